What follows belongs to an exercise in optimizing a design on an open flow for small area and few clock cycles; a production flow would make more cautious choices. RTL that was checked went through simulation tests only; none was proved equivalent to the original. The runs stand in the order in which they began. Some may have run side by side, so a run need not build on the results above it, and the first need not be the original design. Not every run is shown, and edits may drop behaviour that the tests do not exercise. The RTL of run 5 was laid out without a check of its function. Power and IR drop assume default switching activity.

==> flow/design.v <==
module adc16_tapcal (
    input  wire         clk,
    input  wire         rst,           
    input  wire         start,         
    input  wire [7:0]   cfg_deskew,    
    input  wire [15:0]  cfg_iter,      
    input  wire [15:0]  cfg_snaplen,   
    output wire         busy,
    output reg          done,          
    output reg          done_err,      
    output reg          ev_valid,
    input  wire         ev_ready,
    output reg  [1:0]   ev_op,         
    output reg  [4:0]   ev_tap,
    output reg  [7:0]   ev_mask,
    input  wire         smp_valid,
    input  wire [31:0]  smp_data,
    input  wire         cap_fail,
    output reg          err_valid,
    output reg  [4:0]   err_tap,
    output wire [255:0] err_count,     
    output wire [63:0]  cal_result,    
    output wire [255:0] good_map,      
    output reg          heur_slip
);
    localparam OP_SETTAP  = 2'd0;
    localparam OP_BITSLIP = 2'd1;
    localparam OP_CAPTURE = 2'd2;
    localparam K_NONE    = 2'd0;
    localparam K_TAP     = 2'd1;
    localparam K_EMPTY   = 2'd2;
    localparam K_WRAPPED = 2'd3;
    localparam WRAP_SPAN = 16;
    localparam S_IDLE   = 3'd0;
    localparam S_EVENT  = 3'd1;    
    localparam S_CAP    = 3'd2;    
    localparam S_DECIDE = 3'd3;
    localparam S_APPLY  = 3'd4;    
    localparam S_DONE   = 3'd5;
    localparam P_PROBE0  = 3'd0;
    localparam P_PROBE31 = 3'd1;
    localparam P_SLIP    = 3'd2;
    localparam P_SWEEP   = 3'd3;
    localparam P_APPLY   = 3'd4;
    reg [2:0]  state;
    reg [2:0]  phase;
    reg [7:0]  deskew;
    reg [15:0] iter;
    reg [15:0] snaplen;
    reg [15:0] itercnt;
    reg [15:0] beatcnt;
    reg [4:0]  tapcnt;
    reg [2:0]  lane;
    reg        straddle;
    reg [31:0] acc   [0:7];
    reg [31:0] gmap  [0:7];
    reg [7:0]  cres  [0:7];
    assign busy = (state != S_IDLE);
    genvar g;
    generate
        for (g = 0; g < 8; g = g + 1) begin : g_out
            assign err_count [32*g +: 32] = acc[g];
            assign good_map  [32*g +: 32] = gmap[g];
            assign cal_result[8*g  +: 8]  = cres[g];
        end
    endgenerate
    function [7:0] window;
        input [31:0] gm;
        integer i;
        reg [5:0] cnt;
        reg [5:0] seen;
        reg [4:0] lo, hi, mid;
        reg       found;
        begin
            cnt = 6'd0;
            for (i = 0; i < 32; i = i + 1)
                cnt = cnt + {5'd0, gm[i]};
            lo = 5'd0;
            found = 1'b0;
            for (i = 0; i < 32; i = i + 1)
                if (gm[i] && !found) begin
                    lo = i[4:0];
                    found = 1'b1;
                end
            hi = 5'd0;
            for (i = 0; i < 32; i = i + 1)
                if (gm[i])
                    hi = i[4:0];
            mid = 5'd0;
            seen = 6'd0;
            for (i = 0; i < 32; i = i + 1)
                if (gm[i]) begin
                    if (seen == (cnt >> 1))
                        mid = i[4:0];
                    seen = seen + 6'd1;
                end
            if (cnt == 6'd0)
                window = {K_EMPTY, 6'd0};
            else if ({1'b0, hi} - {1'b0, lo} > WRAP_SPAN)
                window = {K_WRAPPED, 6'd0};
            else
                window = {K_TAP, 1'b0, mid};
        end
    endfunction
    wire       last_beat  = (beatcnt == snaplen - 16'd1);
    wire       last_iter  = (itercnt == iter - 16'd1);
    integer    li;
    reg [31:0] acc_next [0:7];
    integer    ch;
    always @(*) begin
        for (li = 0; li < 8; li = li + 1)
            acc_next[li] = acc[li];
        for (ch = 0; ch < 4; ch = ch + 1)
            if (smp_data[8*ch +: 8] != deskew) begin
                if (beatcnt[0])
                    acc_next[4 + ch] = acc[4 + ch] + 32'd1;
                else
                    acc_next[ch] = acc[ch] + 32'd1;
            end
    end
    reg [7:0] next_zero;
    always @(*) begin
        for (li = 0; li < 8; li = li + 1)
            next_zero[li] = (acc_next[li] == 32'd0);
    end
    integer k;
    always @(posedge clk) begin
        done      <= 1'b0;
        done_err  <= 1'b0;
        err_valid <= 1'b0;
        if (rst) begin
            state     <= S_IDLE;
            phase     <= P_PROBE0;
            ev_valid  <= 1'b0;
            ev_op     <= OP_SETTAP;
            ev_tap    <= 5'd0;
            ev_mask   <= 8'd0;
            heur_slip <= 1'b0;
            err_tap   <= 5'd0;
            deskew    <= 8'd0;
            iter      <= 16'd1;
            snaplen   <= 16'd2;
            itercnt   <= 16'd0;
            beatcnt   <= 16'd0;
            tapcnt    <= 5'd0;
            lane      <= 3'd0;
            straddle  <= 1'b0;
            for (k = 0; k < 8; k = k + 1) begin
                acc[k]  <= 32'd0;
                gmap[k] <= 32'd0;
                cres[k] <= 8'd0;
            end
        end else begin
            case (state)
            S_IDLE: begin
                if (start) begin
                    deskew    <= cfg_deskew;
                    iter      <= cfg_iter;
                    snaplen   <= cfg_snaplen;
                    heur_slip <= 1'b0;
                    straddle  <= 1'b0;
                    for (k = 0; k < 8; k = k + 1) begin
                        gmap[k] <= 32'd0;
                        cres[k] <= {K_NONE, 6'd0};
                    end
                    phase    <= P_PROBE0;
                    tapcnt   <= 5'd0;
                    ev_valid <= 1'b1;
                    ev_op    <= OP_SETTAP;
                    ev_tap   <= 5'd0;
                    ev_mask  <= 8'hFF;
                    state    <= S_EVENT;
                end
            end
            S_EVENT: begin
                if (ev_ready) begin
                    ev_valid <= 1'b0;
                    if (ev_op == OP_CAPTURE) begin
                        beatcnt <= 16'd0;
                        state   <= S_CAP;
                    end else if (phase == P_APPLY) begin
                        lane  <= lane + 3'd1;
                        state <= (lane == 3'd7) ? S_DONE : S_APPLY;
                    end else if (phase == P_SLIP) begin
                        phase    <= P_SWEEP;
                        tapcnt   <= 5'd0;
                        ev_valid <= 1'b1;
                        ev_op    <= OP_SETTAP;
                        ev_tap   <= 5'd0;
                        ev_mask  <= 8'hFF;
                    end else begin
                        itercnt <= 16'd0;
                        for (k = 0; k < 8; k = k + 1)
                            acc[k] <= 32'd0;
                        ev_valid <= 1'b1;
                        ev_op    <= OP_CAPTURE;
                    end
                end
            end
            S_CAP: begin
                if (cap_fail) begin
                    done     <= 1'b1;
                    done_err <= 1'b1;
                    state    <= S_IDLE;
                end else if (smp_valid) begin
                    for (k = 0; k < 8; k = k + 1)
                        acc[k] <= acc_next[k];
                    beatcnt <= beatcnt + 16'd1;
                    if (last_beat) begin
                        if (!last_iter) begin
                            itercnt  <= itercnt + 16'd1;
                            ev_valid <= 1'b1;
                            ev_op    <= OP_CAPTURE;
                            state    <= S_EVENT;
                        end else begin
                            case (phase)
                            P_PROBE0: begin
                                straddle <= |next_zero;
                                phase    <= P_PROBE31;
                                tapcnt   <= 5'd31;
                                ev_valid <= 1'b1;
                                ev_op    <= OP_SETTAP;
                                ev_tap   <= 5'd31;
                                ev_mask  <= 8'hFF;
                                state    <= S_EVENT;
                            end
                            P_PROBE31: begin
                                if (straddle || (|next_zero)) begin
                                    phase     <= P_SLIP;
                                    heur_slip <= 1'b1;
                                    ev_valid  <= 1'b1;
                                    ev_op     <= OP_BITSLIP;
                                end else begin
                                    phase    <= P_SWEEP;
                                    tapcnt   <= 5'd0;
                                    ev_valid <= 1'b1;
                                    ev_op    <= OP_SETTAP;
                                    ev_tap   <= 5'd0;
                                    ev_mask  <= 8'hFF;
                                end
                                state <= S_EVENT;
                            end
                            default: begin  
                                err_valid <= 1'b1;
                                err_tap   <= tapcnt;
                                for (k = 0; k < 8; k = k + 1)
                                    gmap[k][tapcnt] <= next_zero[k];
                                if (tapcnt == 5'd31) begin
                                    state <= S_DECIDE;
                                end else begin
                                    tapcnt   <= tapcnt + 5'd1;
                                    ev_valid <= 1'b1;
                                    ev_op    <= OP_SETTAP;
                                    ev_tap   <= tapcnt + 5'd1;
                                    ev_mask  <= 8'hFF;
                                    state    <= S_EVENT;
                                end
                            end
                            endcase
                        end
                    end
                end
            end
            S_DECIDE: begin
                for (k = 0; k < 8; k = k + 1)
                    cres[k] <= window(gmap[k]);
                phase <= P_APPLY;
                lane  <= 3'd0;
                state <= S_APPLY;
            end
            S_APPLY: begin
                if (cres[lane][7:6] == K_TAP) begin
                    ev_valid <= 1'b1;
                    ev_op    <= OP_SETTAP;
                    ev_tap   <= cres[lane][4:0];
                    ev_mask  <= 8'd1 << lane;
                    state    <= S_EVENT;
                end else begin
                    lane  <= lane + 3'd1;
                    state <= (lane == 3'd7) ? S_DONE : S_APPLY;
                end
            end
            S_DONE: begin
                done  <= 1'b1;
                state <= S_IDLE;
            end
            default: state <= S_IDLE;
            endcase
        end
    end
endmodule
==> flow/run.sh <==
#!/bin/bash
# synth_recipe.tcl (not shown) runs the flow's synth.tcl, then flattens the netlist and writes it again
# the make line also repeats each setting of config.mk as NAME=value (left out here)
make -C /OpenROAD-flow-scripts/flow DESIGN_CONFIG=/design/flow/config.mk WORK_HOME=/design/flow/orfs CLKGATE_MAP_FILE= SYNTH_SCRIPT=/design/flow/synth_recipe.tcl finish
==> flow/config.mk <==
export PLATFORM = sky130hd
export DESIGN_NAME = adc16_tapcal
export DESIGN_NICKNAME = adc16_tapcal
export VERILOG_FILES = /design/flow/design.v
export SDC_FILE = /design/flow/constraint.sdc
export NUM_CORES = 4
export LEC_CHECK = 0
export CAP_MARGIN = 20
export CORE_MARGIN = 2
export CORE_UTILIZATION = 40
export SLEW_MARGIN = 20
==> flow/constraint.sdc <==
create_clock -name core_clock -period 25.0 [get_ports {clk}]
set_input_delay 5.0000 -clock core_clock [delete_from_list [all_inputs] [get_ports {clk}]]
set_output_delay 5.0000 -clock core_clock [all_outputs]
set_load 0.01 [all_outputs]
==> impl_metrics.json, run 1 <==
{
  "grt_pass1_vias": 96600,
  "crit_family": "adder cells",
  "drt_iter0_drc": 9953,
  "crit_type": "register to register",
  "nets": 14900,
  "fp.dieW_um": 511,
  "final_common_cell": "nor2_1",
  "synthMuxAreaShare": 0.0203,
  "synth-simple-area-share": 0.258,
  "cts_buffer_depth": 3,
  "hold_path_class": "register to register",
  "via_count": 105000,
  "cts_root_buffer": "clkbuf_16",
  "ys.flop_type": "dfxtp_1",
  "grt_pass1_wl_mm": 618,
  "finalSetupViolations": 0,
  "status": "complete, no violations",
  "drv_cap": 0,
  "grt_max_degree": 216,
  "hold_slack_ns": 0.481,
  "synth_comb_area_leader": "simple AND/OR/NAND/NOR gates",
  "ys_seq_area_frac": 0.132,
  "fill_cells": 25900,
  "detail-route-antenna-nets": 0,
  "synth_edf_count": 0,
  "dp_hpwl_mm": 320,
  "drt-wirelength-per-cell_um": 23.4,
  "synth_compound_area_frac": 0.206,
  "finalHoldViolCount": 0,
  "cp_slowest_cell": "dfxtp_1",
  "final_max_slew_viol_count": 0,
  "clock-sinks": 680,
  "wirelength_mm": 414,
  "multi_input_area_sq_um": 84200,
  "critical-path-max-stage-delay_ns": 0.49,
  "cp.buffers_inverters": 10,
  "relSlewSlack": 0.163,
  "p_leak_nw": 45.3,
  "tns_ns": 0,
  "start_util": 0.401,
  "synthArstFlopShare": 0,
  "start_kind": "register",
  "worst_ep_required_time_ns": 25.61,
  "post_cts_resized": 0,
  "yosys.area_share.xor_xnor": 0.243,
  "arrival_ns": 23.00,
  "fin_skew_ns": 0.0643,
  "fp.dieH_um": 511,
  "ys_types": 144,
  "grtUsageTotal": 0.304,
  "htreeDepth": 3,
  "vdd_drop_max_mv": 0.0973,
  "gp_congestion": 0.986,
  "synth.avg_cell_area_sq_um": 7.34,
  "drive_gt1_frac": 0.0725,
  "postCtsHoldBufs": 0,
  "fin_crit_ns": 22.39,
  "layout_common_cells": "1538 x nor2_1, 1397 x nand2_1, 1378 x xnor2_1",
  "fmax_mhz": 44.7,
  "core.rowCount": 186,
  "syn-instance-count": 14000,
  "first_pass_iters": 9,
  "cts_inserted_buffers": 86,
  "post_cts_buffers": 0,
  "path_common_cell": "ha_1",
  "grt_antenna_before_repair": 29,
  "synth.cell_area_sq_um": 103000,
  "ios": 680,
  "synth-seq-cells": 680,
  "die_area_sq_um": 261000,
  "core_sq_um": 256000,
  "cp_max_fo": 9,
  "grt_setup_unrepaired": "no",
  "yosysWarnings": 5,
  "cp-end-kind": "register",
  "vias_per_cell": 5.92,
  "worstSkewPairLatency_ns": 0.77,
  "grt_overflow": 0,
  "area_growth_pct": 13.2,
  "seq_area_sq_um": 13600,
  "portBuffers": 671,
  "drt_drc_violations_left": 0,
  "tightest_slew_ns": 1.26,
  "powerDensity_nw_per_um2": 29.9,
  "path_clk_slew_ns": 0.07,
  "finalCritPeriodShare": 0.896,
  "synthAdderAreaFrac": 0.0850,
  "tritoncts": "done"
}
## power by group
part	switching [mW]	internal, mW	total (mW)
registers	0.0555	1.11	1.17
clock network	0.585	0.770	1.36
logic	0.745	0.217	0.962
total	1.39	2.10	3.49
## cell type report
cell class	count	area share
repair buffers	939	0.0753
multi-input cells	11900	0.724
well taps	3384	0.0364
clock buffers	116	0.0209
inverters	667	0.0216
clock inverters	42	0.00511
diodes	7	0.000150
flip-flops and latches	680	0.117
## sequential cells by signal, indices dropped and copies added (netlist names), 5 cells and up
signal / flops
iter: 16
tapcnt: 5
ev_tap: 5
acc: 256
deskew: 8
ev_mask: 8
beatcnt: 16
snaplen: 16
err_tap: 5
cres: 56
itercnt: 16
gmap: 256
## final timing paths
path           endpoint  cells after the start  startpoint  slack [ns]
max reg2reg  cres[0][3]                    111  gmap[0][1]        2.61
min reg2reg    iter[15]                      2    iter[15]        0.48
min            iter[15]                      2    iter[15]        0.48
max          cres[0][3]                    111  gmap[0][1]        2.61
## through the flow
step | util | cell area, sq um | setup WS, ns | power [mW] | std cells
finish | 0.454 | 116000 | 2.61 | 3.49 | 17700
global route | 0.454 | 116000 | 0.817 | 3.55 | 17700
CTS | 0.454 | 116000 | 2.86 | 3.46 | 17700
detailed placement | 0.442 | 113000 | 3.00 | 2.10 | 17600
global placement | 0.442 | 113000 | 3.27 | 2.10 | 17600
floorplan | - | 103000 | 5.17 | 1.54 | 14000
## Yosys cell counts, types with 233 or more instances
master / number / area, sq um
nand3_1: 509 / 2550
o21ai_0: 688 / 3440
dfxtp_1: 680 / 13600
nor3_1: 449 / 2250
inv_1: 633 / 2380
clkbuf_1: 624 / 2340
nor2_1: 1569 / 5890
nand2_1: 1400 / 5260
and3_1: 235 / 1470
a21oi_1: 753 / 3770
ha_1: 375 / 4690
nand4_1: 233 / 1460
xor2_1: 663 / 5810
xnor2_1: 1400 / 12300
a22oi_1: 351 / 2640
## layer usage
| layer | share of wire | vias up | global-route usage | wire, um |
|---|---|---|---|---|
| li1 | - | 50100 | - | - |
| met1 | 0.41 | 49800 | 0.390 | 171000 |
| met2 | 0.42 | 4190 | 0.460 | 175000 |
| met3 | 0.094 | 817 | 0.0735 | 38900 |
| met4 | 0.068 | 38 | 0.180 | 28400 |
| met5 | 0.00060 | - | 0 | 248 |
## kinds of logic after synthesis
family / Yosys count
DFF: 680
and+or+nand+nor: 5505
xor gates and xnor gates: 2396
muxes: 198
other: 1
adders and majority gates: 579
buffers and inverters: 1441
AOI/OAI and AO/OA: 3209
## worst reg2reg max path, delay by kind of cell (launching register included)
kind                     cells  cell delay (ns)
AO/OA/AOI/OAI               25             4.65
AND/OR/NAND/NOR             40             5.52
buffers and inverters       10             1.18
adder cells (fa/ha/maj)     29             9.11
XOR/XNOR                     2             0.41
flip-flops                   1             0.49
multiplexers                 5             0.93
==> run 2: changes to the inputs <==
==> flow/design.v (replaced) <==
module adc16_tapcal (
    input  wire         clk,
    input  wire         rst,           
    input  wire         start,         
    input  wire [7:0]   cfg_deskew,    
    input  wire [15:0]  cfg_iter,      
    input  wire [15:0]  cfg_snaplen,   
    output wire         busy,
    output reg          done,          
    output reg          done_err,      
    output wire         ev_valid,
    input  wire         ev_ready,
    output wire [1:0]   ev_op,         
    output wire [4:0]   ev_tap,
    output wire [7:0]   ev_mask,
    input  wire         smp_valid,
    input  wire [31:0]  smp_data,
    input  wire         cap_fail,
    output reg          err_valid,
    output wire [4:0]   err_tap,
    output wire [255:0] err_count,     
    output wire [63:0]  cal_result,    
    output wire [255:0] good_map,      
    output reg          heur_slip
);
    localparam OP_SETTAP  = 2'd0;
    localparam OP_BITSLIP = 2'd1;
    localparam OP_CAPTURE = 2'd2;
    localparam S_IDLE  = 3'd0;
    localparam S_SET   = 3'd1;    
    localparam S_CAPEV = 3'd2;    
    localparam S_CAP   = 3'd3;    
    localparam S_DEC0  = 3'd4;    
    localparam S_DEC   = 3'd5;    
    localparam S_APPLY = 3'd6;    
    localparam S_PAD   = 3'd7;    
    localparam P_PROBE0  = 2'd0;
    localparam P_PROBE31 = 2'd1;
    localparam P_SWEEP   = 2'd2;
    reg [2:0]  state;
    reg [1:0]  phase;
    reg [7:0]  deskew;
    reg [15:0] iter;
    reg [15:0] snaplen;
    reg [15:0] icnt;
    reg [15:0] bcnt;
    reg [4:0]  tap;        
    reg        straddle;
    reg [30:0] acc  [0:7];
    reg [7:0]  nz;         
    reg [31:0] gm   [0:7];
    assign busy = (state != S_IDLE);
    wire st_set   = (state == S_SET);
    wire st_capev = (state == S_CAPEV);
    wire st_cap   = (state == S_CAP);
    wire st_dec0  = (state == S_DEC0);
    wire st_dec   = (state == S_DEC);
    wire st_apply = (state == S_APPLY);
    wire st_pad   = (state == S_PAD);
    wire start_ok = (state == S_IDLE) && start;
    wire       slip_now  = st_set && (phase == P_SWEEP) && (tap == 5'd31) && !heur_slip &&
                           (straddle || (nz != 8'hFF));
    wire [4:0] set_tap   = (phase == P_PROBE31) ? 5'd31 : tap + 5'd1;
    wire [7:0] tapflag;
    wire [4:0] res_tap [0:7];
    wire [2:0] lane = tap[2:0];
    assign ev_valid = st_set || st_capev || (st_apply && tapflag[lane]);
    assign ev_op    = st_capev ? OP_CAPTURE : (slip_now ? OP_BITSLIP : OP_SETTAP);
    assign ev_tap   = st_apply ? res_tap[lane] : set_tap;
    assign ev_mask  = st_apply ? (8'd1 << lane) : 8'hFF;
    assign err_tap  = tap;
    wire set_take = st_set && ev_ready;
    wire       beat     = st_cap && smp_valid;
    wire [15:0] bcnt1   = bcnt + 16'd1;
    wire       last_beat = (bcnt1 == snaplen);
    wire [15:0] icnt1   = icnt + 16'd1;
    wire       last_iter = (icnt1 == iter);
    wire       odd      = bcnt[0];
    wire [3:0] mism;
    genvar g;
    generate
        for (g = 0; g < 4; g = g + 1) begin : g_cmp
            assign mism[g] = (smp_data[8*g +: 8] != deskew);
        end
    endgenerate
    wire clr  = rst || (set_take && !slip_now) || st_dec0 || st_pad;
    wire pass2 = tap[4];
    generate
        for (g = 0; g < 8; g = g + 1) begin : g_lane
            wire [30:0] q = acc[g];
            wire        b0  = gm[g][0];      
            wire        b16 = gm[g][16];     
            wire        inc = beat && mism[g & 3] && (odd == (g >= 4));
            wire i0 = st_dec && !pass2 && (b0 ^ b16);
            wire i1 = st_dec && (pass2 ? b16 : (!b0 && !b16));
            wire i7 = st_dec && !pass2 && !(b0 ^ b16);
            wire i8 = st_dec && (pass2 ? b0 : (b0 && !b16));
            wire [30:0] t;      
            wire [30:0] s = q ^ t;
            assign t[0] = st_dec ? i0 : inc;
            assign t[1] = (q[0] & t[0]) | i1;
            genvar k;
            for (k = 2; k < 7; k = k + 1) begin : g_c1
                assign t[k] = q[k-1] & t[k-1];
            end
            assign t[7] = st_dec ? i7 : (q[6] & t[6]);
            assign t[8] = (q[7] & t[7]) | i8;
            for (k = 9; k < 13; k = k + 1) begin : g_c2
                assign t[k] = q[k-1] & t[k-1];
            end
            wire f1le = !(s[6] || (s[5] && (s[4:0] != 5'd0)));       
            wire f2le = !(s[12] || (s[11] && (s[10:7] != 4'd0)));    
            wire x = q[19] || f1le;
            wire y = q[19] || f2le;
            wire j0 = st_dec && pass2 && (x ^ y);
            wire j1 = st_dec && pass2 && x && y;
            assign t[13] = st_dec ? j0 : (q[12] & t[12]);
            assign t[14] = (q[13] & t[13]) | j1;
            for (k = 15; k < 18; k = k + 1) begin : g_c3
                assign t[k] = q[k-1] & t[k-1];
            end
            wire setA = !pass2 && (b0 || b16);
            wire setB = pass2 ? !q[18] : (q[20] && b16);
            wire setS = !pass2 && b0;
            assign t[18] = st_dec ? (setA && !q[18]) : (q[17] & t[17]);
            assign t[19] = st_dec ? (setB && !q[19]) : (q[18] & t[18]);
            assign t[20] = st_dec ? (setS && !q[20]) : (q[19] & t[19]);
            for (k = 21; k < 31; k = k + 1) begin : g_c4
                assign t[k] = q[k-1] & t[k-1];
            end
            always @(posedge clk) begin
                if (clr) begin
                    acc[g] <= 31'd0;
                    nz[g]  <= 1'b0;
                end else begin
                    acc[g] <= s;
                    if (inc) nz[g] <= 1'b1;
                end
            end
            wire sh  = err_valid || st_dec || st_pad;
            wire gin = st_dec ? gm[g][0] : (err_valid && !nz[g]);
            always @(posedge clk) begin
                if (rst || start_ok)
                    gm[g] <= 32'd0;
                else if (sh)
                    gm[g] <= {gin, gm[g][31:1]};
            end
            assign tapflag[g] = q[18] && !q[19];
            assign res_tap[g] = q[17:13];
            assign err_count [32*g +: 32] = {1'b0, q};
            assign good_map  [32*g +: 32] = gm[g];
            assign cal_result[8*g  +: 8]  = {q[19], q[18], 1'b0, q[17:13]};
        end
    endgenerate
    always @(posedge clk) begin
        done      <= 1'b0;
        done_err  <= 1'b0;
        err_valid <= 1'b0;
        if (rst) begin
            state     <= S_IDLE;
            heur_slip <= 1'b0;
        end else begin
            case (state)
            S_IDLE: begin
                if (start) begin
                    deskew    <= cfg_deskew;
                    iter      <= cfg_iter;
                    snaplen   <= cfg_snaplen;
                    heur_slip <= 1'b0;
                    straddle  <= 1'b0;
                    phase     <= P_PROBE0;
                    tap       <= 5'd31;
                    state     <= S_SET;
                end
            end
            S_SET: begin
                if (phase == P_PROBE31 && nz != 8'hFF)
                    straddle <= 1'b1;
                if (ev_ready) begin
                    if (slip_now) begin
                        heur_slip <= 1'b1;
                    end else begin
                        tap   <= set_tap;
                        icnt  <= 16'd0;
                        state <= S_CAPEV;
                    end
                end
            end
            S_CAPEV: begin
                if (ev_ready) begin
                    bcnt  <= 16'd0;
                    state <= S_CAP;
                end
            end
            S_CAP: begin
                if (cap_fail) begin
                    state <= S_PAD;
                end else if (smp_valid) begin
                    bcnt <= bcnt1;
                    if (last_beat) begin
                        icnt <= icnt1;
                        if (!last_iter) begin
                            state <= S_CAPEV;
                        end else begin
                            case (phase)
                            P_PROBE0:  begin phase <= P_PROBE31; state <= S_SET; end
                            P_PROBE31: begin phase <= P_SWEEP;   state <= S_SET; end
                            default: begin
                                err_valid <= 1'b1;
                                state <= (tap == 5'd31) ? S_DEC0 : S_SET;
                            end
                            endcase
                        end
                    end
                end
            end
            S_DEC0: begin
                tap   <= tap + 5'd1;
                state <= S_DEC;
            end
            S_DEC: begin
                tap <= tap + 5'd1;
                if (tap == 5'd31)
                    state <= S_APPLY;
            end
            S_APPLY: begin
                if (!tapflag[lane] || ev_ready) begin
                    tap <= tap + 5'd1;
                    if (lane == 3'd7) begin
                        done  <= 1'b1;
                        state <= S_IDLE;
                    end
                end
            end
            S_PAD: begin
                tap <= tap + 5'd1;
                if (tap == 5'd31) begin
                    done     <= 1'b1;
                    done_err <= 1'b1;
                    state    <= S_IDLE;
                end
            end
            default: state <= S_IDLE;
            endcase
        end
    end
endmodule
==> impl_metrics.json, run 2 <==
{
  "synth.area.top_cells": "dfxtp_1 39%, ha_1 12%, edfxtp_1 9.0%, nand2_1 8.5%, a21oi_1 5.8%",
  "relSlewSlack": 0.289,
  "top_layer": "met4",
  "start_kind": "input port",
  "path_clk_slew_ns": 0.06,
  "finalCritPeriodShare": 0.567,
  "met1_length_mm": 35.4,
  "place_area_sq_um": 33300,
  "finalSetupViolations": 0,
  "grtUsageTotal": 0.243,
  "cts_inserted_buffers": 71,
  "reg_top3": "gm x256, acc x248",
  "syn-instance-count": 2840,
  "path_common_cell": "ha_1",
  "htreeDepth": 3,
  "wl_met2_mm": 42.6,
  "ios": 680,
  "cp-end-kind": "register",
  "fin_skew_ns": 0.0178,
  "synth.cell_area_sq_um": 26600,
  "p_leak_nw": 14.2,
  "ys.flop_type": "dfxtp_1",
  "ys_seq_area_frac": 0.481,
  "fp.dieH_um": 262,
  "layout_common_cells": "663 x clkdlybuf4s50_1, 599 x nand2_1, 519 x dfxtp_1",
  "powerDensity_nw_per_um2": 65.2,
  "vdd_drop_max_mv": 0.0449,
  "yosysWarnings": 3,
  "cp.buffers_inverters": 1,
  "yosys.area.top_type": "dfxtp_1",
  "synthArstFlopShare": 0,
  "grt_pass1_vias": 20500,
  "status": "complete, no violations",
  "synth_edf_count": 80,
  "grt_antenna_before_repair": 0,
  "synth.avg_cell_area_sq_um": 9.37,
  "dp_slack_ns": 10.24,
  "met3WireLength_mm": 5.35,
  "die_area_sq_um": 68600,
  "fill_cells": 5905,
  "start_util": 0.404,
  "fin_area_sq_um": 35700,
  "grt_overflow": 0,
  "synth.most_common_cell": "nand2_1",
  "grt_setup_unrepaired": "no",
  "tns_ns": 0,
  "critical-path-max-stage-delay_ns": 0.53,
  "finalHoldViolCount": 0,
  "core_sq_um": 65900,
  "wirelength_mm": 86.8,
  "vias_per_cell": 5.08,
  "largest_register_ffs": 256,
  "final_common_cell": "clkdlybuf4s50_1",
  "fmax_mhz": 70.5,
  "worstSkewPairLatency_ns": 0.60,
  "dp_hpwl_mm": 65.7,
  "worst_ep_required_time_ns": 25.44,
  "post_cts_resized": 0,
  "first_pass_iters": 6,
  "clock-sinks": 599,
  "cp_max_fo": 2,
  "synth_top_cell_area_share": 0.390,
  "post_cts_buffers": 0,
  "cp_slowest_cell": "nor4_1",
  "tightest_slew_ns": 1.07,
  "synth-seq-cells": 599,
  "regMostFlops": "gm",
  "fin_crit_ns": 14.19,
  "final_max_slew_viol_count": 0,
  "area_growth_pct": 34.0,
  "crit_type": "input port to register",
  "drt_drc_violations_left": 0,
  "crit_family": "adder cells",
  "drt_iter0_drc": 1480,
  "detail-route-antenna-nets": 0,
  "drv_cap": 0,
  "ys_types": 66,
  "power_mw": 2.32,
  "drt-wirelength-per-cell_um": 20.2,
  "cts_buffer_depth": 3,
  "fp.dieW_um": 262,
  "drive_gt1_frac": 0.0450,
  "synth_common_cells": "600 x nand2_1, 519 x dfxtp_1, 309 x a21oi_1",
  "portBuffers": 663,
  "tritoncts": "done",
  "via_count": 21800,
  "core.rowCount": 94,
  "cts_root_buffer": "clkbuf_16",
  "fin_ws_ns": 10.81,
  "nets": 3713,
  "hold_path_class": "register to register",
  "arrival_ns": 14.63,
  "utilization": 0.542,
  "grt_max_degree": 130,
  "gp_congestion": 0.855,
  "postCtsHoldBufs": 0,
  "grt_pass1_wl_mm": 127
}
-- run 2: cell count changes after synthesis, moves of 444 or more --
cell,change
xor2_1,-617
nor2_1,-1469
clkbuf_1,-487
xnor2_1,-1343
a21oi_1,-444
inv_1,-591
nand3_1,-484
nand2_1,-800
o21ai_0,-669
-- run 2: layout make-up --
class                   count  area [sq um]  area share
well taps                 864          1080      0.0303
repair buffers            686          6820       0.191
clock inverters            18           190     0.00533
diodes                      1          2.50   0.0000702
clock buffers             110          2140      0.0599
flip-flops and latches    599         12800       0.359
inverters                  42           158     0.00442
multi-input cells        1970         12500       0.350
-- run 2: per-stage QoR --
step,hold WS (ns),instances
finish,0.462,4290
global route,0.479,4289
CTS,0.464,4289
detailed placement,0.457,4161
global placement,0.453,4161
floorplan,0.439,2855
-- run 2: metal layers --
layer  global-route usage  up-vias
met2                0.418      689
met5                    0        -
li1                     -    10600
met4               0.0951        0
met3               0.0530      178
met1                0.297    10300
-- run 2: cell families (layout without fill, tap and decap cells) --
| family | count (synthesis) | count (layout) | synth area share |
|---|---|---|---|
| XOR/XNOR | 107 | 107 | 0.0375 |
| multiplexers | 22 | 22 | 0.00851 |
| flip-flops | 599 | 599 | 0.481 |
| other | 1 | 17 | 0.000141 |
| adder cells (fa/ha/maj) | 265 | 265 | 0.125 |
| AND/OR/NAND/NOR | 1086 | 1086 | 0.191 |
| buffers and inverters | 286 | 856 | 0.0542 |
| AO/OA/AOI/OAI | 474 | 474 | 0.104 |
-- run 2: where the power goes --
group          internal, mW  total, mW  switching [mW]
Clock                 0.620       1.03           0.409
Combinational        0.0854      0.256           0.171
Sequential             1.01       1.04          0.0332
-- run 2: worst reg2reg max path, delay by kind of cell, from the launching register on --
family | cells | cell delay, ns
flip-flops | 1 | 0.74
AO/OA/AOI/OAI | 10 | 1.40
XOR/XNOR | 2 | 0.31
AND/OR/NAND/NOR | 9 | 2.24
buffers and inverters | 2 | 0.74
adder cells (fa/ha/maj) | 28 | 5.09
-- run 2: final timing paths --
check / to / depth (start not counted) / slack, ns / start
worst max register to register: acc[3][30] / 51 / 14.35 / state[0]
worst max-delay path: acc[5][30] / 51 / 10.81 / smp_data[14]
worst min register to register: gm[1][25] / 2 / 0.46 / gm[1][25]
worst min-delay path: gm[1][25] / 2 / 0.46 / gm[1][25]
Testbench counts for the RTL of run 2, summed over its fixed seeds: cycles 202,129.
==> run 3: changes to the inputs <==
--- a/flow/design.v
+++ b/flow/design.v
@@ -42,6 +42,6 @@
     reg [7:0]  deskew;
-    reg [15:0] iter;
-    reg [15:0] snaplen;
-    reg [15:0] icnt;
-    reg [15:0] bcnt;
+    reg [15:0] itern;      
+    reg [15:0] snapn;      
+    reg [15:0] icnt;       
+    reg [15:0] bcnt;       
     reg [4:0]  tap;        
@@ -52,2 +52,3 @@
     assign busy = (state != S_IDLE);
+    genvar g;
     wire st_set   = (state == S_SET);
@@ -73,9 +74,20 @@
     wire       beat     = st_cap && smp_valid;
-    wire [15:0] bcnt1   = bcnt + 16'd1;
-    wire       last_beat = (bcnt1 == snaplen);
-    wire [15:0] icnt1   = icnt + 16'd1;
-    wire       last_iter = (icnt1 == iter);
-    wire       odd      = bcnt[0];
+    wire       capev_take = st_capev && ev_ready;
+    wire       last_beat = (bcnt == 16'hFFFE);
+    wire       last_iter = (icnt == 16'hFFFF);
+    wire       odd      = bcnt[0] ^ snapn[0];
+    wire [15:0] bt, it;
+    assign bt[0] = beat;
+    assign it[0] = capev_take;
+    generate
+        for (g = 1; g < 16; g = g + 1) begin : g_cc
+            assign bt[g] = bt[g-1] & bcnt[g-1];
+            assign it[g] = it[g-1] & icnt[g-1];
+        end
+    endgenerate
+    always @(posedge clk) begin
+        bcnt <= capev_take ? snapn : (bcnt ^ bt);
+        icnt <= (st_set && ev_ready) ? itern : (icnt ^ it);
+    end
     wire [3:0] mism;
-    genvar g;
     generate
@@ -87,2 +99,6 @@
     wire pass2 = tap[4];
+    wire gm_sh = err_valid || st_dec || st_pad;
+    wire gm_clr = rst || start_ok;
+    wire gm_a = gm_sh && !gm_clr;
+    wire gm_b = !gm_sh && !gm_clr;
     generate
@@ -139,10 +155,5 @@
             end
-            wire sh  = err_valid || st_dec || st_pad;
             wire gin = st_dec ? gm[g][0] : (err_valid && !nz[g]);
-            always @(posedge clk) begin
-                if (rst || start_ok)
-                    gm[g] <= 32'd0;
-                else if (sh)
-                    gm[g] <= {gin, gm[g][31:1]};
-            end
+            always @(posedge clk)
+                gm[g] <= ({gin, gm[g][31:1]} & {32{gm_a}}) | (gm[g] & {32{gm_b}});
             assign tapflag[g] = q[18] && !q[19];
@@ -166,4 +177,4 @@
                     deskew    <= cfg_deskew;
-                    iter      <= cfg_iter;
-                    snaplen   <= cfg_snaplen;
+                    itern     <= ~cfg_iter;
+                    snapn     <= ~cfg_snaplen;
                     heur_slip <= 1'b0;
@@ -183,3 +194,2 @@
                         tap   <= set_tap;
-                        icnt  <= 16'd0;
                         state <= S_CAPEV;
@@ -189,6 +199,4 @@
             S_CAPEV: begin
-                if (ev_ready) begin
-                    bcnt  <= 16'd0;
+                if (ev_ready)
                     state <= S_CAP;
-                end
             end
@@ -198,5 +206,3 @@
                 end else if (smp_valid) begin
-                    bcnt <= bcnt1;
                     if (last_beat) begin
-                        icnt <= icnt1;
                         if (!last_iter) begin
==> impl_metrics.json, run 3 <==
{
  "via_count": 18300,
  "cp-end-kind": "register",
  "hold_path_class": "register to register",
  "power_frac_comb": 0.100,
  "gp_congestion": 0.893,
  "post_cts_buffers": 0,
  "final_max_slew_viol_count": 0,
  "synth_compound_area_frac": 0.140,
  "diodes": 0,
  "cp_max_fo": 2,
  "fin_skew_ns": 0.0205,
  "drv_cap": 0,
  "synth_comb_area_leader": "adder cells",
  "drt-wirelength-per-cell_um": 22.1,
  "reg_top3": "gm x256, acc x248",
  "drt_iter0_drc": 1039,
  "postCtsHoldBufs": 0,
  "cts_root_buffer": "clkbuf_16",
  "ys.flop_type": "dfxtp_1",
  "grtUsageTotal": 0.239,
  "drt_drc_violations_left": 0,
  "tritoncts": "done",
  "arrival_ns": 14.51,
  "startpoint": "smp_data[24]",
  "cts_inserted_buffers": 68,
  "hp-start": "itern[15]",
  "power_frac_seq": 0.468,
  "grt_pass1_vias": 17900,
  "fp.dieH_um": 252,
  "dp_slack_ns": 10.28,
  "area_growth_pct": 35.8,
  "start_kind": "input port",
  "synth-simple-area-share": 0.106,
  "relSlewSlack": 0.275,
  "grt_overflow": 0,
  "synth_top_cell_area_share": 0.447,
  "layout_common_cells": "663 x clkdlybuf4s50_1, 551 x dfxtp_1, 293 x ha_1",
  "start_util": 0.402,
  "synth.avg_cell_area_sq_um": 11.3,
  "synth-seq-cells": 599,
  "fmax_mhz": 71.1,
  "place_area_sq_um": 31300,
  "p_sw_frac": 0.256,
  "powerDensity_nw_per_um2": 66.7,
  "detail-route-antenna-nets": 0,
  "core_sq_um": 61400,
  "grt_max_degree": 241,
  "yosys.area.top_type": "dfxtp_1",
  "worstSkewPairLatency_ns": 0.61,
  "syn-instance-count": 2184,
  "fin_crit_ns": 14.06,
  "grt_antenna_before_repair": 3,
  "synth_edf_count": 48,
  "fin_area_sq_um": 33500,
  "r2r_start": "state[1]",
  "finalHoldViolCount": 0,
  "post_cts_resized": 0,
  "fp.dieW_um": 252,
  "dp_hpwl_mm": 59.5,
  "grt_pass1_wl_mm": 115,
  "path_common_cell": "ha_1",
  "cp_slowest_cell": "clkdlybuf4s50_1",
  "finalCritPeriodShare": 0.563,
  "final_common_cell": "clkdlybuf4s50_1",
  "synthMuxAreaShare": 0.0247,
  "htreeDepth": 3,
  "grt_setup_unrepaired": "no",
  "fill_cells": 5358,
  "yosys.area_share.xor_xnor": 0.0192,
  "p_leak_nw": 14.5,
  "crit_type": "input port to register",
  "synth.area.top_cells": "dfxtp_1 45%, ha_1 15%, a22o_1 8.5%, and2_1 6.1%, edfxtp_1 5.8%",
  "portBuffers": 663,
  "synth.cell_area_sq_um": 24700,
  "worst_ep_required_time_ns": 25.45,
  "tightest_slew_ns": 1.09,
  "status": "complete, no violations",
  "nets": 3098,
  "wirelength_mm": 78.8,
  "critical-path-max-stage-delay_ns": 0.55,
  "clkPwrFrac": 0.432,
  "intPower_mw": 1.66,
  "fin_ws_ns": 10.94,
  "die_area_sq_um": 63700,
  "synthAdderAreaFrac": 0.149,
  "finalSetupViolations": 0,
  "vdd_drop_max_mv": 0.0454,
  "ios": 680,
  "clock-sinks": 599,
  "cts_buffer_depth": 3,
  "core.rowCount": 91,
  "path_clk_slew_ns": 0.06,
  "drive_gt1_frac": 0.0599,
  "first_pass_iters": 5,
  "vias_per_cell": 5.13,
  "synth_common_cells": "551 x dfxtp_1, 293 x ha_1, 242 x and2_1",
  "synth.most_common_cell": "dfxtp_1",
  "power_mw": 2.23,
  "placed_cells": 3445,
  "tns_ns": 0,
  "regMostFlops": "gm",
  "yosysWarnings": 3,
  "ys_seq_area_frac": 0.505,
  "switchingPower_mw": 0.573,
  "largest_register_ffs": 256,
  "synthArstFlopShare": 0,
  "ys_types": 60,
  "final_cells": 3562
}
## run 3: cell types whose count changed after synthesis, moves of 34 or more
cell	before	now
mux2_2	5	39
nor2_1	100	44
xor2_1	46	2
a22o_1	0	240
nand2_1	600	92
a21oi_1	309	39
## run 3: path summary, 6_finish.rpt
check	end	slack [ns]	cells after the start
worst max-delay path	acc[7][30]	10.94	51
worst min register to register	icnt[15]	0.46	2
worst max register to register	acc[7][30]	14.82	50
worst min-delay path	icnt[15]	0.46	2
## run 3: power by group through the flow
| stage | Clock [mW] | Sequential [mW] | Combinational (mW) |
|---|---|---|---|
| finish | 0.965 | 1.05 | 0.223 |
| global route | 1.03 | 1.05 | 0.246 |
| CTS | 0.990 | 1.05 | 0.223 |
| detailed placement | 0 | 1.07 | 0.222 |
| global placement | 0 | 1.07 | 0.217 |
| floorplan | 0 | 1.05 | 0.158 |
## run 3: critical path, delay by kind of cell
kind	cells	cell delay [ns]
compound gates	11	1.79
xor+xnor	3	0.44
fa+ha+maj	28	5.61
buf+inv	1	0.55
simple gates	8	1.10
## run 3: stage by stage
step	hold WS [ns]	util
after floorplan	0.418	-
after global placement	0.445	0.511
after detailed placement	0.451	0.511
after CTS	0.462	0.546
after global routing	0.484	0.546
final	0.462	0.546
## run 3: final cells by class
type / count / area [sq um] / share of cell area
clock buffer: 95 / 1950 / 0.0583
clock inverter: 20 / 205 / 0.00612
inverter: 57 / 214 / 0.00638
multi-input combinational: 1324 / 10900 / 0.326
sequential: 599 / 12500 / 0.372
tap: 790 / 988 / 0.0295
timing repair buffer: 677 / 6770 / 0.202
## run 3: logic make-up (layout without fill, tap and decap cells)
family,after synthesis,count (layout)
flops,599,599
mux,56,56
compound gates,436,436
simple gates,469,469
xor+xnor,54,54
buf+inv,276,849
other cells,1,16
fa+ha+maj,293,293
## run 3: metal layers
| metal | share of wire | wire length, um | up-vias | GRT usage |
|---|---|---|---|---|
| met5 | 0.00048 | 38 | - | 0 |
| met4 | 0.022 | 1760 | 6 | 0.0678 |
| met3 | 0.058 | 4580 | 114 | 0.0517 |
| met2 | 0.50 | 39500 | 498 | 0.421 |
| met1 | 0.42 | 33000 | 8873 | 0.292 |
| li1 | - | - | 8796 | - |
Testbench counts for the RTL of run 3, summed over its fixed seeds: cycles 202,129.
==> run 4: changes to the inputs <==
==> flow/flow/run.sh (new file) <==
#!/bin/bash
# Layout flow: the standard flow, with two changes after the standard synthesis:
#  * every port still gets its buffer, but a sky130_fd_sc_hd__buf_1 one;
#  * clock tree built from clkbuf_4 cells without dummy loads.
# Each tool's full output goes to a log file in the work folder.
set -euo pipefail
bash standard.sh synth > flow_synth.log 2>&1
export BUFFER_PORTS_ARGS="-buffer_cell sky130_fd_sc_hd__buf_1"
export CTS_ARGS="-sink_clustering_enable -repair_clock_nets -dont_use_dummy_load -buf_list sky130_fd_sc_hd__clkbuf_4"
bash standard.sh > flow_layout.log 2>&1
==> flow/standard.sh (new file) <==
#!/bin/bash
# synth_recipe.tcl (not shown) runs the flow's synth.tcl, then flattens the netlist and writes it again
# the make line also repeats each setting of config.mk as NAME=value (left out here)
make -C /OpenROAD-flow-scripts/flow DESIGN_CONFIG=/design/flow/config.mk WORK_HOME=/design/flow/orfs CLKGATE_MAP_FILE= SYNTH_SCRIPT=/design/flow/synth_recipe.tcl "${@:-finish}"
removed: flow/run.sh
==> impl_metrics.json, run 4 <==
{
  "dp_hpwl_mm": 57.9,
  "synth.avg_cell_area_sq_um": 11.3,
  "tritoncts": "done",
  "cp_slowest_cell": "or4_1",
  "hold_path_class": "register to register",
  "tns_ns": 0,
  "synth_edf_count": 48,
  "cp-end-kind": "register",
  "grt_max_degree": 241,
  "drv_cap": 0,
  "synth.area.top_cells": "dfxtp_1 45%, ha_1 15%, a22o_1 8.5%, and2_1 6.1%, edfxtp_1 5.8%",
  "fill_cells": 5910,
  "drt_drc_violations_left": 0,
  "clock-sinks": 599,
  "fp.dieH_um": 252,
  "grt_antenna_before_repair": 3,
  "ff2ff_path_depth": 51,
  "nets": 3198,
  "whs_path_depth": 2,
  "post_cts_resized": 0,
  "via_count": 19000,
  "grt_setup_unrepaired": "no",
  "path_clk_slew_ns": 0.06,
  "synth_top_cell_area_share": 0.447,
  "fin_skew_ns": 0.108,
  "cp_max_fo": 2,
  "seq_area_sq_um": 12500,
  "worstSkewPairLatency_ns": 0.95,
  "grt_pass1_vias": 18800,
  "grt_pass1_wl_mm": 114,
  "ys.flop_type": "dfxtp_1",
  "relSlewSlack": 0.216,
  "grt_overflow": 0,
  "status": "complete, no violations",
  "worst_ep_required_time_ns": 25.73,
  "syn-instance-count": 2184,
  "cts_inserted_buffers": 163,
  "p_leak_nw": 12.6,
  "fmax_mhz": 74.4,
  "drive_gt1_frac": 0.0821,
  "drt_iter0_drc": 1072,
  "regMostFlops": "gm",
  "fin_crit_ns": 13.44,
  "critical-path-max-stage-delay_ns": 0.50,
  "first_pass_iters": 6,
  "power_mw": 1.90,
  "hold_slack_ns": 0.452,
  "reg_top3": "gm x256, acc x248",
  "finalHoldViolCount": 0,
  "area_growth_pct": 15.4,
  "yosys.area.top_type": "dfxtp_1",
  "synth_common_cells": "551 x dfxtp_1, 293 x ha_1, 242 x and2_1",
  "synth-seq-cells": 599,
  "ys_types": 60,
  "synthArstFlopShare": 0,
  "cts_buffer_depth": 3,
  "gp_congestion": 0.938,
  "tightest_slew_ns": 1.18,
  "die_area_sq_um": 63700,
  "crit_type": "input port to register",
  "start_util": 0.402,
  "postCtsHoldBufs": 0,
  "finalCritPeriodShare": 0.537,
  "fin_ws_ns": 11.56,
  "utilization": 0.464,
  "detail-route-antenna-nets": 0,
  "fp.dieW_um": 252,
  "synth.cell_area_sq_um": 24700,
  "post_cts_buffers": 0,
  "arrival_ns": 14.17,
  "final_max_slew_viol_count": 0,
  "start_kind": "input port",
  "largest_register_ffs": 256,
  "powerDensity_nw_per_um2": 66.8,
  "grtUsageTotal": 0.236,
  "portBuffers": 663,
  "finalSetupViolations": 0,
  "dp_slack_ns": 10.72,
  "htreeDepth": 4,
  "yosysWarnings": 3,
  "synth.most_common_cell": "dfxtp_1",
  "path_common_cell": "ha_1",
  "cts_root_buffer": "clkbuf_4",
  "vias_per_cell": 5.24,
  "drt-wirelength-per-cell_um": 21.3,
  "core_sq_um": 61400,
  "multi_input_area_sq_um": 10900,
  "vdd_drop_max_mv": 0.0406,
  "core.rowCount": 91,
  "ys_seq_area_frac": 0.505,
  "final_common_cell": "buf_1",
  "wirelength_mm": 77.3,
  "layout_common_cells": "663 x buf_1, 551 x dfxtp_1, 293 x ha_1",
  "ios": 680
}
-- run 4: cell counts after synthesis --
Identical to the previous run, type by type.
-- run 4: critical path, delay by kind of cell --
kind | cells | cell delay, ns
adders and majority gates | 28 | 5.41
xor gates and xnor gates | 3 | 0.50
buffers and inverters | 1 | 0.08
AOI/OAI and AO/OA | 11 | 1.92
and+or+nand+nor | 8 | 1.25
-- run 4: cells by family (layout without fill, tap and decap cells) --
| kind of cell | after synthesis | after routing | synth area share |
|---|---|---|---|
| XOR/XNOR | 54 | 54 | 0.0192 |
| AO/OA/AOI/OAI | 436 | 436 | 0.140 |
| multiplexers | 56 | 56 | 0.0247 |
| adder cells (fa/ha/maj) | 293 | 293 | 0.149 |
| other | 1 | 22 | 0.000152 |
| flip-flops | 599 | 599 | 0.505 |
| AND/OR/NAND/NOR | 469 | 469 | 0.106 |
| buffers and inverters | 276 | 902 | 0.0565 |
-- run 4: layer usage --
layer / global-route usage / vias to the layer above / wire length, um
met5: 0 / - / 13
met4: 0.109 / 2 / 2760
met3: 0.0598 / 155 / 4630
met2: 0.394 / 663 / 37700
met1: 0.286 / 9166 / 32200
li1: - / 8983 / -
-- run 4: layout make-up --
| type | instances | area share |
|---|---|---|
| antenna | 6 | 0.000527 |
| clock buffer | 163 | 0.0429 |
| inverter | 57 | 0.00751 |
| multi-input combinational | 1324 | 0.383 |
| sequential | 599 | 0.438 |
| tap | 790 | 0.0347 |
| timing repair buffer | 682 | 0.0934 |
-- run 4: per-stage QoR --
stage          instances  instance area (sq um)
2_1_floorplan       2199                  24700
3_3_place_gp        3451                  27200
3_5_place_dp        3451                  27200
4_1_cts             3614                  28500
5_1_grt             3617                  28500
6_report            3621                  28500
-- run 4: power by group --
part	internal, mW	total, mW	switching, mW
Combinational	0.0727	0.206	0.133
Sequential	1.01	1.05	0.0355
Clock	0.294	0.650	0.356
Total	1.38	1.90	0.524
-- run 4: path summary, 6_finish.rpt --
| check | startpoint | end | slack (ns) |
|---|---|---|---|
| worst min-delay path | snapn[15] | bcnt[15] | 0.45 |
| worst max-delay path | smp_data[19] | acc[6][30] | 11.56 |
| worst min register to register | snapn[15] | bcnt[15] | 0.45 |
| worst max register to register | state[0] | acc[6][30] | 14.89 |
==> run 5: changes to the inputs <==
--- a/flow/design.v
+++ b/flow/design.v
@@ -115,3 +115,3 @@
             wire [30:0] s = q ^ t;
-            assign t[0] = st_dec ? i0 : inc;
+            assign t[0] = i0 | inc;                  
             assign t[1] = (q[0] & t[0]) | i1;
@@ -121,3 +121,3 @@
             end
-            assign t[7] = st_dec ? i7 : (q[6] & t[6]);
+            assign t[7] = (q[6] & t[6]) | i7;        
             assign t[8] = (q[7] & t[7]) | i8;
@@ -128,18 +128,18 @@
             wire f2le = !(s[12] || (s[11] && (s[10:7] != 4'd0)));    
-            wire x = q[19] || f1le;
-            wire y = q[19] || f2le;
+            wire x = q[20] || f1le;
+            wire y = q[20] || f2le;
             wire j0 = st_dec && pass2 && (x ^ y);
             wire j1 = st_dec && pass2 && x && y;
-            assign t[13] = st_dec ? j0 : (q[12] & t[12]);
+            assign t[13] = (q[12] & t[12]) | j0;     
             assign t[14] = (q[13] & t[13]) | j1;
-            for (k = 15; k < 18; k = k + 1) begin : g_c3
-                assign t[k] = q[k-1] & t[k-1];
-            end
-            wire setA = !pass2 && (b0 || b16);
-            wire setB = pass2 ? !q[18] : (q[20] && b16);
-            wire setS = !pass2 && b0;
-            assign t[18] = st_dec ? (setA && !q[18]) : (q[17] & t[17]);
-            assign t[19] = st_dec ? (setB && !q[19]) : (q[18] & t[18]);
-            assign t[20] = st_dec ? (setS && !q[20]) : (q[19] & t[19]);
-            for (k = 21; k < 31; k = k + 1) begin : g_c4
+            for (k = 15; k < 19; k = k + 1) begin : g_c3
+                assign t[k] = q[k-1] & t[k-1];
+            end
+            wire setA = st_dec && !pass2 && (b0 || b16);
+            wire setB = st_dec && (pass2 ? !q[19] : (q[21] && b16));
+            wire setS = st_dec && !pass2 && b0;
+            assign t[19] = (q[18] & t[18]) | (setA && !q[19]);
+            assign t[20] = (q[19] & t[19]) | (setB && !q[20]);
+            assign t[21] = (q[20] & t[20]) | (setS && !q[21]);
+            for (k = 22; k < 31; k = k + 1) begin : g_c4
                 assign t[k] = q[k-1] & t[k-1];
@@ -158,3 +158,3 @@
                 gm[g] <= ({gin, gm[g][31:1]} & {32{gm_a}}) | (gm[g] & {32{gm_b}});
-            assign tapflag[g] = q[18] && !q[19];
+            assign tapflag[g] = q[19] && !q[20];
             assign res_tap[g] = q[17:13];
@@ -162,3 +162,3 @@
             assign good_map  [32*g +: 32] = gm[g];
-            assign cal_result[8*g  +: 8]  = {q[19], q[18], 1'b0, q[17:13]};
+            assign cal_result[8*g  +: 8]  = {q[20], q[19], 1'b0, q[17:13]};
         end
==> flow/flow/run.sh (replaced) <==
#!/bin/bash
# Layout flow: the standard flow, with two changes after the standard synthesis:
#  * every port still gets its buffer, but a sky130_fd_sc_hd__buf_1 one;
#  * the clock tree is built from clkbuf_4 cells in clusters of up to 10 sinks,
#    without dummy loads.
# Each tool's full output goes to a log file in the work folder.
set -euo pipefail
bash standard.sh synth > flow_synth.log 2>&1
export BUFFER_PORTS_ARGS="-buffer_cell sky130_fd_sc_hd__buf_1"
export CTS_ARGS="-sink_clustering_enable -repair_clock_nets -dont_use_dummy_load -buf_list sky130_fd_sc_hd__clkbuf_4 -sink_clustering_size 10 -sink_clustering_max_diameter 50"
bash standard.sh > flow_layout.log 2>&1
--- a/flow/config.mk
+++ b/flow/config.mk
@@ -9,3 +9,3 @@
 export CORE_MARGIN = 2
-export CORE_UTILIZATION = 40
+export CORE_UTILIZATION = 70
 export SLEW_MARGIN = 20
==> impl_metrics.json, run 5 <==
{
  "post_cts_buffers": 0,
  "ys.flop_type": "dfxtp_1",
  "powerDensity_nw_per_um2": 63.1,
  "final_max_slew_viol_count": 0,
  "tightest_slew_ns": 1.14,
  "synth_common_cells": "551 x dfxtp_1, 268 x ha_1, 240 x a22o_1",
  "yosys.area.top_type": "dfxtp_1",
  "core_sq_um": 34500,
  "fill_cells": 2392,
  "wirelength_mm": 72.8,
  "relSlewSlack": 0.240,
  "area_growth_pct": 10.6,
  "gp_congestion": 0.951,
  "path_clk_slew_ns": 0.11,
  "tritoncts": "done",
  "start_kind": "input port",
  "post_cts_resized": 0,
  "path_common_cell": "ha_1",
  "clock-sinks": 599,
  "seq_area_sq_um": 12500,
  "multi_input_area_sq_um": 10600,
  "nets": 3059,
  "utilization": 0.785,
  "fin_crit_ns": 12.95,
  "reg_top3": "gm x256, acc x248",
  "drv_cap": 0,
  "cts_inserted_buffers": 70,
  "dp_hpwl_mm": 55.3,
  "ys_seq_area_frac": 0.510,
  "fin_skew_ns": 0.0697,
  "drive_gt1_frac": 0.0509,
  "ys_types": 69,
  "htreeDepth": 3,
  "dp_slack_ns": 11.42,
  "finalHoldViolCount": 0,
  "fin_ws_ns": 12.05,
  "fp.dieH_um": 191,
  "worstSkewPairLatency_ns": 0.78,
  "crit_type": "input port to register",
  "tns_ns": 0,
  "die_area_sq_um": 36400,
  "grt_setup_unrepaired": "no",
  "grt_overflow": 0,
  "drt_iter0_drc": 1305,
  "synth.avg_cell_area_sq_um": 11.3,
  "cts_buffer_depth": 3,
  "fp.dieW_um": 191,
  "syn-instance-count": 2161,
  "grtUsageTotal": 0.382,
  "grt_antenna_before_repair": 8,
  "finalSetupViolations": 0,
  "synthArstFlopShare": 0,
  "status": "complete, no violations",
  "final_common_cell": "buf_1",
  "fmax_mhz": 77.2,
  "cp_max_fo": 3,
  "ios": 680,
  "largest_register_ffs": 256,
  "core.rowCount": 68,
  "via_count": 18900,
  "arrival_ns": 13.60,
  "cp_slowest_cell": "o21ai_0",
  "detail-route-antenna-nets": 0,
  "grt_pass1_vias": 17500,
  "synth.area.top_cells": "dfxtp_1 45%, ha_1 14%, a22o_1 8.6%, edfxtp_1 5.9%, and2_1 5.8%",
  "portBuffers": 663,
  "synth-seq-cells": 599,
  "worst_ep_required_time_ns": 25.64,
  "vias_per_cell": 5.96,
  "grt_max_degree": 241,
  "vdd_drop_max_mv": 0.0569,
  "critical-path-max-stage-delay_ns": 0.62,
  "synth.most_common_cell": "dfxtp_1",
  "postCtsHoldBufs": 0,
  "cts_root_buffer": "clkbuf_4",
  "drt-wirelength-per-cell_um": 22.9,
  "synth_top_cell_area_share": 0.451,
  "yosysWarnings": 3,
  "p_leak_nw": 12.1,
  "finalCritPeriodShare": 0.518,
  "synth_edf_count": 48,
  "regMostFlops": "gm",
  "synth.cell_area_sq_um": 24400,
  "start_util": 0.709,
  "first_pass_iters": 6,
  "grt_pass1_wl_mm": 105,
  "drt_drc_violations_left": 0,
  "cp-end-kind": "register",
  "layout_common_cells": "663 x buf_1, 551 x dfxtp_1, 268 x ha_1",
  "hold_path_class": "register to register"
}
==> run 5: worst max-delay path: cells and delay by family <==
family | cells | cell delay [ns]
AOI/OAI and AO/OA | 8 | 1.86
and+or+nand+nor | 6 | 1.27
adders and majority gates | 25 | 4.87
buffers and inverters | 1 | 0.09
xor gates and xnor gates | 3 | 0.52
==> run 5: kinds of logic after synthesis <==
| group | share of synthesized area |
|---|---|
| AO/OA/AOI/OAI | 0.141 |
| buffers and inverters | 0.0576 |
| adder cells (fa/ha/maj) | 0.137 |
| flip-flops | 0.510 |
| multiplexers | 0.0212 |
| AND/OR/NAND/NOR | 0.113 |
| XOR/XNOR | 0.0197 |
| other | 0.000153 |
==> run 5: where the power goes <==
group | internal, mW | switching [mW]
registers | 1.01 | 0.0353
clock network | 0.130 | 0.297
logic | 0.0801 | 0.150
==> run 5: final timing paths <==
kind              cells after the start  slack [ns]          from          to
setup reg to reg                     41       15.78      state[0]  acc[3][30]
hold reg to reg                       1        0.47      itern[8]     icnt[8]
setup / recovery                     43       12.05  smp_data[28]  acc[3][30]
hold / removal                        1        0.47      itern[8]     icnt[8]
==> run 5: metrics by stage <==
step	power, mW	cells	hold slack, ns	instance area [sq um]
global route	1.77	3174	0.471	27000
floorplan	1.23	2176	0.418	24500
CTS	1.71	3166	0.471	27000
global placement	1.28	3096	0.427	26500
finish	1.70	3175	0.474	27000
detailed placement	1.29	3096	0.455	26500
==> run 5: layer usage <==
layer / global-route usage / up-vias / wire length, um
met5: 0 / - / 0
met4: 0.222 / 0 / 4000
met3: 0.104 / 200 / 7100
met2: 0.599 / 958 / 33700
met1: 0.474 / 9069 / 28000
li1: - / 8693 / -
==> run 5: final cells by class <==
class                           instances  area share
Sequential cell                       599       0.461
Multi-Input combinational cell       1313       0.394
Timing Repair Buffer                  675      0.0960
Tap cell                              455      0.0211
Clock buffer                           70      0.0194
Inverter                               54     0.00750
Antenna cell                            9    0.000833
==> run 6: changes to the inputs <==
--- a/flow/design.v
+++ b/flow/design.v
@@ -87,5 +87,6 @@
     endgenerate
+    wire set_take_any = st_set && ev_ready;
     always @(posedge clk) begin
-        bcnt <= capev_take ? snapn : (bcnt ^ bt);
-        icnt <= (st_set && ev_ready) ? itern : (icnt ^ it);
+        bcnt <= (snapn & {16{capev_take}})   | ((bcnt ^ bt) & {16{!capev_take}});
+        icnt <= (itern & {16{set_take_any}}) | ((icnt ^ it) & {16{!set_take_any}});
     end
@@ -130,4 +131,4 @@
             wire y = q[20] || f2le;
-            wire j0 = st_dec && pass2 && (x ^ y);
-            wire j1 = st_dec && pass2 && x && y;
+            wire j0 = st_dec && pass2 && x && !y;
+            wire j1 = st_dec && pass2 && y;
             assign t[13] = (q[12] & t[12]) | j0;     
==> flow/flow/run.sh (replaced) <==
#!/bin/bash
# Layout flow: the standard flow, with two changes after the standard synthesis:
#  * every port still gets its buffer, but a sky130_fd_sc_hd__buf_1 one;
#  * the clock tree is built from clkbuf_4 cells in clusters of up to 8 sinks,
#    without dummy loads.
# Each tool's full output goes to a log file in the work folder.
set -euo pipefail
bash standard.sh synth > flow_synth.log 2>&1
export BUFFER_PORTS_ARGS="-buffer_cell sky130_fd_sc_hd__buf_1"
export CTS_ARGS="-sink_clustering_enable -repair_clock_nets -dont_use_dummy_load -buf_list sky130_fd_sc_hd__clkbuf_4 -sink_clustering_size 8 -sink_clustering_max_diameter 40"
bash standard.sh > flow_layout.log 2>&1
--- a/flow/config.mk
+++ b/flow/config.mk
@@ -9,3 +9,3 @@
 export CORE_MARGIN = 2
-export CORE_UTILIZATION = 70
+export CORE_UTILIZATION = 80
 export SLEW_MARGIN = 20
==> impl_metrics.json, run 6 <==
{
  "status": "aborted with a tool error",
  "lastStage": "I/O pin placement (3_2_place_iop)",
  "firstError": "[ERROR PPL-0024] Number of IO pins (680) exceeds maximum number of available positions (638). Increase the die perimeter from 714.34um to 924.80um.",
  "synth.area.top_cells": "dfxtp_1 45%, ha_1 14%, a22o_1 8.6%, edfxtp_1 5.9%, and2_1 5.8%",
  "synth.avg_cell_area_sq_um": 11.3,
  "synth-seq-cells": 599,
  "start_util": 0.818,
  "ys.flop_type": "dfxtp_1",
  "ys_seq_area_frac": 0.511,
  "ys_types": 65,
  "yosys.area.top_type": "dfxtp_1",
  "synth_edf_count": 48,
  "synth.cell_area_sq_um": 24400,
  "syn-instance-count": 2150,
  "synthArstFlopShare": 0,
  "synth.most_common_cell": "dfxtp_1",
  "synth_top_cell_area_share": 0.452,
  "core.rowCount": 63,
  "fp.dieW_um": 179,
  "fp.dieH_um": 179,
  "synth_common_cells": "551 x dfxtp_1, 268 x ha_1, 240 x a22o_1",
  "yosysWarnings": 3
}
-- run 6: cell types whose count changed after synthesis, sizes merged, moves of 4 or more --
cell | before | now
a21o | 20 | 12
clkbuf | 65 | 94
a31o | 3 | 10
or2 | 6 | 2
nor2b | 8 | 2
or4 | 8 | 16
nor2 | 76 | 83
o21ai | 48 | 53
buf | 145 | 121
xor2 | 10 | 2
a21oi | 40 | 26
nand2 | 55 | 44
-- run 6: cells by family after synthesis --
family | synth area share
XOR/XNOR | 0.0165
AND/OR/NAND/NOR | 0.115
buffers and inverters | 0.0588
flip-flops | 0.511
other | 0.000154
multiplexers | 0.0209
adder cells (fa/ha/maj) | 0.138
AO/OA/AOI/OAI | 0.139
Testbench counts for the RTL of run 6, summed over its fixed seeds: cycles 202,129.
==> run 7: changes to the inputs <==
--- a/flow/config.mk
+++ b/flow/config.mk
@@ -9,3 +9,3 @@
 export CORE_MARGIN = 2
-export CORE_UTILIZATION = 80
+export CORE_UTILIZATION = 70
 export SLEW_MARGIN = 20
==> impl_metrics.json, run 7 <==
{
  "post_cts_resized": 0,
  "core_sq_um": 34500,
  "dp_slack_ns": 11.37,
  "portBuffers": 663,
  "postCtsHoldBufs": 0,
  "tns_ns": 0,
  "vias_per_cell": 6.02,
  "finalSetupViolations": 0,
  "finalCritPeriodShare": 0.515,
  "hold_path_class": "register to register",
  "startpoint": "smp_data[16]",
  "r2r_start": "state[1]",
  "yosys.area_share.xor_xnor": 0.0165,
  "synth-seq-cells": 599,
  "synth-simple-area-share": 0.115,
  "drv_cap": 0,
  "relSlewSlack": 0.235,
  "ys_seq_area_frac": 0.511,
  "worstSkewPairLatency_ns": 0.81,
  "area_growth_pct": 11.2,
  "synth.area.top_cells": "dfxtp_1 45%, ha_1 14%, a22o_1 8.6%, edfxtp_1 5.9%, and2_1 5.8%",
  "htreeDepth": 3,
  "synth_top_cell_area_share": 0.452,
  "final_common_cell": "buf_1",
  "synth_comb_area_leader": "compound AO/OA/AOI/OAI gates",
  "wirelength_mm": 73.1,
  "fmax_mhz": 77.7,
  "p_leak_nw": 12.1,
  "die_area_sq_um": 36300,
  "final_max_slew_viol_count": 0,
  "synth_edf_count": 48,
  "worst_ep_required_time_ns": 25.66,
  "path_common_cell": "ha_1",
  "nets": 3060,
  "powerDensity_nw_per_um2": 64.2,
  "status": "complete, no violations",
  "synth_common_cells": "551 x dfxtp_1, 268 x ha_1, 240 x a22o_1",
  "fin_skew_ns": 0.0473,
  "synth.avg_cell_area_sq_um": 11.3,
  "cts_buffer_depth": 3,
  "fp.dieH_um": 191,
  "grt_pass1_vias": 18100,
  "yosys.area.top_type": "dfxtp_1",
  "drt_drc_violations_left": 0,
  "grt_setup_unrepaired": "no",
  "detail-route-antenna-nets": 0,
  "grt_max_degree": 241,
  "synth_compound_area_frac": 0.139,
  "vdd_drop_max_mv": 0.0556,
  "drive_gt1_frac": 0.0616,
  "via_count": 19100,
  "tritoncts": "done",
  "tightest_slew_ns": 1.15,
  "arrival_ns": 13.53,
  "dp_hpwl_mm": 55.4,
  "met3WireLength_mm": 6.53,
  "cp-end-kind": "register",
  "fin_crit_ns": 12.87,
  "finalHoldViolCount": 0,
  "hp-start": "snapn[14]",
  "post_cts_buffers": 0,
  "ios": 680,
  "cts_inserted_buffers": 88,
  "critical-path-max-stage-delay_ns": 0.51,
  "wl_met2_mm": 35.2,
  "largest_register_ffs": 256,
  "utilization": 0.787,
  "synth.cell_area_sq_um": 24400,
  "cp.buffers_inverters": 1,
  "synth.most_common_cell": "dfxtp_1",
  "start_util": 0.708,
  "fp.dieW_um": 191,
  "gp_congestion": 0.988,
  "synthArstFlopShare": 0,
  "crit_family": "adder cells",
  "grt_antenna_before_repair": 6,
  "syn-instance-count": 2150,
  "layout_common_cells": "663 x buf_1, 551 x dfxtp_1, 268 x ha_1",
  "path_clk_slew_ns": 0.10,
  "reg_top3": "gm x256, acc x248",
  "fill_cells": 2345,
  "cp_slowest_cell": "or4_1",
  "yosysWarnings": 3,
  "top_layer": "met4",
  "grt_overflow": 0,
  "synthMuxAreaShare": 0.0209,
  "power_mw": 1.74,
  "grtUsageTotal": 0.390,
  "crit_type": "input port to register",
  "regMostFlops": "gm",
  "cts_root_buffer": "clkbuf_4",
  "cp_max_fo": 3,
  "start_kind": "input port",
  "fin_ws_ns": 12.13,
  "drt-wirelength-per-cell_um": 23.0,
  "drt_iter0_drc": 1520,
  "synthAdderAreaFrac": 0.138,
  "ys_types": 65,
  "grt_pass1_wl_mm": 107,
  "clock-sinks": 599,
  "core.rowCount": 68,
  "ys.flop_type": "dfxtp_1",
  "met1_length_mm": 27.5,
  "first_pass_iters": 7
}
-- run 7: cell counts after synthesis --
No cell type changed its count.
-- run 7: metrics by stage --
step                      cells  instance area (sq um)  hold WS (ns)
after floorplan            2165                  24400         0.418
after global placement     3078                  26400         0.454
after detailed placement   3078                  26400         0.458
after global routing       3172                  27100         0.482
after CTS                  3166                  27100         0.470
final                      3173                  27100         0.463
-- run 7: worst paths after layout --
path              slack (ns)  cells after the start          to
hold / removal          0.46                      1    bcnt[14]
setup reg to reg       15.43                     42  acc[6][30]
hold reg to reg         0.46                      1    bcnt[14]
setup / recovery       12.13                     43  acc[6][30]
-- run 7: power by group --
group | total [mW] | switching [mW] | internal, mW | leakage, nW
registers | 1.05 | 0.0385 | 1.01 | 4.88
clock network | 0.470 | 0.308 | 0.162 | 0.405
logic | 0.222 | 0.144 | 0.0780 | 6.80
-- run 7: area by class of cell --
cell class                 count  area (sq um)  share of cell area
inverter                      57           214             0.00789
tap                          455           569              0.0210
timing repair buffer         674          2600              0.0960
clock buffer                  88           661              0.0244
antenna                        6          15.0            0.000554
sequential                   599         12500               0.460
multi-input combinational   1294         10600               0.390
-- run 7: per-layer routing --
| metal | vias to the layer above | track usage |
|---|---|---|
| met3 | 214 | 0.0927 |
| met5 | - | 0 |
| met4 | 0 | 0.197 |
| li1 | 8695 | - |
| met2 | 966 | 0.651 |
| met1 | 9239 | 0.472 |
-- run 7: logic make-up (layout without fill, tap and decap cells) --
| logic type | count (synthesis) | after routing |
|---|---|---|
| buffers and inverters | 272 | 819 |
| and+or+nand+nor | 487 | 487 |
| AOI/OAI and AO/OA | 430 | 430 |
| xor gates and xnor gates | 46 | 46 |
| adders and majority gates | 268 | 268 |
| muxes | 47 | 47 |
| DFF | 599 | 599 |
| other | 1 | 22 |
==> run 8: changes to the inputs <==
--- a/flow/design.v
+++ b/flow/design.v
@@ -89,2 +89,7 @@
     always @(posedge clk) begin
+        deskew <= (cfg_deskew & {8{start_ok}})   | (deskew & {8{!start_ok}});
+        itern  <= (~cfg_iter & {16{start_ok}})   | (itern & {16{!start_ok}});
+        snapn  <= (~cfg_snaplen & {16{start_ok}}) | (snapn & {16{!start_ok}});
+    end
+    always @(posedge clk) begin
         bcnt <= (snapn & {16{capev_take}})   | ((bcnt ^ bt) & {16{!capev_take}});
@@ -177,5 +182,2 @@
                 if (start) begin
-                    deskew    <= cfg_deskew;
-                    itern     <= ~cfg_iter;
-                    snapn     <= ~cfg_snaplen;
                     heur_slip <= 1'b0;
==> flow/flow/run.sh (replaced) <==
#!/bin/bash
# Layout flow: the standard flow, with two changes after the standard synthesis:
#  * every port still gets its buffer, but a sky130_fd_sc_hd__buf_1 one;
#  * the clock tree is built from clkbuf_4 cells in clusters of up to 10 sinks,
#    without dummy loads.
# Each tool's full output goes to a log file in the work folder.
set -euo pipefail
bash standard.sh synth > flow_synth.log 2>&1
export BUFFER_PORTS_ARGS="-buffer_cell sky130_fd_sc_hd__buf_1"
export CTS_ARGS="-sink_clustering_enable -repair_clock_nets -dont_use_dummy_load -buf_list sky130_fd_sc_hd__clkbuf_4 -sink_clustering_size 10 -sink_clustering_max_diameter 40"
bash standard.sh > flow_layout.log 2>&1
==> impl_metrics.json, run 8 <==
{
  "status": "complete, no violations",
  "clock-sinks": 599,
  "detail-route-antenna-nets": 0,
  "cp_slowest_cell": "or4_1",
  "cp_max_fo": 3,
  "ys.flop_type": "dfxtp_1",
  "wirelength_mm": 69.9,
  "fp.dieW_um": 190,
  "relSlewSlack": 0.159,
  "reg_top3": "gm x256, acc x248",
  "globalRouteMet3Util": 0.100,
  "finalCritPeriodShare": 0.505,
  "gp_congestion": 0.919,
  "grt_setup_unrepaired": "no",
  "vdd_drop_max_mv": 0.0516,
  "first_pass_iters": 6,
  "critical-path-max-stage-delay_ns": 0.52,
  "synth-seq-cells": 599,
  "arrival_ns": 13.23,
  "postCtsHoldBufs": 0,
  "area_growth_pct": 10.8,
  "drt_iter0_drc": 1489,
  "finalHoldViolCount": 0,
  "p_sw_frac": 0.281,
  "globalRouteMet2Util": 0.613,
  "crit_type": "input port to register",
  "grt_overflow": 0,
  "met1_usage": 0.457,
  "power_mw": 1.73,
  "ios": 680,
  "cts_buffer_depth": 3,
  "ys_seq_area_frac": 0.513,
  "syn-instance-count": 2135,
  "yosysWarnings": 3,
  "synth.cell_area_sq_um": 24300,
  "fin_crit_ns": 12.63,
  "post_cts_resized": 0,
  "final_max_slew_viol_count": 0,
  "worst_ep_required_time_ns": 25.60,
  "p_leak_nw": 11.9,
  "cts_inserted_buffers": 78,
  "grt_antenna_before_repair": 5,
  "path_clk_slew_ns": 0.10,
  "synth.avg_cell_area_sq_um": 11.4,
  "tightest_slew_ns": 1.26,
  "cts_root_buffer": "clkbuf_4",
  "portBuffers": 663,
  "final_common_cell": "buf_1",
  "synth_edf_count": 48,
  "tritoncts": "done",
  "ys_types": 61,
  "regMostFlops": "gm",
  "powerDensity_nw_per_um2": 64.2,
  "multi_input_area_sq_um": 10400,
  "nets": 3040,
  "grt_max_degree": 257,
  "via_count": 18700,
  "intPower_mw": 1.24,
  "fill_cells": 2431,
  "synth.area.top_cells": "dfxtp_1 45%, ha_1 14%, a22o_1 8.7%, edfxtp_1 5.9%, and2_1 5.9%",
  "largest_register_ffs": 256,
  "drv_cap": 0,
  "grt_pass1_vias": 17800,
  "clkPwrFrac": 0.257,
  "switchingPower_mw": 0.486,
  "synth.most_common_cell": "dfxtp_1",
  "drt_drc_violations_left": 0,
  "synthArstFlopShare": 0,
  "fmax_mhz": 79.2,
  "power_frac_comb": 0.128,
  "yosys.area.top_type": "dfxtp_1",
  "start_kind": "input port",
  "synth_top_cell_area_share": 0.454,
  "dp_hpwl_mm": 53.4,
  "power_frac_seq": 0.614,
  "seq_area_sq_um": 12500,
  "drt-wirelength-per-cell_um": 22.2,
  "worstSkewPairLatency_ns": 0.79,
  "vias_per_cell": 5.94,
  "fp.dieH_um": 190,
  "post_cts_buffers": 0,
  "fin_skew_ns": 0.0601,
  "core.rowCount": 68,
  "synth_common_cells": "551 x dfxtp_1, 268 x ha_1, 240 x a22o_1",
  "start_util": 0.707,
  "finalSetupViolations": 0,
  "grt_pass1_wl_mm": 103,
  "tns_ns": 0,
  "drive_gt1_frac": 0.0550,
  "hold_slack_ns": 0.463,
  "die_area_sq_um": 36200,
  "layout_common_cells": "663 x buf_1, 551 x dfxtp_1, 268 x ha_1",
  "hold_path_class": "register to register",
  "htreeDepth": 3,
  "core_sq_um": 34400,
  "path_common_cell": "ha_1",
  "top_usage_layer": "met2",
  "cp-end-kind": "register",
  "grtUsageTotal": 0.372
}
-- run 8: cell types whose count changed in the layout (fill, tap and decap cells not counted), sizes merged, moves of 4 or more --
cell    previous run  this run
a21oi             26        22
a211oi            13         9
a31oi              8        16
nor3b             11        15
nand2b             9         5
inv               56        61
and3              19        13
clkbuf            88        78
nor2              83        79
-- run 8: cells by family (layout without fill, tap and decap cells) --
kind of cell	Yosys count	in the layout	share of synthesized area
simple gates	472	472	0.111
compound gates	429	429	0.140
xor+xnor	47	47	0.0169
buf+inv	273	815	0.0605
flops	599	599	0.513
other cells	1	21	0.000154
fa+ha+maj	268	268	0.138
mux	46	46	0.0210
-- run 8: path summary, 6_finish.rpt --
kind / startpoint / endpoint / slack, ns / depth (start not counted)
setup / recovery: smp_data[30] / acc[7][30] / 12.37 / 43
hold reg to reg: register / bcnt[13] / 0.46 / 1
setup reg to reg: state[1] / acc[1][30] / 15.94 / 42
hold / removal: register / bcnt[13] / 0.46 / 1
-- run 8: per-stage QoR --
step / std cells / utilization / worst slack [ns] / area [sq um]
finish: 3152 / 0.783 / 12.37 / 26900
global route: 3149 / 0.783 / 12.01 / 26900
CTS: 3147 / 0.783 / 12.49 / 26900
detailed placement: 3069 / 0.765 / 11.70 / 26300
global placement: 3069 / 0.765 / 11.82 / 26300
floorplan: 2150 / - / 12.80 / 24400
-- run 8: power by group through the flow --
stage	clock (mW)	combinational, mW	sequential, mW
after floorplan	0	0.182	1.06
after global placement	0	0.213	1.08
after detailed placement	0	0.220	1.08
after CTS	0.451	0.220	1.06
after global routing	0.486	0.244	1.07
final	0.445	0.222	1.06
-- run 8: area by class of cell --
type                    count  area share
flip-flops and latches    599       0.463
multi-input cells        1278       0.388
repair buffers            676      0.0967
clock buffers              78      0.0218
well taps                 455      0.0212
inverters                  61     0.00851
diodes                      5    0.000465
-- run 8: critical path, delay by kind of cell --
family                     cells  cell delay, ns
AOI/OAI and AO/OA              8            1.62
xor gates and xnor gates       2            0.30
adders and majority gates     25            4.77
buffers and inverters          1            0.09
and+or+nand+nor                7            1.44
-- run 8: routing by layer --
layer	routed length (um)	vias up	share of wire
met4	3130	2	0.045
met5	12	-	0.00017
met3	6340	197	0.091
li1	-	8618	-
met2	33700	912	0.48
met1	26800	8993	0.38
Testbench counts for the RTL of run 8, summed over its fixed seeds: cycles 202,129.
==> run 9: changes to the inputs <==
--- a/flow/config.mk
+++ b/flow/config.mk
@@ -7,5 +7,5 @@
 export LEC_CHECK = 0
-export CAP_MARGIN = 20
+export CAP_MARGIN = 0
 export CORE_MARGIN = 2
 export CORE_UTILIZATION = 70
-export SLEW_MARGIN = 20
+export SLEW_MARGIN = 0
==> impl_metrics.json, run 9 <==
{
  "fin_skew_ns": 0.0602,
  "finalSetupViolations": 0,
  "tritoncts": "done",
  "grt_setup_unrepaired": "no",
  "area_growth_pct": 10.7,
  "cts_root_buffer": "clkbuf_4",
  "yosys.area.top_type": "dfxtp_1",
  "r2r_start": "state[1]",
  "ys_seq_area_frac": 0.513,
  "grt_overflow": 0,
  "largest_register_ffs": 256,
  "ys.flop_type": "dfxtp_1",
  "gp_congestion": 0.919,
  "portBuffers": 663,
  "powerDensity_nw_per_um2": 64.2,
  "start_kind": "input port",
  "fp.dieW_um": 190,
  "via_count": 18700,
  "detail-route-antenna-nets": 0,
  "syn-instance-count": 2135,
  "cp_max_fo": 3,
  "wirelength_mm": 69.9,
  "layout_common_cells": "663 x buf_1, 551 x dfxtp_1, 268 x ha_1",
  "fin_crit_ns": 12.63,
  "startpoint": "smp_data[30]",
  "final_max_slew_viol_count": 0,
  "seq_area_sq_um": 12500,
  "fill_cells": 2432,
  "cts_buffer_depth": 3,
  "relSlewSlack": 0.221,
  "cp_slowest_cell": "or4_1",
  "tightest_slew_ns": 1.17,
  "hold_path_class": "register to register",
  "regMostFlops": "gm",
  "path_common_cell": "ha_1",
  "clock-sinks": 599,
  "synth_top_cell_area_share": 0.454,
  "r2r-end": "acc[1][30]",
  "placed_cells": 3069,
  "final_cells": 3152,
  "path_clk_slew_ns": 0.10,
  "htreeDepth": 3,
  "synth_edf_count": 48,
  "synth.cell_area_sq_um": 24300,
  "synth-seq-cells": 599,
  "vdd_drop_max_mv": 0.0515,
  "cts_inserted_buffers": 78,
  "dp_hpwl_mm": 53.4,
  "post_cts_resized": 0,
  "worst_ep_required_time_ns": 25.60,
  "postCtsHoldBufs": 0,
  "synth.area.top_cells": "dfxtp_1 45%, ha_1 14%, a22o_1 8.7%, edfxtp_1 5.9%, and2_1 5.9%",
  "vias_per_cell": 5.94,
  "first_pass_iters": 5,
  "r2r_slack_ns": 15.91,
  "synth.most_common_cell": "dfxtp_1",
  "core.rowCount": 68,
  "start_util": 0.707,
  "fmax_mhz": 79.2,
  "multi_input_area_sq_um": 10400,
  "drt_iter0_drc": 1399,
  "cp-end-kind": "register",
  "p_leak_nw": 11.9,
  "die_area_sq_um": 36200,
  "grt_pass1_vias": 17800,
  "final_common_cell": "buf_1",
  "grt_pass1_wl_mm": 103,
  "finalHoldViolCount": 0,
  "core_sq_um": 34400,
  "drv_cap": 0,
  "synth_common_cells": "551 x dfxtp_1, 268 x ha_1, 240 x a22o_1",
  "fp.dieH_um": 190,
  "finalCritPeriodShare": 0.505,
  "ios": 680,
  "ys_types": 61,
  "drt_drc_violations_left": 0,
  "crit_type": "input port to register",
  "grtUsageTotal": 0.372,
  "drt-wirelength-per-cell_um": 22.2,
  "status": "complete, no violations",
  "arrival_ns": 13.23,
  "grt_max_degree": 257,
  "critical-path-max-stage-delay_ns": 0.52,
  "synthArstFlopShare": 0,
  "crit_end": "acc[7][30]",
  "yosysWarnings": 3,
  "worstSkewPairLatency_ns": 0.79,
  "grt_antenna_before_repair": 5,
  "post_cts_buffers": 0,
  "nets": 3040,
  "tns_ns": 0,
  "drive_gt1_frac": 0.0550,
  "ff2ff_path_depth": 42,
  "reg_top3": "gm x256, acc x248",
  "synth.avg_cell_area_sq_um": 11.4
}
run 9: worst min-delay path by stage:
stage | endpoint | slack [ns] | cells past startpoint
after detailed placement | bcnt[15] | 0.45 | 2
after global placement | bcnt[15] | 0.44 | 2
after CTS | gm[4][16] | 0.46 | 1
after floorplan | bcnt[15] | 0.42 | 2
after global routing | icnt[14] | 0.49 | 1
final | icnt[14] | 0.46 | 1
run 9: kinds of logic after synthesis:
| family | Yosys count | share of synthesized area |
|---|---|---|
| adder cells (fa/ha/maj) | 268 | 0.138 |
| multiplexers | 46 | 0.0210 |
| XOR/XNOR | 47 | 0.0169 |
| other | 1 | 0.000154 |
| buffers and inverters | 273 | 0.0605 |
| flip-flops | 599 | 0.513 |
| AND/OR/NAND/NOR | 472 | 0.111 |
| AO/OA/AOI/OAI | 429 | 0.140 |
run 9: per-stage QoR:
stage          setup slack (ns)  hold slack (ns)   util  instance area [sq um]  power, mW
2_1_floorplan             12.80            0.418      -                  24400       1.24
3_3_place_gp              11.82            0.440  0.765                  26300       1.29
3_5_place_dp              11.70            0.450  0.765                  26300       1.30
4_1_cts                   12.49            0.462  0.783                  26900       1.73
5_1_grt                   12.01            0.490  0.783                  26900       1.80
6_report                  12.37            0.464  0.783                  26900       1.73
run 9: layout make-up:
type                    instances  area share
diodes                          5    0.000465
clock buffers                  78      0.0218
inverters                      61     0.00851
multi-input cells            1278       0.388
flip-flops and latches        599       0.463
well taps                     455      0.0212
repair buffers                676      0.0966
run 9: metal layers:
layer	vias to the layer above	GRT usage	wire length, um	part of all wire
li1	8627	-	-	-
met1	9033	0.457	26800	0.38
met2	882	0.613	33700	0.48
met3	193	0.100	6240	0.089
met4	2	0.170	3150	0.045
met5	-	0	12	0.00017
run 9: critical path, delay by kind of cell:
family | cells | cell delay [ns]
fa+ha+maj | 25 | 4.76
compound gates | 8 | 1.63
simple gates | 7 | 1.43
xor+xnor | 2 | 0.30
buf+inv | 1 | 0.09
run 9: where the power goes:
part	total (mW)	internal (mW)	leakage (nW)	switching, mW
clock	0.444	0.144	0.359	0.300
combinational	0.222	0.0764	6.69	0.145
sequential	1.06	1.02	4.90	0.0394
==> run 10: changes to the inputs <==
==> flow/run.sh (new file) <==
#!/bin/bash
# synth_recipe.tcl (not shown) runs the flow's synth.tcl, then flattens the netlist and writes it again
# the make line also repeats each setting of config.mk as NAME=value (left out here)
make -C /OpenROAD-flow-scripts/flow DESIGN_CONFIG=/design/flow/config.mk WORK_HOME=/design/flow/orfs CLKGATE_MAP_FILE= SYNTH_SCRIPT=/design/flow/synth_recipe.tcl finish
--- a/flow/config.mk
+++ b/flow/config.mk
@@ -7,5 +7,8 @@
 export LEC_CHECK = 0
-export CAP_MARGIN = 0
+export CAP_MARGIN = 20
 export CORE_MARGIN = 2
 export CORE_UTILIZATION = 70
-export SLEW_MARGIN = 0
+export CTS_BUF_LIST = sky130_fd_sc_hd__clkbuf_4
+export CTS_CLUSTER_DIAMETER = 35
+export CTS_CLUSTER_SIZE = 8
+export SLEW_MARGIN = 20
removed: flow/flow/run.sh
removed: flow/standard.sh
==> impl_metrics.json, run 10 <==
{
  "worstSkewPairLatency_ns": 0.81,
  "synth_top_cell_area_share": 0.454,
  "nets": 3055,
  "startpoint": "smp_valid",
  "synth.area.top_cells": "dfxtp_1 45%, ha_1 14%, a22o_1 8.7%, edfxtp_1 5.9%, and2_1 5.9%",
  "crit_end": "acc[1][30]",
  "die_area_sq_um": 36200,
  "grt_antenna_before_repair": 8,
  "fin_skew_ns": 0.0608,
  "drive_gt1_frac": 0.0736,
  "status": "complete, no violations",
  "drt_iter0_drc": 2388,
  "htreeDepth": 3,
  "drt-wirelength-per-cell_um": 28.2,
  "syn-instance-count": 2135,
  "ff2ff_path_depth": 42,
  "fp.dieW_um": 190,
  "ys.flop_type": "dfxtp_1",
  "worst_ep_required_time_ns": 25.65,
  "cts_root_buffer": "clkbuf_4",
  "gp_congestion": 0.918,
  "cp_slowest_cell": "or4_1",
  "largest_register_ffs": 256,
  "grt_max_degree": 257,
  "power_frac_comb": 0.136,
  "fin_area_sq_um": 31600,
  "r2r_start": "state[0]",
  "postCtsHoldBufs": 0,
  "post_cts_buffers": 0,
  "relSlewSlack": 0.175,
  "power_mw": 1.93,
  "drv_cap": 0,
  "wl_met2_mm": 42.8,
  "vdd_drop_max_mv": 0.0495,
  "final_cells": 3219,
  "post_cts_resized": 0,
  "r2r-end": "acc[1][30]",
  "met1_length_mm": 28.8,
  "synth.avg_cell_area_sq_um": 11.4,
  "fp.dieH_um": 190,
  "hold_path_class": "register to register",
  "yosysWarnings": 3,
  "path_common_cell": "ha_1",
  "grtUsageTotal": 0.486,
  "grt_overflow": 0,
  "synth_common_cells": "551 x dfxtp_1, 268 x ha_1, 240 x a22o_1",
  "dp_hpwl_mm": 61.7,
  "first_pass_iters": 8,
  "ios": 680,
  "yosys.area.top_type": "dfxtp_1",
  "power_frac_seq": 0.553,
  "intPower_mw": 1.36,
  "whs_path_depth": 1,
  "start_util": 0.707,
  "cp_max_fo": 7,
  "cp-end-kind": "register",
  "area_growth_pct": 29.8,
  "layout_common_cells": "663 x clkdlybuf4s50_1, 551 x dfxtp_1, 268 x ha_1",
  "drt_drc_violations_left": 0,
  "fmax_mhz": 73.4,
  "core.rowCount": 68,
  "wirelength_mm": 90.8,
  "cts_inserted_buffers": 95,
  "synth.most_common_cell": "dfxtp_1",
  "detail-route-antenna-nets": 0,
  "synth_edf_count": 48,
  "path_clk_slew_ns": 0.11,
  "start_kind": "input port",
  "ys_types": 61,
  "fin_crit_ns": 13.63,
  "grt_setup_unrepaired": "no",
  "top_layer": "met5",
  "clock-sinks": 599,
  "finalSetupViolations": 0,
  "clkPwrFrac": 0.311,
  "synthArstFlopShare": 0,
  "final_max_slew_viol_count": 0,
  "met3WireLength_mm": 10.6,
  "finalHoldViolCount": 0,
  "tightest_slew_ns": 1.24,
  "arrival_ns": 14.28,
  "powerDensity_nw_per_um2": 61.3,
  "synth.cell_area_sq_um": 24300,
  "core_sq_um": 34400,
  "critical-path-max-stage-delay_ns": 0.58,
  "place_area_sq_um": 30500,
  "vias_per_cell": 6.46,
  "grt_pass1_vias": 21400,
  "via_count": 20800,
  "tritoncts": "done",
  "p_sw_frac": 0.295,
  "cts_buffer_depth": 3,
  "ys_seq_area_frac": 0.513,
  "synth-seq-cells": 599,
  "reg_top3": "gm x256, acc x248",
  "finalCritPeriodShare": 0.545,
  "p_leak_nw": 13.7,
  "final_common_cell": "clkdlybuf4s50_1",
  "placed_cells": 3067,
  "switchingPower_mw": 0.571,
  "regMostFlops": "gm",
  "r2r_slack_ns": 15.01,
  "portBuffers": 663,
  "crit_type": "input port to register",
  "grt_pass1_wl_mm": 132,
  "tns_ns": 0
}
## run 10: cell count changes in the layout (fill, tap and decap cells not counted), moves of 8 or more
cell | before | now
clkbuf_4 | 78 | 118
buf_1 | 663 | 0
clkinv_1 | 0 | 10
clkdlybuf4s50_1 | 0 | 663
clkinv_2 | 0 | 8
## run 10: logic make-up (layout without fill, tap and decap cells)
logic type | Yosys count | after routing | synth area share
and+or+nand+nor | 472 | 472 | 0.111
other | 1 | 23 | 0.000154
adders and majority gates | 268 | 268 | 0.138
xor gates and xnor gates | 47 | 47 | 0.0169
AOI/OAI and AO/OA | 429 | 429 | 0.140
buffers and inverters | 273 | 880 | 0.0605
muxes | 46 | 46 | 0.0210
DFF | 599 | 599 | 0.513
## run 10: power groups by stage
stage | Combinational, mW | Clock [mW] | Sequential [mW]
2_1_floorplan | 0.182 | 0 | 1.06
3_3_place_gp | 0.227 | 0 | 1.08
3_5_place_dp | 0.245 | 0 | 1.08
4_1_cts | 0.256 | 0.598 | 1.07
5_1_grt | 0.276 | 0.638 | 1.07
6_report | 0.264 | 0.601 | 1.07
## run 10: per-layer routing
layer,vias up,global-route usage
met5,-,0
met4,2,0.399
met3,572,0.172
met2,1587,0.802
met1,9950,0.498
li1,8689,-
## run 10: worst min path at each step
stage                        start        to  slack (ns)
after detailed placement  register  icnt[15]        0.45
after floorplan           register  bcnt[15]        0.42
after global placement    register  icnt[15]        0.43
after global routing      register  bcnt[13]        0.50
final                     register   icnt[2]        0.48
after CTS                 register   icnt[2]        0.48
## run 10: area by class of cell
type                            count  area, sq um
Timing Repair Buffer              674         6750
Multi-Input combinational cell   1278        10400
Antenna cell                        7         17.5
Sequential cell                   599        12500
Fill cell                        1254         2820
Clock inverter                     27          185
Inverter                           61          229
Clock buffer                      118          886
Tap cell                          455          569
## run 10: critical path, delay by kind of cell
family	cells	cell delay, ns
fa+ha+maj	25	4.67
simple gates	7	2.26
compound gates	8	1.55
buf+inv	2	0.54
xor+xnor	1	0.27
## run 10: per-stage QoR
stage	hold slack (ns)	setup slack [ns]	utilization
floorplan	0.418	12.80	-
global route	0.501	11.15	0.918
detailed placement	0.447	11.04	0.886
CTS	0.478	11.51	0.917
global placement	0.428	11.52	0.885
finish	0.482	11.37	0.918

what the ideal ports hide:
No port has a modelled driver above. Below, the same layouts with a new extraction and two added sets of constraints. Step 1 assumes that a clkbuf_16 drives the clock port and a buf_2 every other input. Step 2 also shifts input and output timing later by t, the mid clock arrival at the registers, as if the neighbouring blocks saw the same clock. Three values: no drivers, after step 1, after step 2; two values: the first two.
run	t, ns	setup slack, ns	worst data-port slew with drivers (ns)	cell pins on the clock port's net
run 1	0.836	2.606 / 2.606 / 2.606	0.15	1
run 2	0.656	10.813 / 10.854 / 10.198	0.07	1
run 3	0.662	10.937 / 10.974 / 10.312	0.11	1
run 4	0.961	11.564 / 11.607 / 10.646	0.11	1
run 5	0.803	12.047 / 12.077 / 11.274	0.17	1
run 7	0.841	12.130 / 12.165 / 11.323	0.13	1
run 8	0.808	12.369 / 12.396 / 11.588	0.13	1
run 9	0.808	12.374 / 12.399 / 11.591	0.12	1
run 10	0.829	11.373 / 11.326 / 10.497	0.16	1
After both steps every run listed still meets setup and hold. For run 4, which loses most, drivers alone change the setup slack by +0.043 ns; drivers and shift together by -0.918 ns.
